From an optimization exercise on the open Yosys and OpenROAD flow, aimed at small area; shortcuts taken in it are not production practice.
At most, simulation tests tie the RTL to the original design; equivalence was not proved.
Runs are listed by start time; runs that overlapped did not see each other's results, and the first one shown may already differ from the original design.
Not every run is shown, and edits may drop behaviour that the tests do not exercise.
No functional check of the RTL was part of run 2.
The clock cells of runs 9 and 10 come from the design's own scripts or RTL, not from TritonCTS.
The clock input has no modelled driver; a real chip could not lean on it and would need a root buffer or a full tree.
Power is estimated from default activity; no workload was simulated.

<file path="flow/config.mk">
export PLATFORM = sky130hd
export DESIGN_NAME = rc5_dec
export DESIGN_NICKNAME = rc5_dec
export VERILOG_FILES = /design/flow/design.v
export SDC_FILE = /design/flow/constraint.sdc
export NUM_CORES = 4
export LEC_CHECK = 0
export CAP_MARGIN = 20
export CORE_MARGIN = 2
export CORE_UTILIZATION = 40
export SLEW_MARGIN = 20
</file>
<file path="flow/constraint.sdc">
create_clock -name core_clock -period 10.0 [get_ports {clk}]
set_input_delay 2.0000 -clock core_clock [delete_from_list [all_inputs] [get_ports {clk}]]
set_output_delay 2.0000 -clock core_clock [all_outputs]
set_load 0.01 [all_outputs]
</file>
<file path="flow/design.v">
module rc5_classifier #(
    parameter DW  = 27,
    parameter T   = 900,
    parameter TOL = 270
) (
    input  wire [DW-1:0] dur,
    output reg  [1:0]    pclass    
);
    localparam [DW-1:0] SHORT_MIN = T - TOL;
    localparam [DW-1:0] SHORT_MAX = T + TOL;
    localparam [DW-1:0] LONG_MIN  = 2 * T - TOL;
    localparam [DW-1:0] LONG_MAX  = 2 * T + TOL;
    wire in_short = (dur >= SHORT_MIN) && (dur < SHORT_MAX);
    wire in_long  = (dur >= LONG_MIN)  && (dur < LONG_MAX);
    always @(*) begin
        if (in_short)
            pclass = 2'b00;
        else if (in_long)
            pclass = 2'b01;
        else
            pclass = 2'b10;
    end
endmodule
module rc5_resolver (
    input  wire       rising,    
    input  wire       last,      
    input  wire       is_long,   
    output reg  [1:0] sym
);
    localparam [1:0] SYM_ZERO  = 2'b00;
    localparam [1:0] SYM_ONE   = 2'b01;
    localparam [1:0] SYM_NOBIT = 2'b10;
    localparam [1:0] SYM_INV   = 2'b11;
    always @(*) begin
        case ({rising, last, is_long})
            3'b1_0_0: sym = SYM_ZERO;     
            3'b1_0_1: sym = SYM_INV;      
            3'b1_1_0: sym = SYM_NOBIT;    
            3'b1_1_1: sym = SYM_ZERO;     
            3'b0_0_0: sym = SYM_INV;      
            3'b0_0_1: sym = SYM_ONE;      
            3'b0_1_0: sym = SYM_ONE;      
            default:  sym = SYM_INV;      
        endcase
    end
endmodule
module rc5_accumulator #(
    parameter W = 32
) (
    input  wire         clk,
    input  wire         clear,      
    input  wire         commit,     
    input  wire         bit_in,
    output reg  [W-1:0] acc,
    output wire         complete    
);
    localparam RW = (W > 2) ? $clog2(W) : 1;
    reg [RW-1:0] rem;
    assign complete = (rem == 1);
    always @(posedge clk) begin
        if (clear) begin
            acc <= {W{1'b0}};
            rem <= W - 1;
        end else if (commit) begin
            acc <= {acc[W-2:0], bit_in};
            rem <= rem - 1'b1;
        end
    end
endmodule
module rc5_dec (
    input  wire        clk,
    input  wire        rst,           
    input  wire        ev_valid,
    input  wire [31:0] ev_word,
    output wire        take_valid,
    output wire [31:0] take_data
);
    localparam W   = 32;    
    localparam DW  = 27;    
    localparam T   = 900;   
    localparam TOL = 270;   
    localparam [3:0] OP_EDGE    = 4'h1;
    localparam [3:0] OP_TIMEOUT = 4'h2;
    localparam [3:0] OP_TAKE    = 4'h3;
    localparam [3:0] OP_DISABLE = 4'h4;
    localparam [3:0] OP_ENABLE  = 4'h5;
    wire          valid    = ev_valid && !rst;
    wire [3:0]    op       = ev_word[31:28];
    wire          ev_dir   = ev_word[27];
    wire [26:0]   ev_dur   = ev_word[26:0];
    wire          no_operand = (ev_word[27:0] == 28'd0);
    wire ev_edge    = valid && (op == OP_EDGE);
    wire ev_timeout = valid && (op == OP_TIMEOUT) && no_operand;
    wire ev_take    = valid && (op == OP_TAKE)    && no_operand;
    wire ev_disable = valid && (op == OP_DISABLE) && no_operand;
    wire ev_enable  = valid && (op == OP_ENABLE)  && no_operand;
    reg en;
    reg sync;
    reg ready;
    reg err;
    reg last;
    wire [W-1:0] acc;
    wire         complete;
    wire [1:0] pclass;
    wire [1:0] sym;
    rc5_classifier #(.DW(DW), .T(T), .TOL(TOL)) u_classifier (
        .dur    (ev_dur[DW-1:0]),
        .pclass (pclass)
    );
    rc5_resolver u_resolver (
        .rising  (ev_dir),
        .last    (last),
        .is_long (pclass[0]),
        .sym     (sym)
    );
    wire pc_invalid = pclass[1];
    wire sym_bit    = (sym == 2'b00) || (sym == 2'b01);
    wire sym_inv    = (sym == 2'b11);
    wire edge_act     = ev_edge && en && !ready;
    wire edge_reset   = edge_act && (pc_invalid || (sync && err));
    wire edge_sync    = edge_act && !pc_invalid && !sync && !ev_dir;
    wire edge_resolve = edge_act && !pc_invalid && sync && !err;
    wire edge_latch   = edge_resolve && sym_inv;
    wire edge_commit  = edge_resolve && sym_bit;
    wire drain = ev_take && ready;
    wire to_idle = rst || edge_reset || (ev_timeout && en) || drain
                   || ev_disable || ev_enable;
    rc5_accumulator #(.W(W)) u_acc (
        .clk      (clk),
        .clear    (to_idle),
        .commit   (edge_commit),
        .bit_in   (sym[0]),
        .acc      (acc),
        .complete (complete)
    );
    always @(posedge clk) begin
        if (to_idle) begin
            sync  <= 1'b0;
            ready <= 1'b0;
            err   <= 1'b0;
            last  <= 1'b1;
        end else begin
            if (edge_sync)
                sync <= 1'b1;
            if (edge_latch)
                err <= 1'b1;
            if (edge_commit) begin
                last <= sym[0];
                if (complete)
                    ready <= 1'b1;
            end
        end
    end
    always @(posedge clk) begin
        if (rst)
            en <= 1'b1;
        else if (ev_disable)
            en <= 1'b0;
        else if (ev_enable)
            en <= 1'b1;
    end
    assign take_valid = drain;
    assign take_data  = drain ? acc : {W{1'b0}};
endmodule
</file>
<file path="flow/run.sh">
#!/bin/bash
# synth_recipe.tcl (not shown) runs the flow's synth.tcl, then flattens the netlist and writes it again
# the make line also repeats each setting of config.mk as NAME=value (left out here)
make -C /OpenROAD-flow-scripts/flow DESIGN_CONFIG=/design/flow/config.mk WORK_HOME=/design/flow/orfs CLKGATE_MAP_FILE= SYNTH_SCRIPT=/design/flow/synth_recipe.tcl finish
</file>
==> results of run 1 <==
## per-layer routing
metal,up-vias,global-route usage,part of all wire
li1,1007,-,-
met1,923,0.218,0.49
met2,38,0.282,0.48
met3,2,0.0294,0.033
met4,0,0.0356,0.0046
met5,-,0,0
## metrics by stage
step,util,setup WS (ns)
2_1_floorplan,-,4.63
5_1_grt,0.544,2.88
3_5_place_dp,0.528,3.15
6_report,0.544,3.18
3_3_place_gp,0.528,3.13
4_1_cts,0.544,3.13
## sequential cells by signal, indices dropped and copies added, names as in the netlist
| name | flops |
|---|---|
| err | 1 |
| en | 1 |
| ready | 1 |
| u_acc.acc | 32 |
| u_acc.rem | 5 |
| last | 1 |
| sync | 1 |
## cells by family after synthesis
| logic type | after synthesis | share of synthesized area |
|---|---|---|
| simple gates | 115 | 0.306 |
| flops | 42 | 0.366 |
| mux | 34 | 0.151 |
| compound gates | 29 | 0.0893 |
| buf+inv | 22 | 0.0730 |
| fa+ha+maj | 2 | 0.0109 |
| xor+xnor | 1 | 0.00381 |
## synthesized netlist by cell type, types with 2 or more instances
| master | count | area, µm² |
|---|---|---|
| nor2_1 | 4 | 15.0 |
| nor4_1 | 5 | 31.3 |
| buf_4 | 3 | 22.5 |
| nor4b_1 | 2 | 17.5 |
| o21ai_0 | 2 | 10.0 |
| and3_1 | 2 | 12.5 |
| buf_12 | 4 | 80.1 |
| a21oi_1 | 9 | 45.0 |
| dfxtp_1 | 42 | 841 |
| nor3b_1 | 4 | 30.0 |
| o21a_1 | 2 | 15.0 |
| and2_1 | 34 | 213 |
| o21ai_1 | 4 | 20.0 |
| nor3_2 | 4 | 40.0 |
| ha_1 | 2 | 25.0 |
| buf_2 | 7 | 35.0 |
| nand2_1 | 4 | 15.0 |
| and4_1 | 5 | 43.8 |
| inv_1 | 6 | 22.5 |
| clkbuf_1 | 2 | 7.51 |
| nor3_1 | 4 | 20.0 |
| mux2i_1 | 32 | 320 |
| nand4_1 | 3 | 18.8 |
| a31oi_1 | 4 | 25.0 |
| nand3_1 | 35 | 175 |
| nand2b_1 | 2 | 12.5 |
## worst paths after layout
check	startpoint	endpoint	slack (ns)	cells after the start
hold / removal	u_acc.acc[31]	u_acc.acc[31]	0.47	2
hold reg to reg	u_acc.acc[31]	u_acc.acc[31]	0.47	2
setup reg to reg	ready	u_acc.acc[15]	7.47	6
setup / recovery	ev_word[17]	take_data[23]	3.18	7
## cell type report
cell class / count / area (µm²) / area share
clock buffers: 6 / 72.6 / 0.0241
well taps: 72 / 90.1 / 0.0299
clock inverters: 2 / 13.8 / 0.00457
repair buffers: 68 / 678 / 0.225
inverters: 6 / 22.5 / 0.00747
multi-input cells: 181 / 1300 / 0.430
flip-flops and latches: 42 / 841 / 0.279
## power groups by stage
| stage | Clock [µW] | Combinational [µW] | Sequential [µW] |
|---|---|---|---|
| finish | 106 | 27.7 | 167 |
| global route | 119 | 30.2 | 167 |
| CTS | 110 | 27.9 | 167 |
| detailed placement | 0 | 27.8 | 171 |
| global placement | 0 | 27.6 | 171 |
| floorplan | 0 | 10.0 | 171 |
## critical path, cell delays in order
cell and delay, ns:
clkdlybuf4s50_1 0.41, nor4_1 0.35, nand4_1 0.26, nor3_1 0.23, and4_1 0.77, and2_1 0.25, clkdlybuf4s50_1 0.54
==> reports/metrics.yaml, run 1 <==
cts:
  cts_tree: "built"
  htreeDepth: 2
  path_clk_slew_ns: 0.08
  cts_buffers: 5
  cts-root-buf: "clkbuf_8"
  clk_latency_ns: 0.28
  cts.sinks: 42
  clk_path_buf_depth: 2
  cts_setup_buffers: 0
  cts_resized: 0
  hold_buffers: 0
floorplanning:
  start_util: 0.415
  row_count: 27
  die_w_um: 79.8
  ios: 68
  die_height_um: 79.8
  die-area_um2: 6360
  placeableCoreArea_um2: 5540
setup_path:
  critPathCaptureType: "primary output"
  worstSetupStartpointType: "primary input"
  critPathMaxFanout: 33
  worst_ep_arrival_time_ns: 4.82
  crit_required_ns: 8.00
  path_class: "in -> out"
run_status:
  status: "finished clean"
grt:
  grtUsageTotal: 0.165
  grt_pass1_vias: 1888
  grt_overflow: 0
  antenna_found_initial: 0
  grt_max_degree: 35
  grt_pass1_wl_um: 8620
placement:
  dp.cells: 369
  globalplace.congestion: 0.797
  place_area_um2: 2930
  dp_hpwl_um: 3620
  portBuffers: 67
route:
  ant_nets: 0
  drc: 0
  drtPass1Iterations: 4
  via_per_inst: 5.23
  wl_per_cell_um: 13.2
  drtIter0Drc: 55
  wl_um: 4990
  num_vias: 1970
synth:
  synthesis.nets: 282
  synth_top_flop_cell: "dfxtp_1"
  synth.avg_cell_area_um2: 9.38
  async_reset_ff_frac: 0
  synth_cell_type_count: 44
  synth-edff-count: 0
  syn-cell-area_um2: 2300
  synth_cells: 245
  ys_ff_latch: 42
  seq_area_frac_synth: 0.366
  yosys_warnings: 4
pwr:
  clkPwrFrac: 0.352
  total_power_uw: 301
  p_switching_uw: 68.4
  switching_share: 0.228
  pwr-share-seq: 0.556
  irDropWorstVdd_v: 0.0000662
  p_per_area_nw_per_um2: 99.8
  p_leak_uw: 0.00101
  internal-power_uw: 232
  pwr-share-comb: 0.092
sta:
  report.final.slew_viol_count: 0
  finalSetupViolCount: 0
  fin_crit_sh: 0.682
  fin_hold_ws_ns: 0.469
  period_minus_slack_ns: 6.82
  tns_ns: 0
  fin_skew_ns: 0.00332
  timing_hold_violations_final: 0
  max_slew_margin: 0.439
  fmax_ghz: 0.147
  rsz0062_at_grt: "false"
  max_slew.worst_pin.slew_ns: 0.842
final_layout:
  area_delta_synth_final_pct: 31.2
  finalNonFillerCells: 377
  nets: 341
  nFillCells: 543
  final_area_um2: 3010
  final_common_cell: "clkdlybuf4s50_1"
  mostFrequentLayoutCells: "clkdlybuf4s50_1 (67), dfxtp_1 (42), nand3_1 (35)"
  drive_gt1_frac: 0.0656
  n_antenna_cell: 0
job:
  drv_cap: 0
min_path:
  hold_class: "reg -> reg"
==> inputs of run 2 (changes only) <==
==> flow/design.v (replaced) <==
module rc5_classifier #(
    parameter DW  = 27,
    parameter T   = 900,
    parameter TOL = 270
) (
    input  wire [DW-1:0] dur,
    output wire          is_ok,     
    output wire          is_long
);
    wire in_short = (dur >= T - TOL)     && (dur < T + TOL);
    wire in_long  = (dur >= 2 * T - TOL) && (dur < 2 * T + TOL);
    assign is_ok   = in_short | in_long;
    assign is_long = in_long;
endmodule
module rc5_resolver (
    input  wire rising,
    input  wire last,
    input  wire is_long,
    output wire commit,
    output wire inval
);
    wire x = rising ^ last ^ is_long;
    assign commit = x;
    assign inval  = ~x & ~(rising & last & ~is_long);
endmodule
module rc5_accumulator #(
    parameter W = 32
) (
    input  wire         clk,
    input  wire         clear,      
    input  wire         commit,     
    input  wire         nbit_in,    
    output reg  [W-1:0] nq
);
    always @(posedge clk) begin
        if (clear)
            nq <= ~{{(W-1){1'b0}}, 1'b1};
        else if (commit)
            nq <= {nq[W-2:0], nbit_in};
    end
endmodule
module rc5_dec (
    input  wire        clk,
    input  wire        rst,           
    input  wire        ev_valid,
    input  wire [31:0] ev_word,
    output wire        take_valid,
    output wire [31:0] take_data
);
    localparam W   = 32;
    localparam DW  = 27;
    localparam T   = 900;
    localparam TOL = 270;
    wire       valid      = ev_valid & ~rst;
    wire [3:0] op         = ev_word[31:28];
    wire       ev_dir     = ev_word[27];
    wire       no_operand = (ev_word[27:0] == 28'd0);
    wire ev_edge    = valid & (op == 4'h1);
    wire ev_timeout = valid & (op == 4'h2) & no_operand;
    wire ev_take    = valid & (op == 4'h3) & no_operand;
    wire ev_disable = valid & (op == 4'h4) & no_operand;
    wire ev_enable  = valid & (op == 4'h5) & no_operand;
    reg en, sync, err;
    wire [W-1:0] nq;                
    wire ready = ~nq[W-1];
    wire last  = ~nq[0];
    wire is_ok, is_long;
    rc5_classifier #(.DW(DW), .T(T), .TOL(TOL)) u_classifier (
        .dur     (ev_word[DW-1:0]),
        .is_ok   (is_ok),
        .is_long (is_long)
    );
    wire r_commit, r_inval;
    rc5_resolver u_resolver (
        .rising  (ev_dir),
        .last    (last),
        .is_long (is_long),
        .commit  (r_commit),
        .inval   (r_inval)
    );
    wire edge_act     = ev_edge & en & ~ready;
    wire edge_reset   = edge_act & (~is_ok | (sync & err));
    wire edge_sync    = edge_act & is_ok & ~sync & ~ev_dir;
    wire edge_resolve = edge_act & is_ok & sync & ~err;
    wire edge_latch   = edge_resolve & r_inval;
    wire edge_commit  = edge_resolve & r_commit;
    wire to_idle = rst | edge_reset | (ev_timeout & en) | (ev_take & ready)
                   | ev_disable | ev_enable;
    rc5_accumulator #(.W(W)) u_acc (
        .clk     (clk),
        .clear   (to_idle),
        .commit  (edge_commit),
        .nbit_in (ev_dir),
        .nq      (nq)
    );
    always @(posedge clk) begin
        if (to_idle) begin
            sync <= 1'b0;
            err  <= 1'b0;
        end else begin
            if (edge_sync)
                sync <= 1'b1;
            if (edge_latch)
                err <= 1'b1;
        end
    end
    always @(posedge clk) begin
        if (rst)
            en <= 1'b1;
        else if (ev_disable)
            en <= 1'b0;
        else if (ev_enable)
            en <= 1'b1;
    end
    assign take_valid = ready;
    assign take_data  = {1'b0, ~(nq[W-2:0] | {(W-1){nq[W-1]}})};
endmodule
==> run 2 against run 1 <==
Net effect:
- clock skew grew 0.0047 ns
- core utilization increased by 0.11 points
- critical endpoint is now u_acc.nq[19]
- largest power group unchanged
- die area stayed put
- combinational power increased by 34%
- worst setup slack better by 2.1 ns
- hold slack improved by 0.024 ns
- still clean on timing, DRC and antenna
- synthesized cell count increased by 18%
- sequential cell count is 7 lower
==> reports/metrics.yaml, run 2 <==
sta:
  fmax_ghz: 0.212
  max_slew.worst_pin.slew_ns: 1.04
  max_slew_margin: 0.305
  report.final.slew_viol_count: 0
  period_minus_slack_ns: 4.71
  timing_hold_violations_final: 0
  finalSetupViolCount: 0
  tns_ns: 0
  rsz0062_at_grt: "false"
  fin_skew_ns: 0.00802
  fin_crit_sh: 0.471
cts:
  cts_setup_buffers: 0
  hold_buffers: 0
  cts-root-buf: "clkbuf_8"
  cts_buffers: 5
  cts_tree: "built"
  cts.sinks: 35
  clk_path_buf_depth: 2
  path_clk_slew_ns: 0.08
  clk_latency_ns: 0.28
  htreeDepth: 2
  cts_resized: 0
floorplanning:
  die-area_um2: 6360
  placeableCoreArea_um2: 5540
  die_w_um: 79.8
  ios: 68
  row_count: 27
  start_util: 0.415
  die_height_um: 79.8
setup_path:
  worst_ep_arrival_time_ns: 4.80
  regToRegSetupSlack_ns: 7.09
  crit_required_ns: 10.09
  worstSetupStartpointType: "primary input"
  critPathCaptureType: "register"
  timing.rr.end: "u_acc.nq[12]"
  critPathMaxFanout: 34
  r2r_cells: 6
  r2r-start: "u_acc.nq[31]"
  path_class: "in -> reg"
route:
  drtPass1Iterations: 4
  routed-wl-met2_um: 3090
  top_layer: "met4"
  wl_per_cell_um: 15.3
  ant_nets: 0
  dr_wl_met3_um: 273
  drtIter0Drc: 151
  wl_met1_um: 2840
  num_vias: 2444
  via_per_inst: 6.02
  drc: 0
  wl_um: 6220
min_path:
  hold_class: "reg -> reg"
  holdPathEnd: "en"
  min-delay-start: "en"
  hold_depth: 1
synth:
  synth_cell_type_count: 48
  synth_top_flop_cell: "dfxtp_1"
  synthesis.nets: 324
  synth_cells: 288
  synth_top_cells_by_area: "dfxtp_1 (31%), a22oi_1 (9.5%), nand4_1 (8.2%), o2111ai_1 (7.2%), o2111ai_2 (6.5%)"
  synth.avg_cell_area_um2: 7.98
  yosys_warnings: 2
  seq_area_frac_synth: 0.305
  synth_most_common_cell: "nor2_1"
  syn-cell-area_um2: 2300
  synth_common_cells: "nor2_1 (39), dfxtp_1 (35), nand2_1 (32)"
  async_reset_ff_frac: 0
  yosysTopAreaCell: "dfxtp_1"
  synth-edff-count: 0
  ys_ff_latch: 35
  synth.top_cell.area_share: 0.305
grt:
  antenna_found_initial: 0
  grtUsageTotal: 0.203
  grt_max_degree: 70
  grt_pass1_vias: 2351
  grt_overflow: 0
  grt_pass1_wl_um: 10700
final_layout:
  n_antenna_cell: 0
  nets: 369
  largest_register: "u_acc.nq"
  drive_gt1_frac: 0.0928
  mostFrequentLayoutCells: "clkdlybuf4s50_1 (66), nor2_1 (39), dfxtp_1 (34)"
  final_common_cell: "clkdlybuf4s50_1"
  finalNonFillerCells: 406
  area_delta_synth_final_pct: 31.5
  largest_register_ffs: 32
job:
  drv_cap: 0
pwr:
  p_leak_uw: 0.00103
  internal-power_uw: 206
  pwr-share-comb: 0.134
  irDropWorstVdd_v: 0.0000795
  total_power_uw: 277
  switching_share: 0.255
  pwr-share-seq: 0.503
  p_per_area_nw_per_um2: 91.6
  clkPwrFrac: 0.362
  p_switching_uw: 70.7
run_status:
  status: "finished clean"
placement:
  globalplace.congestion: 0.742
  portBuffers: 66
  dp.cells: 398
  dp_hpwl_um: 4010
[run 2: per-stage QoR]
stage | setup slack, ns | util | hold slack (ns) | area, µm²
2_1_floorplan | 6.30 | - | 0.449 | 2300
3_3_place_gp | 5.01 | 0.528 | 0.473 | 2930
3_5_place_dp | 4.99 | 0.528 | 0.478 | 2930
4_1_cts | 5.26 | 0.543 | 0.496 | 3010
5_1_grt | 5.13 | 0.545 | 0.517 | 3020
6_report | 5.29 | 0.545 | 0.493 | 3020
[run 2: final cells by class]
cell class / instances / area (µm²)
Clock buffer: 7 / 76.3
Clock inverter: 1 / 5.00
Fill cell: 545 / 2520
Inverter: 6 / 22.5
Multi-Input combinational cell: 216 / 1440
Sequential cell: 35 / 702
Tap cell: 72 / 90.1
Timing Repair Buffer: 69 / 683
[run 2: power by group through the flow]
stage	Combinational, µW	Sequential, µW	Clock [µW]
after detailed placement	36.6	143	0
final	37.1	139	100
after CTS	36.8	139	102
after global routing	41.0	139	107
after global placement	36.4	143	0
after floorplan	19.5	143	0
[run 2: how the worst max path moves through the flow]
stage	slack (ns)	start	to
detailed placement	4.99	ev_word[8]	u_acc.nq[29]
floorplan	6.30	ev_word[8]	u_acc.nq[10]
finish	5.29	ev_word[8]	u_acc.nq[19]
CTS	5.26	ev_word[8]	u_acc.nq[19]
global placement	5.01	ev_word[4]	u_acc.nq[18]
global route	5.13	rst	u_acc.nq[19]
[run 2: kinds of logic (layout without fill, tap and decap cells)]
logic type	count (synthesis)	after routing	share of synthesized area
adders and majority gates	1	1	0.00545
and+or+nand+nor	128	128	0.277
AOI/OAI and AO/OA	85	85	0.329
buffers and inverters	37	83	0.0779
DFF	35	35	0.305
other	1	1	0.00163
muxes	1	1	0.00436
[run 2: per-layer routing]
layer / GRT usage / vias to the layer above
met1: 0.258 / 1164
met4: 0.0373 / 0
met5: 0 / -
met3: 0.0362 / 2
met2: 0.361 / 62
li1: - / 1216
[run 2: critical path, stage by stage]
cell and delay, ns:
clkdlybuf4s50_1 0.54, nand3_1 0.09, or4_4 0.55, a32oi_2 0.35
o21ai_1 0.17, a21oi_4 0.84, o2111ai_1 0.25
==> inputs of run 3 (changes only) <==
--- a/flow/design.v
+++ b/flow/design.v
@@ -30,3 +30,5 @@
     input  wire         clear,      
+    input  wire         load_d,
     input  wire         commit,     
+    input  wire         set_err,    
     input  wire         nbit_in,    
@@ -34,7 +36,8 @@
 );
+    wire a = clear | commit;
+    wire b = clear | ~commit;
     always @(posedge clk) begin
-        if (clear)
-            nq <= ~{{(W-1){1'b0}}, 1'b1};
-        else if (commit)
-            nq <= {nq[W-2:0], nbit_in};
+        nq[0]     <= clear ? 1'b0 : commit ? nbit_in : (nq[0] | set_err);
+        nq[1]     <= clear ? ~load_d : commit ? nq[0] : nq[1];
+        nq[W-1:2] <= ({(W-2){a}} | nq[W-1:2]) & ({(W-2){b}} | nq[W-2:1]);
     end
@@ -62,6 +65,8 @@
     wire ev_enable  = valid & (op == 4'h5) & no_operand;
-    reg en, sync, err;
+    reg x;
     wire [W-1:0] nq;                
     wire ready = ~nq[W-1];
-    wire last  = ~nq[0];
+    wire r0    = ~nq[0];            
+    wire r1    = ~nq[1];
+    wire en    = ~(x & r0 & r1);
     wire is_ok, is_long;
@@ -75,3 +80,3 @@
         .rising  (ev_dir),
-        .last    (last),
+        .last    (r0),
         .is_long (is_long),
@@ -80,14 +85,16 @@
     );
-    wire edge_act     = ev_edge & en & ~ready;
-    wire edge_reset   = edge_act & (~is_ok | (sync & err));
-    wire edge_sync    = edge_act & is_ok & ~sync & ~ev_dir;
-    wire edge_resolve = edge_act & is_ok & sync & ~err;
-    wire edge_latch   = edge_resolve & r_inval;
-    wire edge_commit  = edge_resolve & r_commit;
+    wire edge_n   = ev_edge & ~x & ~ready;
+    wire edge_reset = (edge_n & ~is_ok) | (ev_edge & x & ~r0);
+    wire commit   = edge_n & is_ok & r_commit;
+    wire set_err  = edge_n & is_ok & r_inval;
+    wire go_sync  = ev_edge & x & r0 & ~r1 & is_ok & ~ev_dir;
     wire to_idle = rst | edge_reset | (ev_timeout & en) | (ev_take & ready)
-                   | ev_disable | ev_enable;
+                   | ev_enable;
+    wire clear   = to_idle | ev_disable;
     rc5_accumulator #(.W(W)) u_acc (
         .clk     (clk),
-        .clear   (to_idle),
-        .commit  (edge_commit),
+        .clear   (clear),
+        .load_d  (ev_disable),
+        .commit  (commit),
+        .set_err (set_err),
         .nbit_in (ev_dir),
@@ -95,21 +102,4 @@
     );
-    always @(posedge clk) begin
-        if (to_idle) begin
-            sync <= 1'b0;
-            err  <= 1'b0;
-        end else begin
-            if (edge_sync)
-                sync <= 1'b1;
-            if (edge_latch)
-                err <= 1'b1;
-        end
-    end
-    always @(posedge clk) begin
-        if (rst)
-            en <= 1'b1;
-        else if (ev_disable)
-            en <= 1'b0;
-        else if (ev_enable)
-            en <= 1'b1;
-    end
+    always @(posedge clk)
+        x <= clear | set_err | (x & ~go_sync);
     assign take_valid = ready;
==> flow/flow/run.sh (new file) <==
#!/bin/bash
# Own layout flow: the standard synthesis, then the combinational logic
# re-mapped for area (registers untouched), then the standard layout with
# the smallest buffer on the ports.
set -euo pipefail
WORK=$(pwd)
FLOWDIR=$WORK/flow
R=$WORK/orfs/results/$FLOW_PLATFORM/rc5_dec/base
LIB=$FLOW_HOME/platforms/sky130hd/lib/sky130_fd_sc_hd__tt_025C_1v80.lib
YOSYS=$(command -v yosys || echo /OpenROAD-flow-scripts/tools/install/yosys/bin/yosys)

bash standard.sh synth > $WORK/log_synth.txt 2>&1

cp $R/1_2_yosys.v $WORK/std_synth.v
best=""
best_area=""
for s in $FLOWDIR/abc_*.script; do
  n=$(basename $s .script)
  if FLOW_LIB=$LIB REMAP_IN=$WORK/std_synth.v REMAP_OUT=$WORK/remap_$n.v \
     REMAP_SCRIPT=$s REMAP_STAT=$WORK/remap_$n.stat \
     $YOSYS -c $FLOWDIR/remap.tcl > $WORK/log_remap_$n.txt 2>&1; then
    a=$(awk '/Chip area for top module/ {print $NF}' $WORK/remap_$n.stat)
    echo "$n $a" >> $WORK/remap_areas.txt
    if [[ -n "$a" ]] && { [[ -z "$best_area" ]] || awk -v a=$a -v b=$best_area 'BEGIN{exit !(a<b)}'; }; then
      best=$n; best_area=$a
    fi
  fi
done
echo "best $best $best_area" >> $WORK/remap_areas.txt
if [[ -n "$best" ]]; then
  cp $WORK/remap_$best.v $R/1_2_yosys.v
  rm -f $R/1_synth.odb
fi

export BUFFER_PORTS_ARGS="-buffer_cell sky130_fd_sc_hd__buf_1"
bash standard.sh > $WORK/log_layout.txt 2>&1
==> flow/flow/abc_a2.script (new file) <==
strash
&get -n
&fraig -x
&put
scorr
dc2
dretime
strash
&get -n
&dch -f
&nf -R 1000
&put
==> flow/flow/abc_m1.script (new file) <==
strash
&get -n
&nf -p -R 1000
&put
==> flow/flow/abc_m3.script (new file) <==
strash
map -a
==> flow/flow/abc_m6.script (new file) <==
strash
dc2
&get -n
&nf -p -R 1000
&put
==> flow/flow/abc_s4.script (new file) <==
strash
ifraig
dc2
dch -f
&get -n
&nf -p -R 1000 -F 8 -A 4 -a
&put
==> flow/flow/remap.tcl (new file) <==
# Re-map the combinational logic of the standard synthesis netlist for area.
# Registers (and tie cells) keep their instances, names and cell types.
yosys -import
set lib $::env(FLOW_LIB)
set in $::env(REMAP_IN)
set out $::env(REMAP_OUT)
set scr $::env(REMAP_SCRIPT)
read_liberty -ignore_miss_func $lib
set keep {}
foreach m [split [string trim [tee -q -s result.string select -list =sky130_fd_sc_hd__df* =sky130_fd_sc_hd__conb_*]] "\n"] {
  setattr -mod -set keep_hierarchy 1 $m
}
read_verilog -defer $in
hierarchy -top rc5_dec
flatten
yosys rename -hide w:*.*
opt_clean -purge
abc -liberty $lib -script $scr -dont_use *lpflow* -dont_use *probe* -dont_use *clkdly* -dont_use *dlygate* -dont_use *dlymetal*
opt_clean -purge
splitnets
opt_clean -purge
tee -o $::env(REMAP_STAT) stat -liberty $lib
select -module rc5_dec
write_verilog -noattr -nohex -nodec -selected $out
==> flow/standard.sh (new file) <==
#!/bin/bash
# synth_recipe.tcl (not shown) runs the flow's synth.tcl, then flattens the netlist and writes it again
# the make line also repeats each setting of config.mk as NAME=value (left out here)
make -C /OpenROAD-flow-scripts/flow DESIGN_CONFIG=/design/flow/config.mk WORK_HOME=/design/flow/orfs CLKGATE_MAP_FILE= SYNTH_SCRIPT=/design/flow/synth_recipe.tcl "${@:-finish}"
removed: flow/run.sh
==> run 3 against run 2 <==
Net effect:
- the flow now stops in netlist read-in after synthesis (1_synth)
==> reports/metrics.yaml, run 3 <==
synth:
  yosys_warnings: 2
run_status:
  haltStage: "netlist read-in after synthesis (1_synth)"
  status: "did not finish"
  firstError: "[ERROR STA-0171] /design/flow/orfs/results/sky130hd/rc5_dec/base/1_2_yosys.v line 120, syntax error"
==> inputs of run 4 (changes only) <==
--- a/flow/flow/remap.tcl
+++ b/flow/flow/remap.tcl
@@ -9,3 +9,3 @@
 set keep {}
-foreach m [split [string trim [tee -q -s result.string select -list =sky130_fd_sc_hd__df* =sky130_fd_sc_hd__conb_*]] "\n"] {
+foreach m [split [string trim [tee -q -s result.string select -list =sky130_fd_sc_hd__*df* =sky130_fd_sc_hd__*dl*]] "\n"] {
   setattr -mod -set keep_hierarchy 1 $m
@@ -21,2 +21,4 @@
 opt_clean -purge
+hilomap -singleton -hicell sky130_fd_sc_hd__conb_1 HI -locell sky130_fd_sc_hd__conb_1 LO
+opt_clean -purge
 tee -o $::env(REMAP_STAT) stat -liberty $lib
==> run 4 against run 3 <==
Net effect:
- the run now finishes clean
==> reports/metrics.yaml, run 4 <==
pwr:
  p_per_area_nw_per_um2: 133
  p_leak_uw: 0.000536
  irDropWorstVdd_v: 0.0000687
sta:
  fin_skew_ns: 0.00386
  report.final.slew_viol_count: 0
  fmax_ghz: 0.223
  max_slew.worst_pin.slew_ns: 0.579
  timing_hold_violations_final: 0
  fin_hold_ws_ns: 0.501
  finalSetupViolCount: 0
  rsz0062_at_grt: "false"
  fin_crit_sh: 0.449
  tns_ns: 0
  period_minus_slack_ns: 4.49
  max_slew_margin: 0.608
route:
  via_per_inst: 5.14
  wl_per_cell_um: 11.5
  drtPass1Iterations: 5
  num_vias: 1428
  wl_um: 3200
  drc: 0
  ant_nets: 0
  drtIter0Drc: 54
min_path:
  hold_class: "reg -> reg"
  holdPathEnd: "u_acc.nq[17]"
  min-delay-start: "u_acc.nq[17]"
  hold_depth: 1
final_layout:
  largest_register_ffs: 32
  mostFrequentLayoutCells: "buf_1 (66), nor2_1 (42), dfxtp_1 (32)"
  largest_registers: "u_acc.nq x32, x x1"
  nFillCells: 363
  area_delta_synth_final_pct: 28.6
  drive_gt1_frac: 0.0431
  n_antenna_cell: 0
  final_common_cell: "buf_1"
  largest_register: "u_acc.nq"
  nets: 266
cts:
  hold_buffers: 0
  cts-root-buf: "clkbuf_4"
  cts_tree: "built"
  clk_latency_ns: 0.33
  cts_buffers: 5
  cts_resized: 0
  path_clk_slew_ns: 0.10
  cts.sinks: 33
  cts_setup_buffers: 0
  htreeDepth: 2
  clk_path_buf_depth: 2
setup_path:
  worstSetupStartpointType: "primary input"
  r2r-start: "u_acc.nq[1]"
  worst_ep_arrival_time_ns: 4.71
  r2r_cells: 7
  timing.rr.end: "u_acc.nq[5]"
  startpoint: "ev_word[3]"
  crit_required_ns: 10.22
  critPathMaxFanout: 31
  critPathCaptureType: "register"
  path_class: "in -> reg"
  regToRegSetupSlack_ns: 7.68
placement:
  dp_hpwl_um: 2340
  globalplace.congestion: 0.704
  portBuffers: 66
grt:
  grt_pass1_vias: 1326
  antenna_found_initial: 0
  grt_overflow: 0
  grtUsageTotal: 0.171
  grt_pass1_wl_um: 5440
  grt_max_degree: 32
floorplanning:
  die-area_um2: 4020
  placeableCoreArea_um2: 3360
  die_height_um: 63.4
  die_w_um: 63.4
  start_util: 0.419
  row_count: 21
  ios: 68
synth:
  yosys_warnings: 2
  syn-cell-area_um2: 1410
  synth_cells: 156
  synthesis.nets: 191
  synth.avg_cell_area_um2: 9.04
run_status:
  status: "finished clean"
job:
  drv_cap: 0
-- run 4: worst max-delay path by stage --
stage	end	slack, ns	depth (start not counted)
detailed placement	u_acc.nq[5]	4.88	12
CTS	u_acc.nq[5]	5.23	12
global placement	u_acc.nq[2]	5.01	12
finish	u_acc.nq[5]	5.51	12
global route	u_acc.nq[29]	5.31	12
floorplan	u_acc.nq[10]	4.74	8
-- run 4: critical path, cell delays in order --
cell	delay (ns)
buf_1	0.10
or3_1	0.40
a211o_1	0.30
nand2_1	0.06
nand3b_1	0.07
o21ai_0	0.33
nor2b_1	0.12
nor2_1	0.11
o31ai_1	0.08
a311o_1	0.35
nand2b_2	0.47
o22a_1	0.30
-- run 4: report_power, final --
| group | leakage [µW] | switching (µW) | internal (µW) |
|---|---|---|---|
| clock | 0.0000437 | 42.9 | 49.6 |
| combinational | 0.000224 | 9.02 | 6.65 |
| sequential | 0.000269 | 0.259 | 132 |
| total | 0.000536 | 52.2 | 189 |
-- run 4: metrics by stage --
step                worst slack (ns)  utilization  std cells  power (µW)  instance area, µm²
detailed placement              4.88        0.515        270         151                1730
global route                    5.31        0.539        278         253                1810
CTS                             5.23        0.538        278         244                1810
floorplan                       4.74            -        156         143                1410
finish                          5.51        0.539        278         241                1810
global placement                5.01        0.515        270         150                1730
-- run 4: area by class of cell --
type,instances,area [µm²],area share
Clock buffer,8,80.1,0.0442
Inverter,3,11.3,0.00621
Multi-Input combinational cell,120,731,0.403
Sequential cell,33,671,0.370
Tap cell,46,57.6,0.0317
Timing Repair Buffer,68,263,0.145
-- run 4: layer usage --
layer	up-vias	GRT usage	wire, µm
met5	-	0	0
met4	0	0.0761	48
met3	6	0.0732	239
met2	45	0.286	1460
met1	637	0.189	1460
li1	740	-	-
==> inputs of run 5 (changes only) <==
--- a/flow/config.mk
+++ b/flow/config.mk
@@ -10,2 +10,5 @@
 export CORE_UTILIZATION = 40
+export CTS_BUF_LIST = sky130_fd_sc_hd__clkbuf_8
+export CTS_CLUSTER_DIAMETER = 500
+export CTS_CLUSTER_SIZE = 50
 export SLEW_MARGIN = 20
==> run 5 against run 4 <==
Net effect:
- critical path depth did not move
- clock power grew 35%
- core utilization increased by 1.1 points
- clock-buffer cell count is 2 lower
- critical path type unchanged
- largest cell class unchanged
==> reports/metrics.yaml, run 5 <==
setup_path:
  max_stage_delay_ns: 0.47
  r2r-start: "u_acc.nq[1]"
  regToRegSetupSlack_ns: 7.68
  critPathCapture: "u_acc.nq[5]"
  worst_ep_arrival_time_ns: 4.72
  startpoint: "ev_word[3]"
  crit_required_ns: 10.17
  path_class: "in -> reg"
  r2r_cells: 7
  critPathMaxFanout: 31
  cp.depth: 12
  crit_buf_inv: 1
  crit_family: "compound AO/OA/AOI/OAI gates"
  timing.rr.end: "u_acc.nq[5]"
  crit_slowest_cell: "nand2b_2"
  worstSetupStartpointType: "primary input"
  crit_chain: "buf_1 > or3_1 > a211o_1 > nand2_1 > nand3b_1 > o21ai_0 > nor2b_1 > nor2_1 > o31ai_1 > a311o_1 > nand2b_2 > o22a_1"
  critPathCaptureType: "register"
final_layout:
  final_common_cell: "buf_1"
  nets: 266
  largest_register_ffs: 32
  area_delta_synth_final_pct: 31.1
  largest_register: "u_acc.nq"
  drive_gt1_frac: 0.0431
  finish.utilization: 0.550
  n_antenna_cell: 0
  largest_registers: "u_acc.nq x32, x x1"
  mostFrequentLayoutCells: "buf_1 (66), nor2_1 (42), dfxtp_1 (32)"
route:
  drtIter0Drc: 48
  wl_um: 3240
  num_vias: 1428
  drtPass1Iterations: 5
  wl_per_cell_um: 11.6
  ant_nets: 0
  via_per_inst: 5.14
  drc: 0
min_path:
  hold_class: "reg -> reg"
  min-delay-start: "u_acc.nq[22]"
  hold_depth: 1
cts:
  cts_tree: "built"
  path_clk_slew_ns: 0.06
  cts-root-buf: "clkbuf_8"
  cts_resized: 0
  htreeDepth: 2
  clk_latency_ns: 0.28
  cts_buffers: 5
  cts.sinks: 33
  hold_buffers: 0
  clk_path_buf_depth: 2
  cts_setup_buffers: 0
pwr:
  clkPwrFrac: 0.458
  p_per_area_nw_per_um2: 148
  internal-power_uw: 219
  irDropWorstVdd_v: 0.0000795
  switching_share: 0.199
  pwr-share-seq: 0.485
  pwr-share-comb: 0.058
  p_switching_uw: 54.3
  p_leak_uw: 0.000555
sta:
  finalSetupViolCount: 0
  fmax_ghz: 0.220
  report.final.slew_viol_count: 0
  tns_ns: 0
  fin_hold_ws_ns: 0.495
  max_slew.worst_pin.slew_ns: 0.593
  fin_crit_sh: 0.455
  max_slew_margin: 0.599
  rsz0062_at_grt: "false"
  fin_skew_ns: 0.00332
  period_minus_slack_ns: 4.55
  timing_hold_violations_final: 0
floorplanning:
  start_util: 0.419
  row_count: 21
  placeableCoreArea_um2: 3360
  die_height_um: 63.4
  die_w_um: 63.4
  ios: 68
  die-area_um2: 4020
job:
  drv_cap: 0
placement:
  globalplace.congestion: 0.704
  dp_hpwl_um: 2340
  portBuffers: 66
grt:
  grt_max_degree: 32
  grt_pass1_wl_um: 5430
  grt_pass1_vias: 1328
  grtUsageTotal: 0.169
  grt_overflow: 0
  antenna_found_initial: 0
synth:
  synth_cells: 156
  yosys_warnings: 2
  synth.avg_cell_area_um2: 9.04
  synthesis.nets: 191
  syn-cell-area_um2: 1410
run_status:
  status: "finished clean"
[run 5: cell count changes in the layout (fill, tap and decap cells not counted)]
cell       previous run  this run
clkbuf_1              1         0
clkbuf_8              1         6
bufinv_16             0         1
clkbuf_16             1         0
clkbuf_4              5         0
inv_1                 0         1
[run 5: power groups by stage]
stage | logic, µW | registers (µW) | clock network (µW)
detailed placement | 15.5 | 136 | 0
global placement | 14.8 | 136 | 0
CTS | 15.6 | 133 | 129
floorplan | 7.41 | 135 | 0
finish | 15.7 | 133 | 125
global route | 17.6 | 132 | 136
[run 5: worst min-delay path by stage]
stage              endpoint  slack (ns)
2_1_floorplan  u_acc.nq[11]        0.46
3_3_place_gp   u_acc.nq[11]        0.47
3_5_place_dp   u_acc.nq[14]        0.48
4_1_cts        u_acc.nq[14]        0.50
5_1_grt        u_acc.nq[28]        0.52
6_report       u_acc.nq[22]        0.49
[run 5: routing by layer]
metal	track usage	routed length (µm)	vias up
met5	0	0	-
met4	0.0679	10	0
met3	0.0679	246	2
met2	0.282	1500	50
met1	0.191	1480	637
li1	-	-	739
[run 5: per-stage QoR]
stage          total power, µW  instances  worst slack [ns]  area, µm²
2_1_floorplan              143        156              4.74       1410
3_3_place_gp               150        270              5.01       1730
3_5_place_dp               151        270              4.88       1730
4_1_cts                    277        278              5.17       1850
5_1_grt                    286        278              5.25       1850
6_report                   273        278              5.45       1850
[run 5: layout make-up]
class | count | area, µm²
Clock buffer | 6 | 82.6
Clock inverter | 2 | 33.8
Timing Repair Buffer | 68 | 263
Fill cell | 360 | 1510
Multi-Input combinational cell | 120 | 731
Inverter | 3 | 11.3
Sequential cell | 33 | 671
Tap cell | 46 | 57.6
==> inputs of run 6 (changes only) <==
--- a/flow/flow/run.sh
+++ b/flow/flow/run.sh
@@ -1,5 +1,11 @@
 #!/bin/bash
-# Own layout flow: the standard synthesis, then the combinational logic
-# re-mapped for area (registers untouched), then the standard layout with
-# the smallest buffer on the ports.
+# Own layout flow:
+#  1. the standard synthesis (standard.sh synth), unchanged;
+#  2. its combinational logic re-mapped for area with a few ABC scripts
+#     (registers, their names and cell types untouched); each result is
+#     proven equal to the standard netlist and the smallest is kept;
+#  3. the standard floorplan and placement, with the smallest buffer
+#     on the ports;
+#  4. a one-buffer clock tree (cts.tcl) in place of ORFS's CTS step;
+#  5. the standard routing and finishing.
 set -euo pipefail
@@ -10,2 +16,3 @@
 YOSYS=$(command -v yosys || echo /OpenROAD-flow-scripts/tools/install/yosys/bin/yosys)
+OPENROAD=$(command -v openroad || echo /OpenROAD-flow-scripts/tools/install/OpenROAD/bin/openroad)
 
@@ -14,2 +21,3 @@
 cp $R/1_2_yosys.v $WORK/std_synth.v
+python3 $FLOWDIR/cutff.py $WORK/std_synth.v $WORK/eq_gold.v gold
 best=""
@@ -20,3 +28,7 @@
      REMAP_SCRIPT=$s REMAP_STAT=$WORK/remap_$n.stat \
-     $YOSYS -c $FLOWDIR/remap.tcl > $WORK/log_remap_$n.txt 2>&1; then
+     $YOSYS -c $FLOWDIR/remap.tcl > $WORK/log_remap_$n.txt 2>&1 \
+     && ! grep -q "assign" $WORK/remap_$n.v \
+     && python3 $FLOWDIR/cutff.py $WORK/remap_$n.v $WORK/eq_gate_$n.v gate \
+     && FLOW_LIB=$LIB EQ_GOLD=$WORK/eq_gold.v EQ_GATE=$WORK/eq_gate_$n.v \
+        $YOSYS -c $FLOWDIR/eqcheck.tcl > $WORK/log_eq_$n.txt 2>&1; then
     a=$(awk '/Chip area for top module/ {print $NF}' $WORK/remap_$n.stat)
@@ -26,2 +38,4 @@
     fi
+  else
+    echo "$n failed" >> $WORK/remap_areas.txt
   fi
@@ -35,2 +49,7 @@
 export BUFFER_PORTS_ARGS="-buffer_cell sky130_fd_sc_hd__buf_1"
+bash standard.sh place > $WORK/log_place.txt 2>&1
+
+RESULTS=$R LIB=$LIB FLOW_HOME=$FLOW_HOME CLK_BUF=${CLK_BUF:-sky130_fd_sc_hd__clkbuf_8} CLK_NBUF=${CLK_NBUF:-2} \
+  $OPENROAD -no_init -exit $FLOWDIR/cts.tcl > $WORK/log_cts.txt 2>&1
+
 bash standard.sh > $WORK/log_layout.txt 2>&1
==> flow/flow/abc_n4.script (new file) <==
strash
&get -n
&deepsyn -T 20
&nf -p -R 1000
&put
==> flow/flow/abc_n6.script (new file) <==
strash
dc2
dch -f
&get -n
&nf -p -R 1000
&put
==> flow/flow/cts.tcl (new file) <==
# Clock tree: one clock buffer, placed at the centre of the registers,
# drives every register clock pin.  Replaces ORFS's 4_1_cts step.
set R $::env(RESULTS)
read_liberty $::env(LIB)
read_db $R/3_place.odb
read_sdc $R/3_place.sdc
source $::env(FLOW_HOME)/platforms/sky130hd/setRC.tcl

set block [ord::get_db_block]
set dbu [$block getDbUnitsPerMicron]
set nbuf $::env(CLK_NBUF)
set clk_net [$block findNet clk]
set sinks {}
foreach it [$clk_net getITerms] {
  set inst [$it getInst]
  set bb [$inst getBBox]
  lappend sinks [list [expr {([$bb xMin] + [$bb xMax]) / 2.0 / $dbu}] \
                      [expr {([$bb yMin] + [$bb yMax]) / 2.0 / $dbu}] \
                      [$inst getName]/[[$it getMTerm] getName]]
}
puts "clock sinks: [llength $sinks]"
# split the sinks into nbuf groups of equal size by x, one buffer per group
set sinks [lsort -real -index 0 $sinks]
set n [llength $sinks]
for {set g 0} {$g < $nbuf} {incr g} {
  set lo [expr {$g * $n / $nbuf}]
  set hi [expr {($g + 1) * $n / $nbuf - 1}]
  set grp [lrange $sinks $lo $hi]
  set sx 0.0
  set sy 0.0
  set pins {}
  foreach s $grp {
    set sx [expr {$sx + [lindex $s 0]}]
    set sy [expr {$sy + [lindex $s 1]}]
    lappend pins [get_pins [lindex $s 2]]
  }
  set k [llength $grp]
  insert_buffer -buffer_cell $::env(CLK_BUF) -net clk -load_pins $pins \
    -location [list [expr {$sx / $k}] [expr {$sy / $k}]] \
    -buffer_name clkbuf_$g -net_name clknet_$g
}
foreach i [$block getInsts] {
  if { [string match clkbuf_* [$i getName]] } {
    foreach it [$i getITerms] {
      set net [$it getNet]
      if { $net != "NULL" } { $net setSigType CLOCK; puts "clock net [$net getName]" }
    }
  }
}
set_propagated_clock [all_clocks]
detailed_placement
estimate_parasitics -placement
report_clock_skew
repair_timing -verbose
detailed_placement
check_placement -verbose
report_checks -path_delay min_max
write_db $R/4_1_cts.odb
write_sdc -no_timestamp $R/4_cts.sdc
==> flow/flow/cutff.py (new file) <==
"""Cut the registers of a flat gate-level netlist into ports, so that two
netlists with the same registers can be compared combinationally.
usage: cutff.py IN OUT MODNAME"""
import re, sys
src, dst, name = sys.argv[1:4]
t = open(src).read()
cell = re.compile(r'\n\s*(sky130_fd_sc_hd__\w*df\w*)\s+(\\\S+\s|\S+)\s*\((.*?)\);', re.S)
ports, body = [], []
def key(inst):
    return re.sub(r'[^A-Za-z0-9_]', '_', inst.strip().lstrip('\\'))
def repl(m):
    typ, inst, pins = m.group(1), m.group(2), m.group(3)
    k = key(inst)
    out = []
    for p, net in re.findall(r'\.(\w+)\s*\(([^()]*)\)', pins):
        net = net.strip()
        if p in ('Q', 'Q_N'):
            ports.append(f'input ffq_{k}_{p}')
            out.append(f'  assign {net} = ffq_{k}_{p} ;')
        elif p != 'CLK':
            ports.append(f'output ffd_{k}_{p}')
            out.append(f'  assign ffd_{k}_{p} = {net} ;')
    return '\n' + '\n'.join(out)
t = cell.sub(repl, t)
m = re.search(r'module\s+rc5_dec\s*\((.*?)\);', t, re.S)
ports.sort()
newhdr = 'module ' + name + '(' + m.group(1) + ', ' + ', '.join(p.split()[1] for p in ports) + ');\n' + \
         '\n'.join('  ' + p + ';' for p in ports)
t = t[:m.start()] + newhdr + t[m.end():]
open(dst, 'w').write(t)
==> flow/flow/eqcheck.tcl (new file) <==
# Check that a re-mapped netlist matches the standard synthesis netlist:
# both have the same registers (cut into ports by cutff.py), so prove the
# combinational logic equal.
yosys -import
set lib $::env(FLOW_LIB)
read_liberty -ignore_miss_func $lib
read_verilog $::env(EQ_GOLD)
read_verilog $::env(EQ_GATE)
hierarchy -check
flatten
opt_clean -purge
miter -equiv -flatten -make_assert gold gate miter
hierarchy -top miter
sat -verify -prove-asserts miter
--- a/flow/config.mk
+++ b/flow/config.mk
@@ -10,5 +10,2 @@
 export CORE_UTILIZATION = 40
-export CTS_BUF_LIST = sky130_fd_sc_hd__clkbuf_8
-export CTS_CLUSTER_DIAMETER = 500
-export CTS_CLUSTER_SIZE = 50
 export SLEW_MARGIN = 20
==> run 6 against run 5 <==
Net effect:
- worst setup slack worse by 0.20 ns
- core utilization down 3.1 points
- final cell count down 4.3%
- synthesized cell count down 3.2%
- area after synthesis down 1.6%
- sequential cell count unchanged
- via count down 3.2%
- die area down 1.5%
- first-iteration DRC count down 19%
- non-clock buffer count down 1
- clock skew up 0.00062 ns
- critical path type unchanged
- critical endpoint is now u_acc.nq[1]
==> reports/metrics.yaml, run 6 <==
setup_path:
  crit_required_ns: 9.78
  worstSetupStartpointType: "primary input"
  regToRegSetupSlack_ns: 7.14
  critPathMaxFanout: 32
  critPathCaptureType: "register"
  worst_ep_arrival_time_ns: 4.53
  path_class: "in -> reg"
sta:
  rsz0062_at_grt: "false"
  tns_ns: 0
  fmax_ghz: 0.210
  period_minus_slack_ns: 4.75
  max_slew_margin: 0.282
  fin_skew_ns: 0.00394
  timing_hold_violations_final: 0
  fin_crit_sh: 0.475
  report.final.slew_viol_count: 0
  fin_hold_ws_ns: 0.499
  setup_ws_ns: 5.25
  max_slew.worst_pin.slew_ns: 1.08
  finalSetupViolCount: 0
synth:
  synth.avg_cell_area_um2: 9.19
  synth_cells: 151
  yosys_warnings: 2
  syn-cell-area_um2: 1390
  synthesis.nets: 186
grt:
  grt_pass1_wl_um: 5260
  grtUsageTotal: 0.151
  grt_overflow: 0
  grt_max_degree: 36
  grt_pass1_vias: 1263
  antenna_found_initial: 0
pwr:
  irDropWorstVdd_v: 0.0000446
  p_leak_uw: 0.000507
  p_per_area_nw_per_um2: 114
final_layout:
  nets: 257
  area_delta_synth_final_pct: 24.7
  largest_registers: "u_acc.nq x32, x x1"
  largest_register_ffs: 32
  largest_register: "u_acc.nq"
  n_antenna_cell: 0
  mostFrequentLayoutCells: "buf_1 (66), nor2_1 (39), dfxtp_1 (32)"
  finish.utilization: 0.519
  final_common_cell: "buf_1"
  drive_gt1_frac: 0.0182
  finalNonFillerCells: 266
floorplanning:
  row_count: 21
  die_height_um: 62.9
  start_util: 0.416
  die_w_um: 62.9
  die-area_um2: 3960
  placeableCoreArea_um2: 3340
  ios: 68
route:
  drc: 0
  ant_nets: 0
  wl_um: 3090
  num_vias: 1382
  drtPass1Iterations: 4
  wl_per_cell_um: 11.6
  drtIter0Drc: 39
  via_per_inst: 5.20
placement:
  dp.cells: 264
  dp_hpwl_um: 2250
  globalplace.congestion: 0.922
  portBuffers: 66
  dp_slack_ns: 4.59
job:
  drv_cap: 0
cts:
  clk_latency_ns: 0.15
  path_clk_slew_ns: 0.09
run_status:
  status: "finished clean"
min_path:
  hold_class: "reg -> reg"
## run 6: metal layers
metal / vias to the layer above / GRT usage / wire length (µm)
li1: 713 / - / -
met1: 620 / 0.190 / 1390
met2: 47 / 0.293 / 1530
met3: 2 / 0.00541 / 154
met4: 0 / 0.0139 / 21
met5: - / 0 / 0
## run 6: final cells by class
cell class	instances	area [µm²]
multi-input combinational	115	708
sequential	33	671
timing repair buffer	67	255
tap	46	57.6
inverter	3	11.3
clock buffer	2	27.5
fill	342	1610
## run 6: worst paths after layout
path	start	to	cells after the start
max	ev_word[1]	u_acc.nq[1]	11
max reg2reg	u_acc.nq[31]	u_acc.nq[1]	6
min reg2reg	u_acc.nq[18]	u_acc.nq[18]	1
min	u_acc.nq[18]	u_acc.nq[18]	1
## run 6: stage by stage
step	cell area, µm²	total power (µW)
6_report	1730	197
5_1_grt	1730	206
3_5_place_dp	1700	151
3_3_place_gp	1700	151
2_1_floorplan	1390	143
## run 6: report_power, final
part	internal (µW)	switching, µW	leakage (µW)	total, µW
clock	18.5	30.3	0.0000144	48.8
sequential	132	0.496	0.000269	133
combinational	6.68	8.93	0.000224	15.6
## run 6: worst max-delay path, stage by stage
cell	delay, ns
buf_1	0.13
a21o_1	0.13
nand2_1	0.07
nor2_1	0.11
nor3_1	0.05
nor4b_1	0.27
a41o_1	0.16
nand3b_1	0.14
nand2b_1	0.08
nand2b_2	0.47
nand2b_1	0.92
==> inputs of run 7 (changes only) <==
--- a/flow/design.v
+++ b/flow/design.v
@@ -7,4 +7,5 @@
     output wire          is_ok,     
-    output wire          is_long
+    output wire          is_long    
 );
+    localparam LONG_SPLIT = 1280;
     wire in_short = (dur >= T - TOL)     && (dur < T + TOL);
@@ -12,3 +13,3 @@
     assign is_ok   = in_short | in_long;
-    assign is_long = in_long;
+    assign is_long = (dur >= LONG_SPLIT);
 endmodule
@@ -40,3 +41,3 @@
         nq[0]     <= clear ? 1'b0 : commit ? nbit_in : (nq[0] | set_err);
-        nq[1]     <= clear ? ~load_d : commit ? nq[0] : nq[1];
+        nq[1]     <= ((a | nq[1]) & (b | nq[0])) & ~load_d;
         nq[W-1:2] <= ({(W-2){a}} | nq[W-1:2]) & ({(W-2){b}} | nq[W-2:1]);
--- a/flow/flow/run.sh
+++ b/flow/flow/run.sh
@@ -22,5 +22,4 @@
 python3 $FLOWDIR/cutff.py $WORK/std_synth.v $WORK/eq_gold.v gold
-best=""
-best_area=""
-for s in $FLOWDIR/abc_*.script; do
+remap_one() {
+  s=$1
   n=$(basename $s .script)
@@ -33,11 +32,12 @@
         $YOSYS -c $FLOWDIR/eqcheck.tcl > $WORK/log_eq_$n.txt 2>&1; then
-    a=$(awk '/Chip area for top module/ {print $NF}' $WORK/remap_$n.stat)
-    echo "$n $a" >> $WORK/remap_areas.txt
-    if [[ -n "$a" ]] && { [[ -z "$best_area" ]] || awk -v a=$a -v b=$best_area 'BEGIN{exit !(a<b)}'; }; then
-      best=$n; best_area=$a
-    fi
+    echo "$n $(awk '/Chip area for top module/ {print $NF}' $WORK/remap_$n.stat)" > $WORK/remap_$n.area
   else
-    echo "$n failed" >> $WORK/remap_areas.txt
+    echo "$n failed" > $WORK/remap_$n.area
   fi
-done
+}
+export -f remap_one
+export WORK FLOWDIR LIB YOSYS
+ls $FLOWDIR/abc_*.script | xargs -P ${NUM_CORES:-4} -I{} bash -c 'remap_one {}'
+cat $WORK/remap_*.area > $WORK/remap_areas.txt
+read best best_area < <(awk '$2 != "failed"' $WORK/remap_areas.txt | sort -k2,2g -k1,1 | head -1) || true
 echo "best $best $best_area" >> $WORK/remap_areas.txt
==> flow/flow/abc_ds0.script (new file) <==
strash
&get -n
&deepsyn -T 20 -S 0
&nf -p -R 1000
&put
==> flow/flow/abc_ds1.script (new file) <==
strash
&get -n
&deepsyn -T 20 -S 1
&nf -p -R 1000
&put
==> flow/flow/abc_ds2.script (new file) <==
strash
&get -n
&deepsyn -T 20 -S 2
&nf -p -R 1000
&put
==> flow/flow/abc_ds3.script (new file) <==
strash
&get -n
&deepsyn -T 20 -S 3
&nf -p -R 1000
&put
==> flow/flow/abc_ds4.script (new file) <==
strash
&get -n
&deepsyn -T 20 -S 4
&nf -p -R 1000
&put
==> flow/flow/abc_ds5.script (new file) <==
strash
&get -n
&deepsyn -T 20 -S 5
&nf -p -R 1000
&put
==> flow/flow/abc_ds6.script (new file) <==
strash
&get -n
&deepsyn -T 20 -S 6
&nf -p -R 1000
&put
==> flow/flow/abc_w30.script (new file) <==
strash
&get -n
&dc2
&put
strash
&get -n
&nf -p -R 1000
&put
removed: flow/flow/abc_m1.script
removed: flow/flow/abc_m3.script
removed: flow/flow/abc_n4.script
removed: flow/flow/abc_s4.script
==> run 7 against run 6 <==
Net effect:
- synthesized cell count fell by 0.66%
- wire length down 6.3%
- final cell count decreased by 0.75%
- sequential share of layout area increased by 0.43 points
- largest cell class unchanged
==> reports/metrics.yaml, run 7 <==
run_status:
  status: "finished clean"
sta:
  setup_ws_ns: 4.92
  period_minus_slack_ns: 5.08
  finalSetupViolCount: 0
  fin_crit_sh: 0.508
  fin_skew_ns: 0.00344
  max_slew.worst_pin.slew_ns: 1.04
  timing_hold_violations_final: 0
  fmax_ghz: 0.197
  max_slew_margin: 0.306
  tns_ns: 0
  rsz0062_at_grt: "false"
  report.final.slew_viol_count: 0
final_layout:
  final_common_cell: "buf_1"
  nFillCells: 338
  mostFrequentLayoutCells: "buf_1 (66), nor2_1 (39), dfxtp_1 (32)"
  n_antenna_cell: 0
  area_delta_synth_final_pct: 24.7
  largest_register: "u_acc.nq"
  largest_registers: "u_acc.nq x32, x x1"
  largest_register_ffs: 32
  drive_gt1_frac: 0.0138
  nets: 255
floorplanning:
  start_util: 0.413
  placeableCoreArea_um2: 3280
  row_count: 21
  die_height_um: 62.2
  die_w_um: 62.2
  die-area_um2: 3870
  ios: 68
placement:
  globalplace.congestion: 0.777
  dp_hpwl_um: 2150
  dp_slack_ns: 4.75
  portBuffers: 66
min_path:
  hold_depth: 1
  hold_class: "reg -> reg"
route:
  wl_um: 2900
  wl_per_cell_um: 11.0
  drtIter0Drc: 57
  num_vias: 1357
  drtPass1Iterations: 4
  via_per_inst: 5.14
  drc: 0
  ant_nets: 0
pwr:
  p_per_area_nw_per_um2: 115
  total_power_uw: 195
  irDropWorstVdd_v: 0.0000429
  p_leak_uw: 0.000470
grt:
  grt_pass1_wl_um: 4930
  grt_pass1_vias: 1218
  grt_max_degree: 35
  grtUsageTotal: 0.143
  grt_overflow: 0
  antenna_found_initial: 0
cts:
  clk_latency_ns: 0.15
  path_clk_slew_ns: 0.10
synth:
  yosys_warnings: 2
  syn-cell-area_um2: 1360
  synthesis.nets: 185
  synth_cells: 150
  synth.avg_cell_area_um2: 9.03
setup_path:
  critPathCaptureType: "register"
  crit_slowest_cell: "nand2_1"
  critPathMaxFanout: 33
  worstSetupStartpointType: "primary input"
  crit_top_cell: "nand2_1"
  worst_ep_arrival_time_ns: 5.15
  max_stage_delay_ns: 1.02
  crit_required_ns: 10.07
  path_class: "in -> reg"
  r2r_cells: 6
  crit_chain: "buf_1 > nor4_1 > nand4_1 > or2_0 > o32a_1 > mux2i_1 > nand2_1 > nand2_1 > o22ai_1 > a21oi_1"
job:
  drv_cap: 0
run 7: cell count changes in the layout (fill, tap and decap cells not counted), moves of 2 or more:
cell / change
nor3_1: -2
a21oi_1: +3
nand4b_1: +2
xnor2_1: -2
o21ai_0: +3
nand3b_1: -2
nand3_1: +2
nand2b_1: -3
run 7: final cells by class:
class / count / area, µm² / area share
clock buffer: 2 / 27.5 / 0.0163
inverter: 4 / 15.0 / 0.00889
multi-input combinational: 113 / 679 / 0.402
sequential: 33 / 662 / 0.392
tap: 46 / 57.6 / 0.0341
timing repair buffer: 66 / 248 / 0.147
run 7: power breakdown:
part	total (µW)	switching (µW)	leakage [µW]	internal (µW)
clock network	49.4	30.9	0.0000144	18.5
logic	13.4	7.69	0.000189	5.72
registers	132	0.356	0.000267	132
total	195	38.9	0.000470	156
run 7: worst max-delay path: cells and delay by family:
kind,cells,cell delay [ns]
AO/OA/AOI/OAI,3,0.54
buffers and inverters,1,0.07
multiplexers,1,0.20
AND/OR/NAND/NOR,5,2.35
run 7: path summary, 6_finish.rpt:
check / from / to / slack [ns]
setup reg to reg: u_acc.nq[31] / u_acc.nq[1] / 6.56
setup / recovery: ev_word[25] / u_acc.nq[1] / 4.92
hold reg to reg: u_acc.nq[21] / u_acc.nq[21] / 0.50
hold / removal: u_acc.nq[21] / u_acc.nq[21] / 0.50
run 7: metal layers:
metal	vias to the layer above	global-route usage	routed length, µm
li1	701	-	-
met4	0	0.0139	31
met3	3	0.00725	204
met5	-	0	0
met1	591	0.187	1340
met2	62	0.268	1330
run 7: per-stage QoR:
stage,std cells,utilization,cell area (µm²),hold slack (ns)
2_1_floorplan,150,-,1360,0.460
3_5_place_dp,262,0.506,1660,0.477
6_report,264,0.514,1690,0.501
5_1_grt,264,0.514,1690,0.529
3_3_place_gp,262,0.506,1660,0.474
==> inputs of run 8 (changes only) <==
--- a/flow/flow/run.sh
+++ b/flow/flow/run.sh
@@ -51,3 +51,3 @@
 
-RESULTS=$R LIB=$LIB FLOW_HOME=$FLOW_HOME CLK_BUF=${CLK_BUF:-sky130_fd_sc_hd__clkbuf_8} CLK_NBUF=${CLK_NBUF:-2} \
+RESULTS=$R LIB=$LIB FLOW_HOME=$FLOW_HOME CLK_BUF=${CLK_BUF:-sky130_fd_sc_hd__clkbuf_16} CLK_NBUF=${CLK_NBUF:-1} \
   $OPENROAD -no_init -exit $FLOWDIR/cts.tcl > $WORK/log_cts.txt 2>&1
==> run 8 against run 7 <==
Net effect:
- highest routed layer unchanged
- cell area down 0.15%
- largest power group unchanged
- critical path depth unchanged
- combinational power about the same
- total power unchanged
- non-clock buffer count unchanged
- critical endpoint unchanged
- hold slack better by 0.0032 ns
- sequential power about the same
==> reports/metrics.yaml, run 8 <==
run_status:
  status: "finished clean"
min_path:
  min-delay-start: "u_acc.nq[4]"
  hold_class: "reg -> reg"
  hold_depth: 1
floorplanning:
  start_util: 0.413
  die-area_um2: 3870
  row_count: 21
  ios: 68
  placeableCoreArea_um2: 3280
  die_height_um: 62.2
  die_w_um: 62.2
final_layout:
  largest_registers: "u_acc.nq x32, x x1"
  area_delta_synth_final_pct: 24.5
  multi_input_area_um2: 679
  nets: 254
  largest_register: "u_acc.nq"
  mostFrequentLayoutCells: "buf_1 (66), nor2_1 (39), dfxtp_1 (32)"
  n_antenna_cell: 0
  nFillCells: 337
  largest_register_ffs: 32
  drive_gt1_frac: 0.00922
  final_common_cell: "buf_1"
  ff_latch_area_um2: 662
  finalNonFillerCells: 263
sta:
  fin_skew_ns: 0.00362
  fin_crit_sh: 0.505
  fmax_ghz: 0.198
  finalSetupViolCount: 0
  max_slew_margin: 0.311
  report.final.slew_viol_count: 0
  max_slew.worst_pin.slew_ns: 1.03
  period_minus_slack_ns: 5.05
  tns_ns: 0
  rsz0062_at_grt: "false"
  timing_hold_violations_final: 0
synth:
  yosys_warnings: 2
  synth.avg_cell_area_um2: 9.03
  syn-cell-area_um2: 1360
  synthesis.nets: 185
  synth_cells: 150
setup_path:
  r2r-start: "u_acc.nq[31]"
  startpoint: "ev_word[25]"
  path_class: "in -> reg"
  critPathMaxFanout: 33
  worst_ep_arrival_time_ns: 5.14
  r2r_cells: 6
  worstSetupStartpointType: "primary input"
  critPathCaptureType: "register"
  crit_required_ns: 10.10
pwr:
  p_per_area_nw_per_um2: 115
  irDropWorstVdd_v: 0.0000877
  p_leak_uw: 0.000468
route:
  drtPass1Iterations: 4
  ant_nets: 0
  wl_per_cell_um: 10.9
  drc: 0
  wl_um: 2870
  drtIter0Drc: 51
  via_per_inst: 5.14
  num_vias: 1353
placement:
  dp.cells: 262
  portBuffers: 66
  globalplace.congestion: 0.777
  dp_hpwl_um: 2150
grt:
  grtUsageTotal: 0.141
  antenna_found_initial: 0
  grt_max_degree: 35
  grt_pass1_vias: 1211
  grt_overflow: 0
  grt_pass1_wl_um: 4870
cts:
  clk_latency_ns: 0.17
  path_clk_slew_ns: 0.11
job:
  drv_cap: 0
[run 8: path summary, 6_finish.rpt]
kind	end	slack (ns)
min	u_acc.nq[4]	0.50
min reg2reg	u_acc.nq[4]	0.50
max reg2reg	u_acc.nq[1]	6.57
max	u_acc.nq[1]	4.95
[run 8: final cells by class]
class	count	area share
clock buffers	1	0.0148
inverters	4	0.00890
multi-input cells	113	0.403
flip-flops and latches	33	0.392
well taps	46	0.0341
repair buffers	66	0.147
[run 8: power breakdown]
group	internal (µW)	switching (µW)	leakage (µW)	total, µW
sequential	132	0.356	0.000267	132
combinational	5.72	7.69	0.000189	13.4
clock	18.7	30.6	0.0000123	49.3
total	156	38.7	0.000468	195
[run 8: per-layer routing]
metal  wire length (µm)  GRT usage  up-vias  part of all wire
met2               1290      0.264       58              0.45
met1               1370      0.187      594              0.48
li1                   -          -      699                 -
met4                 27     0.0139        0            0.0094
met5                  0          0        -                 0
met3                187    0.00543        2             0.065
[run 8: worst max-delay path, stage by stage]
cell	delay, ns
buf_1	0.07
nor4_1	0.28
nand4_1	0.16
or2_0	0.27
o32a_1	0.19
mux2i_1	0.20
nand2_1	0.62
nand2_1	1.01
o22ai_1	0.19
a21oi_1	0.16
[run 8: per-stage QoR]
| stage | hold WS, ns | area (µm²) | power [µW] | utilization | worst slack, ns |
|---|---|---|---|---|---|
| after floorplan | 0.460 | 1360 | 141 | - | 5.51 |
| after global placement | 0.474 | 1660 | 148 | 0.506 | 4.86 |
| after detailed placement | 0.477 | 1660 | 148 | 0.506 | 4.75 |
| after global routing | 0.532 | 1690 | 204 | 0.514 | 4.48 |
| final | 0.504 | 1690 | 195 | 0.514 | 4.95 |
==> inputs of run 9 (changes only) <==
--- a/flow/flow/run.sh
+++ b/flow/flow/run.sh
@@ -51,3 +51,3 @@
 
-RESULTS=$R LIB=$LIB FLOW_HOME=$FLOW_HOME CLK_BUF=${CLK_BUF:-sky130_fd_sc_hd__clkbuf_16} CLK_NBUF=${CLK_NBUF:-1} \
+RESULTS=$R LIB=$LIB FLOW_HOME=$FLOW_HOME CLK_BUF=${CLK_BUF:-sky130_fd_sc_hd__clkbuf_16} CLK_NBUF=${CLK_NBUF:-0} CLK_INV1=${CLK_INV1:-sky130_fd_sc_hd__clkinv_1} CLK_INV2=${CLK_INV2:-sky130_fd_sc_hd__clkinv_8} \
   $OPENROAD -no_init -exit $FLOWDIR/cts.tcl > $WORK/log_cts.txt 2>&1
--- a/flow/flow/cts.tcl
+++ b/flow/flow/cts.tcl
@@ -21,2 +21,39 @@
 puts "clock sinks: [llength $sinks]"
+if { $nbuf == 0 } {
+  # an inverter pair: a small inverter at the clock port drives a large
+  # clock inverter at the centre of the registers, which drives every
+  # register clock pin (the registers see the clock's own polarity)
+  set sx 0.0
+  set sy 0.0
+  foreach s $sinks {
+    set sx [expr {$sx + [lindex $s 0]}]
+    set sy [expr {$sy + [lindex $s 1]}]
+  }
+  set cx [expr {int($sx / [llength $sinks] * $dbu)}]
+  set cy [expr {int($sy / [llength $sinks] * $dbu)}]
+  set db [ord::get_db]
+  set inv1 [odb::dbInst_create $block [$db findMaster $::env(CLK_INV1)] clkbuf_inv1]
+  set inv2 [odb::dbInst_create $block [$db findMaster $::env(CLK_INV2)] clkbuf_inv2]
+  set n1 [odb::dbNet_create $block clknet_mid]
+  set n2 [odb::dbNet_create $block clknet_0]
+  foreach it [$clk_net getITerms] {
+    $it disconnect
+    $it connect $n2
+  }
+  [$inv1 findITerm A] connect $clk_net
+  [$inv1 findITerm Y] connect $n1
+  [$inv2 findITerm A] connect $n1
+  [$inv2 findITerm Y] connect $n2
+  # the first inverter near the clock pin, the second at the registers' centre
+  set bt [lindex [$clk_net getBTerms] 0]
+  set bb [$bt getBBox]
+  set px [expr {([$bb xMin] + [$bb xMax]) / 2}]
+  set py [expr {([$bb yMin] + [$bb yMax]) / 2}]
+  set px [expr {($px + $cx) / 2}]
+  set py [expr {($py + $cy) / 2}]
+  $inv1 setLocation $px $py
+  $inv1 setPlacementStatus PLACED
+  $inv2 setLocation $cx $cy
+  $inv2 setPlacementStatus PLACED
+} else {
 # split the sinks into nbuf groups of equal size by x, one buffer per group
@@ -41,2 +78,3 @@
 }
+}
 foreach i [$block getInsts] {
==> run 9 against run 8 <==
Net effect:
- area after synthesis unchanged
- largest power group unchanged
- synthesized cell count unchanged
- final cell count increased by 0.38%
- sequential power about the same
- hold slack improved by 0.0014 ns
- fmax increased by 2.6%
- clock skew about the same
- die area unchanged
- global-route usage decreased by 0.15 points
- sequential share of layout area increased by 0.12 points
- register-to-register slack about the same
- critical endpoint unchanged
- first-iteration DRC count decreased by 20%
==> reports/metrics.yaml, run 9 <==
sta:
  fin_crit_sh: 0.492
  finalSetupViolCount: 0
  period_minus_slack_ns: 4.92
  fin_hold_ws_ns: 0.505
  fmax_ghz: 0.203
  max_slew.worst_pin.slew_ns: 1.03
  fin_skew_ns: 0.00315
  tns_ns: 0
  report.final.slew_viol_count: 0
  rsz0062_at_grt: "false"
  timing_hold_violations_final: 0
  max_slew_margin: 0.313
grt:
  antenna_found_initial: 0
  grt_pass1_wl_um: 4850
  grt_pass1_vias: 1210
  grt_max_degree: 35
  grtUsageTotal: 0.139
  grt_overflow: 0
floorplanning:
  die-area_um2: 3870
  die_w_um: 62.2
  placeableCoreArea_um2: 3280
  start_util: 0.413
  ios: 68
  row_count: 21
  die_height_um: 62.2
setup_path:
  crit_top_cell: "nand2_1"
  worst_ep_arrival_time_ns: 5.13
  path_class: "in -> reg"
  timing.rr.end: "u_acc.nq[1]"
  crit_family: "simple AND/OR/NAND/NOR gates"
  r2r-start: "u_acc.nq[31]"
  max_stage_delay_ns: 1.01
  r2r_cells: 6
  critPathMaxFanout: 33
  crit_required_ns: 10.21
  regToRegSetupSlack_ns: 6.58
  crit_buf_inv: 1
  startpoint: "ev_word[25]"
  crit_slowest_cell: "nand2_1"
  crit_chain: "buf_1 > nor4_1 > nand4_1 > or2_0 > o32a_1 > mux2i_1 > nand2_1 > nand2_1 > o22ai_1 > a21oi_1"
  critPathCaptureType: "register"
  worstSetupStartpointType: "primary input"
pwr:
  p_leak_uw: 0.000464
  pwr-share-comb: 0.071
  switching_share: 0.243
  pwr-share-seq: 0.703
  internal-power_uw: 142
  p_per_area_nw_per_um2: 112
  p_switching_uw: 45.6
  clkPwrFrac: 0.225
  irDropWorstVdd_v: 0.0000775
min_path:
  hold_class: "reg -> reg"
  min-delay-start: "u_acc.nq[21]"
  holdPathEnd: "u_acc.nq[21]"
  hold_depth: 1
final_layout:
  largest_register_ffs: 32
  largest_register: "u_acc.nq"
  mostFrequentLayoutCells: "buf_1 (66), nor2_1 (39), dfxtp_1 (32)"
  drive_gt1_frac: 0.00917
  nFillCells: 336
  final_common_cell: "buf_1"
  area_delta_synth_final_pct: 24.1
  largest_registers: "u_acc.nq x32, x x1"
  n_antenna_cell: 0
  nets: 255
placement:
  dp_hpwl_um: 2150
  globalplace.congestion: 0.777
  portBuffers: 66
route:
  via_per_inst: 5.15
  wl_per_cell_um: 10.7
  drtPass1Iterations: 4
  wl_um: 2830
  ant_nets: 0
  drtIter0Drc: 41
  drc: 0
  num_vias: 1359
run_status:
  status: "finished clean"
synth:
  synth.avg_cell_area_um2: 9.03
  synthesis.nets: 185
  yosys_warnings: 2
  syn-cell-area_um2: 1360
  synth_cells: 150
job:
  drv_cap: 0
cts:
  path_clk_slew_ns: 0.12
  clk_latency_ns: 0.29
[run 9: worst max path at each step]
stage               cells past startpoint  slack (ns)     endpoint
floorplan                               9        5.51  u_acc.nq[1]
global placement                       10        4.86  u_acc.nq[1]
detailed placement                     11        4.75  u_acc.nq[1]
global route                           11        4.62  u_acc.nq[1]
finish                                 10        5.08  u_acc.nq[1]
[run 9: power groups by stage]
stage / Combinational [µW] / Sequential [µW] / Clock (µW)
6_report: 13.4 / 132 / 42.3
5_1_grt: 15.3 / 132 / 49.7
3_5_place_dp: 13.3 / 135 / 0
3_3_place_gp: 13.0 / 135 / 0
2_1_floorplan: 5.94 / 135 / 0
[run 9: worst register-to-register path, stage by stage, from the launching register on]
cell and delay, ns:
dfxtp_2 0.72, clkinv_1 0.19, nor3_1 0.40, nand2_1 0.69, nand2_1 1.01, o22ai_1 0.19, a21oi_1 0.16
[run 9: area by class of cell]
class / instances / area [µm²] / share of cell area
repair buffers: 66 / 248 / 0.147
flip-flops and latches: 33 / 662 / 0.394
inverters: 6 / 35.0 / 0.0208
multi-input cells: 113 / 679 / 0.404
well taps: 46 / 57.6 / 0.0342
[run 9: metal layers]
| layer | global-route usage | up-vias | wire (µm) |
|---|---|---|---|
| li1 | - | 702 | - |
| met1 | 0.186 | 599 | 1350 |
| met2 | 0.264 | 58 | 1300 |
| met3 | 0.00543 | 0 | 179 |
| met4 | 0.00556 | 0 | 0 |
| met5 | 0 | - | 0 |
[run 9: through the flow]
stage                     utilization  setup slack [ns]  instance area [µm²]  power [µW]  std cells
after floorplan                     -              5.51                 1360         141        150
after global placement          0.506              4.86                 1660         148        262
after detailed placement        0.506              4.75                 1660         148        262
after global routing            0.512              4.62                 1680         197        264
final                           0.512              5.08                 1680         188        264
==> inputs of run 10 (changes only) <==
--- a/flow/flow/run.sh
+++ b/flow/flow/run.sh
@@ -8,3 +8,3 @@
 #     on the ports;
-#  4. a one-buffer clock tree (cts.tcl) in place of ORFS's CTS step;
+#  4. a two-inverter clock tree (cts.tcl) in place of ORFS's CTS step;
 #  5. the standard routing and finishing.
==> flow/flow/abc_f2.script (new file) <==
strash
&get -n
&deepsyn -T 20 -S 3
&if -K 4 -a
&mfs
&st
&dch
&nf -p -R 1000
&put
==> flow/flow/abc_f5.script (new file) <==
strash
&get -n
&deepsyn -T 20 -S 3
&put
dch -f
&get -n
&nf -p -R 1000 -E 10
&put
--- a/flow/flow/cts.tcl
+++ b/flow/flow/cts.tcl
@@ -1,3 +1,6 @@
-# Clock tree: one clock buffer, placed at the centre of the registers,
-# drives every register clock pin.  Replaces ORFS's 4_1_cts step.
+# Clock tree in place of ORFS's 4_1_cts step.  With CLK_NBUF = 0: a small
+# inverter near the clock port drives one large clock inverter at the centre
+# of the registers, which drives every register clock pin (so every register
+# sees the same clock arrival, in the clock's own polarity).  With
+# CLK_NBUF = n > 0: n clock buffers, one per group of registers.
 set R $::env(RESULTS)
==> run 10 against run 9 <==
Net effect:
- hold slack better by 0.0020 ns
- highest routed layer is now met4
- still clean on timing, DRC and antenna
- sequential power hardly changed
- total power is 1.9% higher
- core utilization is 0.80 points higher
- fmax is 7.1% higher
==> reports/metrics.yaml, run 10 <==
grt:
  antenna_found_initial: 0
  grt_pass1_vias: 1319
  grt_max_degree: 36
  grt_pass1_wl_um: 5400
  grtUsageTotal: 0.158
  grt_overflow: 0
setup_path:
  regToRegSetupSlack_ns: 7.41
  critPathMaxFanout: 32
  crit_slowest_cell: "nand2_1"
  crit_chain: "buf_1 > or3_1 > a211o_1 > a211oi_1 > o221ai_1 > mux2i_1 > nand2_1 > nand2_1 > o22ai_1 > a21oi_1"
  crit_required_ns: 10.26
  r2r-start: "u_acc.nq[31]"
  worst_ep_arrival_time_ns: 4.86
  worstSetupStartpointType: "primary input"
  r2r_cells: 5
  crit_top_cell: "nand2_1"
  path_class: "in -> reg"
  timing.rr.end: "u_acc.nq[1]"
  max_stage_delay_ns: 0.84
  critPathCaptureType: "register"
floorplanning:
  start_util: 0.412
  ios: 68
  row_count: 21
  die_height_um: 62.2
  die-area_um2: 3870
  placeableCoreArea_um2: 3280
  die_w_um: 62.2
pwr:
  irDropWorstVdd_v: 0.0000577
  p_per_area_nw_per_um2: 112
  p_leak_uw: 0.000491
sta:
  max_slew_margin: 0.331
  report.final.slew_viol_count: 0
  rsz0062_at_grt: "false"
  max_slew.worst_pin.slew_ns: 1.00
  tns_ns: 0
  fin_crit_sh: 0.460
  finalSetupViolCount: 0
  fin_skew_ns: 0.00378
  timing_hold_violations_final: 0
  period_minus_slack_ns: 4.60
  fmax_ghz: 0.218
final_layout:
  largest_register: "u_acc.nq"
  final_common_cell: "buf_1"
  n_antenna_cell: 0
  largest_registers: "u_acc.nq x32, x x1"
  area_delta_synth_final_pct: 26.2
  finish.utilization: 0.520
  largest_register_ffs: 32
  mostFrequentLayoutCells: "buf_1 (66), nor2_1 (35), dfxtp_1 (32)"
  drive_gt1_frac: 0.0137
  nets: 256
  nFillCells: 345
route:
  drtPass1Iterations: 4
  drtIter0Drc: 61
  via_per_inst: 5.18
  ant_nets: 0
  wl_um: 3160
  drc: 0
  wl_per_cell_um: 11.9
  num_vias: 1372
cts:
  clk_latency_ns: 0.33
  path_clk_slew_ns: 0.12
synth:
  synth_cells: 150
  synth.avg_cell_area_um2: 9.03
  syn-cell-area_um2: 1350
  yosys_warnings: 2
  synthesis.nets: 185
placement:
  dp_hpwl_um: 2280
  portBuffers: 66
  globalplace.congestion: 0.859
min_path:
  hold_class: "reg -> reg"
  hold_depth: 1
  holdPathEnd: "u_acc.nq[12]"
  min-delay-start: "u_acc.nq[12]"
run_status:
  status: "finished clean"
job:
  drv_cap: 0
-- run 10: power by group --
| group | switching, µW | leakage, µW | internal (µW) |
|---|---|---|---|
| Clock | 40.4 | 0.00000846 | 4.78 |
| Combinational | 8.18 | 0.000216 | 5.69 |
| Sequential | 0.419 | 0.000267 | 132 |
-- run 10: metrics by stage --
step | cells | area, µm² | hold slack, ns | total power (µW) | setup slack, ns
finish | 265 | 1710 | 0.507 | 191 | 5.40
global route | 265 | 1710 | 0.530 | 200 | 5.10
detailed placement | 262 | 1660 | 0.479 | 149 | 4.46
global placement | 262 | 1660 | 0.471 | 148 | 4.62
floorplan | 150 | 1350 | 0.460 | 141 | 5.27
-- run 10: routing by layer --
metal,part of all wire,track usage,vias to the layer above,routed length [µm]
li1,-,-,708,-
met1,0.48,0.195,630,1510
met4,0.0028,0.0111,0,9
met2,0.48,0.314,32,1500
met5,0,0,-,0
met3,0.042,0.00906,2,133
-- run 10: worst max-delay path by stage --
stage	startpoint	to	slack [ns]	depth (start not counted)
3_5_place_dp	ev_word[1]	u_acc.nq[1]	4.46	10
6_report	ev_word[1]	u_acc.nq[1]	5.40	10
2_1_floorplan	ev_word[1]	u_acc.nq[1]	5.27	9
5_1_grt	ev_word[1]	u_acc.nq[1]	5.10	10
3_3_place_gp	ev_word[1]	u_acc.nq[1]	4.62	10
-- run 10: critical path: cells and delay by family --
kind,cells,cell delay (ns)
and+or+nand+nor,3,1.54
AOI/OAI and AO/OA,5,1.02
muxes,1,0.19
buffers and inverters,1,0.10
-- run 10: final cells by class --
class	count	area, µm²	share of cell area
sequential	33	662	0.388
multi-input combinational	114	682	0.399
inverter	5	31.3	0.0183
timing repair buffer	67	275	0.161
tap	46	57.6	0.0337

-- what the ideal ports hide --
Ports are ideal in the flow. The routed layouts listed here were re-timed in OpenROAD.
Step 1 assumes that a clkbuf_16 drives the clock port and a buf_2 every other input.
Step 2, shift: input delay + t, output delay - t, t = (earliest + latest rising clock arrival at the registers) / 2. This alone moves slack from input paths to output paths.
Slacks: ideal ports / drivers / drivers and shift; pairs: ideal ports / drivers.
| run | t, ns | slack for setup (ns) | slew at the worst register clock pin (ns) |
|---|---|---|---|
| run 1 | 0.308 | 3.182 / 3.160 / 3.160 | 0.08 / 0.08 |
| run 2 | 0.305 | 5.289 / 5.294 / 4.989 | 0.08 / 0.08 |
| run 4 | 0.349 | 5.512 / 5.513 / 5.164 | 0.10 / 0.10 |
| run 5 | 0.298 | 5.449 / 5.451 / 5.153 | 0.06 / 0.06 |
| run 6 | 0.181 | 5.249 / 5.250 / 5.069 | 0.09 / 0.09 |
| run 7 | 0.184 | 4.922 / 4.932 / 4.748 | 0.10 / 0.10 |
| run 8 | 0.197 | 4.952 / 4.957 / 4.761 | 0.11 / 0.11 |
| run 9 | 0.302 | 5.078 / 5.074 / 4.772 | 0.12 / 0.12 |
| run 10 | 0.344 | 5.404 / 5.401 / 5.057 | 0.12 / 0.12 |
After both steps every run listed still meets setup and hold. For run 4, which loses most, drivers alone change the setup slack by +0.001 ns; drivers and shift together by -0.348 ns.
